This is an optimization exercise on Yosys and OpenROAD, whose aim is small area, a short achievable clock period and few clock cycles, not a production implementation.
Where RTL was checked, it was by simulation tests only, not by an equivalence proof against the original.
Runs are listed by start time; runs that overlapped did not see each other's results, and the first one shown may already differ from the original design.
Some runs may be left out. An edit can pass the tests and still lose a function that they never use.
The RTL of runs 1 to 3 and 15 was laid out without a check of its function.

--- design/flow/run.sh ---
#!/bin/bash
# synth_recipe.tcl (not shown) runs the flow's synth.tcl, then flattens the netlist and writes it again
# the make line also repeats each setting of config.mk as NAME=value (left out here)
make -C /OpenROAD-flow-scripts/flow DESIGN_CONFIG=/design/flow/config.mk WORK_HOME=/design/flow/orfs CLKGATE_MAP_FILE= SYNTH_SCRIPT=/design/flow/synth_recipe.tcl finish
--- design/flow/config.mk ---
export PLATFORM = sky130hd
export DESIGN_NAME = tans_enc
export DESIGN_NICKNAME = tans_enc
export VERILOG_FILES = /design/flow/design.v
export SDC_FILE = /design/flow/constraint.sdc
export NUM_CORES = 4
export LEC_CHECK = 0
export CAP_MARGIN = 20
export CORE_MARGIN = 2
export CORE_UTILIZATION = 40
export SLEW_MARGIN = 20
--- design/flow/constraint.sdc ---
create_clock -name core_clock -period 10.0 [get_ports {clk}]
set_input_delay 2.0000 -clock core_clock [delete_from_list [all_inputs] [get_ports {clk}]]
set_output_delay 2.0000 -clock core_clock [all_outputs]
set_load 0.01 [all_outputs]
--- design/flow/design.v ---
module tans_enc (
    input  wire        clk,
    input  wire        rst,         
    input  wire        in_valid,
    output wire        in_ready,
    input  wire        in_init,     
    input  wire [7:0]  in_sym,
    input  wire [4:0]  in_lane,
    output wire        t_rd,
    output wire [7:0]  t_addr,
    input  wire [11:0] t_freq,
    input  wire [11:0] t_cum,
    output wire        w_valid,
    output wire [15:0] w_data,
    output wire        idle,
    output reg         sym_err,     
    output reg  [7:0]  err_sym,     
    input  wire [4:0]  x_lane,
    output wire [26:0] x_out
);
    localparam LOG2M = 11;
    localparam [26:0] M = 27'd1 << LOG2M;
    localparam [1:0] S_IDLE = 2'd0,
                     S_LOOK = 2'd1,
                     S_DIV  = 2'd2,
                     S_UPD  = 2'd3;
    reg [1:0]  state;
    reg [26:0] xe [0:31];
    reg [7:0]  sym;
    reg [4:0]  lane;
    reg [11:0] cum;
    reg [26:0] rem;           
    reg [26:0] dsh;           
    reg [3:0]  qbit;
    reg [15:0] q;
    wire [26:0] x_cur   = xe[lane];
    wire        need_w  = {1'b0, x_cur} >= {t_freq, 16'd0};
    wire [26:0] x_ren   = need_w ? {16'd0, x_cur[26:16]} : x_cur;
    wire        q_take  = rem >= dsh;
    assign in_ready = (state == S_IDLE);
    assign idle     = (state == S_IDLE);
    assign t_rd   = (state == S_IDLE) && in_valid && !in_init;
    assign t_addr = in_sym;
    assign w_valid = (state == S_LOOK) && (t_freq != 12'd0) && need_w;
    assign w_data  = x_cur[15:0];
    assign x_out = xe[x_lane];
    integer i;
    always @(posedge clk) begin
        if (rst) begin
            state   <= S_IDLE;
            sym_err <= 1'b0;
            err_sym <= 8'd0;
        end else begin
            case (state)
            S_IDLE: begin
                if (in_valid) begin
                    if (in_init) begin
                        for (i = 0; i < 32; i = i + 1)
                            xe[i] <= M;
                        sym_err <= 1'b0;
                        err_sym <= 8'd0;
                    end else begin
                        sym   <= in_sym;
                        lane  <= in_lane;
                        state <= S_LOOK;
                    end
                end
            end
            S_LOOK: begin
                if (t_freq == 12'd0) begin
                    if (!sym_err) begin
                        sym_err <= 1'b1;
                        err_sym <= sym;
                    end
                    state <= S_IDLE;
                end else begin
                    cum   <= t_cum;
                    rem   <= x_ren;
                    dsh   <= {t_freq, 15'd0};
                    qbit  <= 4'd15;
                    q     <= 16'd0;
                    state <= S_DIV;
                end
            end
            S_DIV: begin
                if (q_take) begin
                    rem     <= rem - dsh;
                    q[qbit] <= 1'b1;
                end
                dsh  <= dsh >> 1;
                qbit <= qbit - 4'd1;
                if (qbit == 4'd0)
                    state <= S_UPD;
            end
            S_UPD: begin
                xe[lane] <= {q, 11'd0} + {15'd0, cum} + rem;
                state    <= S_IDLE;
            end
            default: state <= S_IDLE;
            endcase
        end
    end
endmodule
==> results of run 1 <==
-- worst max-delay path: cells and delay by family (launching register included) --
family	cells	cell delay, ns
flops	1	0.87
compound gates	5	1.09
buf+inv	2	1.19
mux	3	1.85
simple gates	2	0.25
fa+ha+maj	1	0.28
-- Yosys cell counts, types with 6 or more instances --
cell and count:
xor2_1 28, a22o_1 6, o21a_1 10, a31oi_1 9, mux4_2 469, buf_4 17
nand2_1 146, mux2_2 55, xnor2_1 19, clkbuf_1 234, dfxtp_1 48, nor2b_1 22
o211ai_1 6, a221oi_1 7, o22ai_1 15, inv_1 73, edfxtp_1 931, a21oi_1 68
nand2b_1 14, buf_2 28, nand4_1 18, a22oi_1 52, buf_6 7, o21ai_0 109
nor3_1 47, and3_1 13, nor3b_1 9, ha_1 97, or3_1 8, a21o_1 20
buf_1 67, mux2i_1 101, nor2_1 885, nor4_1 8, nand3_1 42
-- stage by stage --
stage / setup WS (ns) / std cells / instance area, um^2 / utilization [%]
detailed placement: 2.44 / 5365 / 55000 / 43.0
global placement: 2.46 / 5365 / 55000 / 42.9
global route: 1.42 / 5569 / 58700 / 45.9
finish: 1.69 / 5570 / 58700 / 45.9
floorplan: 3.46 / 3749 / 51800 / -
CTS: 1.69 / 5569 / 58700 / 45.9
-- state kept, by name (all words and copies together), names as in the netlist, named ones only --
signal / flops
xe: 864
dsh: 27
rem: 27
q: 16
cum: 12
err_sym: 8
sym: 8
lane: 5
qbit: 4
state: 1
sym_err: 1
-- metal layers --
layer	routed length (um)	vias up
met3	24400	493
met2	85600	2696
met1	71600	18600
met5	28	-
met4	8980	4
li1	-	14300
-- cell type report --
| type | count | area share (%) |
|---|---|---|
| Timing Repair Buffer | 240 | 3.66 |
| Sequential cell | 979 | 49.3 |
| Inverter | 73 | 0.467 |
| Tap cell | 1729 | 3.69 |
| Antenna cell | 1 | 0.00426 |
| Multi-Input combinational cell | 2344 | 36.6 |
| Clock buffer | 137 | 4.97 |
| Clock inverter | 67 | 1.35 |
-- kinds of logic after synthesis --
family	count (synthesis)	share of synthesized area [%]
simple gates	1237	9.86
flops	979	55.9
mux	625	23.6
buf+inv	426	3.38
compound gates	335	4.08
fa+ha+maj	100	2.46
xor+xnor	47	0.795
-- layout by cell type (no fill, tap or decap), types with 72 or more instances in the layout --
| cell | synthesis | layout |
|---|---|---|
| nor2_1 | 885 | 884 |
| buf_4 | 17 | 127 |
| mux4_2 | 469 | 469 |
| clkdlybuf4s50_1 | 0 | 104 |
| nand2_1 | 146 | 82 |
| mux2i_1 | 101 | 101 |
| o21ai_0 | 109 | 109 |
| ha_1 | 97 | 97 |
| inv_1 | 73 | 72 |
| clkbuf_16 | 0 | 111 |
| edfxtp_1 | 931 | 931 |
-- worst min-delay path by stage --
| stage | endpoint | slack, ns | cells past startpoint |
|---|---|---|---|
| 2_1_floorplan | state[0] | 0.47 | 2 |
| 3_3_place_gp | err_sym[5] | 0.48 | 2 |
| 3_5_place_dp | err_sym[6] | 0.49 | 2 |
| 4_1_cts | state[0] | 0.50 | 2 |
| 5_1_grt | state[0] | 0.52 | 2 |
| 6_report | state[0] | 0.50 | 2 |
==> results.yml, run 1 <==
run_status:
  status: "complete, no violations"
global_route:
  antenna_found_initial: 3
  grt_pass1_vias: 35100
  grt.total_usage_pct: 28.7
  gr-usage-met3_pct: 7.20
  met2_usage_pct: 43.7
  grt_first_pass_wirelength_um: 266000
  gr-total-overflow: 0
  use_met1_pct: 39.0
  top_usage_layer: "met2"
  grt_max_degree: 106
job:
  drv_cap: 0
route:
  detail_route.vias_per_cell: 6.48
  drt_iter0_drc: 5588
  wl_per_cell_um: 34.2
  antenna_left: 0
  drc: 0
  routed_wl_um: 191000
  drtPass1Iterations: 6
  vias: 36100
clocking:
  hold_buffers: 0
  cts-root-buf: "clkbuf_16"
  postCtsSetupRepairBufs: 0
  cts_tree: "built"
  clockBufferDepth: 3
  clk_pin_slew_ns: 0.06
  insertion_delay_ns: 0.74
  cts_buffers: 108
  cts_sinks: 979
  cts_resized: 0
  htree_levels: 3
hold_path:
  hold_start: "state[0]"
  min_path_type: "reg2reg"
sta:
  clock_skew_ns: 0.0358
  setup_viol: 0
  slew_headroom_pct: 20.7
  finalSetupTns_ns: 0
  rsz0062_at_grt: "false"
  final_max_slew_viol_count: 0
  finalCritPeriodShare_pct: 83.1
  fmax_ghz: 0.120
  hold_violations: 0
  worstMarginPinSlew_ns: 1.19
  hold_ws_ns: 0.501
  finalCriticalPeriod_ns: 8.31
setup_path:
  critPathRequiredTime_ns: 8.00
  crit_path_cell_trace: "buf_4, mux4_2, mux4_2, mux2i_1, ha_1, nor2b_1, o21a_1, o21a_1, o21ai_0, o21a_1, o31ai_4, nor2b_1, clkdlybuf4s50_1"
  cp-end-kind: "primary output"
  cp_common_cell: "o21a_1"
  critPathKind: "reg2out"
  slowest_delay_ns: 0.87
  r2r_slack_ns: 4.30
  ff2ff_path_depth: 13
  crit_slowest_cell: "dfxtp_4"
  start_kind: "flip-flop"
  crit_fanout: 36
  critical_path.endpoint: "w_valid"
  critPathArrivalTime_ns: 6.31
  r2r_end: "rem[10]"
synth:
  ys_seq_area_share_pct: 55.9
  synth_edf_count: 931
  synth_fp_nets: 3895
  yosysWarnings: 1
  synth_area_um2: 51800
  syn_avg_cell_area_um2: 13.8
  syn_inst: 3749
  ys_async_sr_fraction_pct: 0
  ys_types: 69
  synth_top_area_share_pct: 54.0
  synth-seq-cells: 979
  synth_top_area_cell: "edfxtp_1"
  synth_area_leaders: "edfxtp_1 54%, mux4_2 20%, nor2_1 6.4%"
  ys.flop_type: "edfxtp_1"
floorplan:
  fp.dieH_um: 364
  die_area_um2: 132000
  ioPinCount: 110
  start_util_pct: 40.4
  core_area_um2: 128000
  die_w_um: 364
  placement_rows: 131
placement:
  dpl.hpwl_um: 107000
  port_buffers: 109
  globalplace.congestion: 0.889
cells_and_area:
  n_fill_cell: 11200
  ff_latch_area_um2: 28900
  drive_above_1_share_pct: 24.4
  multi_input_area_um2: 21500
  synthToLayoutAreaGrowth_pct: 13.4
  fin_nets: 3892
Power of run 1 is not shown: the default activity estimate is doubtful for this run.
==> inputs of run 2 (changes only) <==
==> design/flow/design.v (replaced) <==
module tans_enc (
    input  wire        clk,
    input  wire        rst,         
    input  wire        in_valid,
    output wire        in_ready,
    input  wire        in_init,     
    input  wire [7:0]  in_sym,
    input  wire [4:0]  in_lane,
    output wire        t_rd,
    output wire [7:0]  t_addr,
    input  wire [11:0] t_freq,
    input  wire [11:0] t_cum,
    output reg         w_valid,
    output reg  [15:0] w_data,
    output wire        idle,
    output reg         sym_err,     
    output reg  [7:0]  err_sym,     
    input  wire [4:0]  x_lane,
    output wire [26:0] x_out
);
    localparam LOG2M = 11;
    localparam [26:0] M = 27'd1 << LOG2M;
    localparam integer S = 6;
    function integer nb;
        input integer k;
        begin
            case (k)
            1: nb = 3;
            2: nb = 3;
            3: nb = 3;
            4: nb = 3;
            5: nb = 2;
            6: nb = 2;
            default: nb = 0;
            endcase
        end
    endfunction
    function [27:0] dstep;
        input [11:0] r;
        input [15:0] dq;
        input [11:0] f;
        reg   [12:0] t;
        reg   [13:0] d;
        begin
            t = {r, dq[15]};
            d = {1'b0, t} - {2'b00, f};
            if (!d[13]) dstep = {d[11:0], dq[14:0], 1'b1};
            else        dstep = {t[11:0], dq[14:0], 1'b0};
        end
    endfunction
    reg  [27*32-1:0] xs;                 
    reg        v1;
    reg [4:0]  lane1;
    reg [7:0]  sym1;
    reg [S:1]      vd;
    reg [5*S-1:0]  laned;
    reg [12*S-1:0] fd, cd, rd;
    reg [16*S-1:0] dqd;
    wire busy = v1 | (|vd);
    reg hazard;
    integer k;
    always @* begin
        hazard = v1 && lane1 == in_lane;
        for (k = 1; k <= S - 1; k = k + 1)
            hazard = hazard | (vd[k] && laned[5*(k-1) +: 5] == in_lane);
    end
    assign idle     = !busy;
    assign in_ready = in_init ? !busy : !hazard;
    wire   accept   = in_valid && in_ready;
    assign t_rd   = in_valid && !in_init;
    assign t_addr = in_sym;
    wire [4:0]  ra    = busy ? lane1 : x_lane;
    reg  [26:0] x_cur;
    integer n;
    always @* begin
        x_cur = 27'd0;
        for (n = 0; n < 32; n = n + 1)
            x_cur = x_cur | (xs[27*n +: 27] & {27{ra == n}});
    end
    assign x_out = x_cur;
    wire        f_ok   = t_freq != 12'd0;
    wire        need_w = {1'b0, x_cur[26:16]} >= t_freq;
    wire [26:0] x_ren  = need_w ? {16'd0, x_cur[26:16]} : x_cur;
    reg [28*S-1:0] dq_out;
    always @* begin : div
        reg [27:0] q;
        integer g;
        for (g = 1; g <= S; g = g + 1) begin
            q = {rd[12*(g-1) +: 12], dqd[16*(g-1) +: 16]};
            for (k = 0; k < nb(g); k = k + 1)
                q = dstep(q[27:16], q[15:0], fd[12*(g-1) +: 12]);
            dq_out[28*(g-1) +: 28] = q;
        end
    end
    wire [27:0] qs    = dq_out[28*(S-1) +: 28];
    wire [26:0] x_new = {qs[15:0], 11'd0} + {15'd0, cd[12*(S-1) +: 12]} + {15'd0, qs[27:16]};
    always @(posedge clk) begin
        lane1 <= in_lane;
        sym1  <= in_sym;
        laned <= {laned[5*(S-1)-1:0], lane1};
        fd    <= {fd[12*(S-1)-1:0], t_freq};
        cd    <= {cd[12*(S-1)-1:0], t_cum};
        for (k = 1; k < S; k = k + 1) begin
            rd[12*k +: 12]  <= dq_out[28*(k-1) + 16 +: 12];
            dqd[16*k +: 16] <= dq_out[28*(k-1) +: 16];
        end
        rd[11:0]  <= {1'b0, x_ren[26:16]};
        w_data    <= x_cur[15:0];
        dqd[15:0] <= x_ren[15:0];
        if (rst) begin
            v1      <= 1'b0;
            vd      <= {S{1'b0}};
            w_valid <= 1'b0;
            sym_err <= 1'b0;
            err_sym <= 8'd0;
        end else begin
            v1 <= accept && !in_init;
            vd <= {vd[S-1:1], v1 && f_ok};
            w_valid <= v1 && f_ok && need_w;
            if (v1 && !f_ok && !sym_err) begin
                sym_err <= 1'b1;
                err_sym <= sym1;
            end
            if (accept && in_init) begin
                sym_err <= 1'b0;
                err_sym <= 8'd0;
            end
        end
    end
    wire        init_we = !rst && accept && in_init;
    wire        upd_we  = !rst && vd[S];
    wire [26:0] wbus    = init_we ? M : x_new;
    genvar j;
    generate
        for (j = 0; j < 32; j = j + 1) begin : lanes
            always @(posedge clk)
                if (init_we || (upd_we && laned[5*(S-1) +: 5] == j))
                    xs[27*j +: 27] <= wbus;
        end
    endgenerate
endmodule
==> run 2 against run 1 <==
Still clean on timing, DRC and antenna. Sequential cell count grew 272. Die area grew 1.5%. Worst hold slack lost 0.18 ns. Global-route usage down 3.8 points. Synthesized cell count increased by 4.3%. Sequential share of layout area up 5.7 points. Via count down 0.95%. Fmax shrank 10%. Final cell count increased by 7.9%. First-iteration DRC count shrank 19%. Non-clock buffer count increased by 20. Critical path type unchanged. Largest cell class unchanged.
==> results.yml, run 2 <==
clocking:
  cts_tree: "built"
  cts-root-buf: "clkbuf_16"
  cts_sinks: 1251
  clk_pin_slew_ns: 0.06
  htree_levels: 4
  clockBufferDepth: 3
  insertion_delay_ns: 0.77
  postCtsSetupRepairBufs: 0
  cts_buffers: 132
synth:
  synth-seq-cells: 1251
  ys_top_cells_by_count: "864 x edfxtp_1, 387 x dfxtp_1, 226 x ha_1"
  ys_async_sr_fraction_pct: 0
  ys_types: 95
  synth_top_area_cell: "edfxtp_1"
  yosysWarnings: 1
  synthMostInstantiatedCell: "edfxtp_1"
  ys.flop_type: "edfxtp_1"
  synth_fp_nets: 4202
  synth_area_leaders: "edfxtp_1 49%, dfxtp_1 15%, ha_1 5.4%"
  syn_avg_cell_area_um2: 13.4
  syn_inst: 3912
  synth_area_um2: 52500
  synth_top_area_share_pct: 49.4
  ys_seq_area_share_pct: 64.1
  synth_edf_count: 864
global_route:
  grt.total_usage_pct: 24.9
  grt_first_pass_wirelength_um: 242000
  antenna_found_initial: 3
  grt_max_degree: 35
  grt_pass1_vias: 33900
  gr-total-overflow: 0
cells_and_area:
  fin_area_um2: 61300
  n_fill_cell: 11400
  synthToLayoutAreaGrowth_pct: 16.7
  largest_registers: "xs: 864 flops, dqd: 96 flops"
  drive_above_1_share_pct: 13.2
  largest_reg_flops: 864
  final_cell_mix: "864 x edfxtp_1, 387 x dfxtp_1, 226 x ha_1"
  fin_nets: 4459
  top_register: "xs"
  final_common_cell: "edfxtp_1"
placement:
  port_buffers: 109
  globalplace.congestion: 0.879
  placed_area_um2: 57000
  dp_slack_ns: 0.849
  dpl.hpwl_um: 106000
route:
  antenna_left: 0
  vias: 35700
  drt_iter0_drc: 4517
  drc: 0
  detail_route.vias_per_cell: 5.95
  routed_wl_um: 171000
  drtPass1Iterations: 6
  wl_per_cell_um: 28.4
sta:
  fmax_ghz: 0.108
  rsz0062_at_grt: "false"
  setup_viol: 0
  finalSetupTns_ns: 0
  finalCritPeriodShare_pct: 92.5
  setup_slack_ns: 0.748
  finalCriticalPeriod_ns: 9.25
  clock_skew_ns: 0.0276
  slew_headroom_pct: 17.0
  final_max_slew_viol_count: 0
  hold_violations: 0
  worstMarginPinSlew_ns: 1.24
  hold_ws_ns: 0.318
setup_path:
  critPathArrivalTime_ns: 7.25
  cp-end-kind: "primary output"
  critPathKind: "reg2out"
  crit_fanout: 34
  start_kind: "flip-flop"
  critPathRequiredTime_ns: 8.00
floorplan:
  die_w_um: 366
  die_area_um2: 134000
  fp.dieH_um: 366
  core_area_um2: 130000
  ioPinCount: 110
  start_util_pct: 40.4
  placement_rows: 132
hold_path:
  min_path_type: "reg2reg"
run_status:
  status: "complete, no violations"
job:
  drv_cap: 0
[run 2: worst paths after layout]
path	slack, ns	endpoint	from	cells past startpoint
hold / removal	0.32	cd[64]	cd[52]	0
setup reg to reg	0.89	xs[106]	fd[61]	34
hold reg to reg	0.32	cd[64]	cd[52]	0
setup / recovery	0.75	x_out[5]	vd[4]	11
[run 2: worst max-delay path, cell delays in order, from the launching register on]
cell             delay, ns
dfxtp_1               0.35
nor4_4                0.76
nand2_2               0.70
inv_2                 0.94
mux2_2                0.83
buf_4                 0.45
nor2_1                0.12
buf_4                 0.21
a222oi_1              0.38
o2111ai_1             0.27
or4_1                 0.83
clkdlybuf4s50_1       0.59
[run 2: kinds of logic (layout without fill, tap and decap cells)]
group	Yosys count	count (layout)	share of synthesized area, %
AND/OR/NAND/NOR	738	738	7.05
AO/OA/AOI/OAI	1020	1020	14.1
buffers and inverters	334	688	2.56
multiplexers	165	165	3.44
adder cells (fa/ha/maj)	244	244	6.07
XOR/XNOR	160	160	2.67
other	0	1	0
flip-flops	1251	1251	64.1
[run 2: what timing repair did]
action                     4_1_cts  5_1_grt
hold buffers                     0        0
resized for setup                0        1
setup endpoints to repair        0       32
[run 2: layer usage]
metal / global-route usage, % / vias to the layer above / share of wire [%]
li1: - / 15600 / -
met1: 32.1 / 17700 / 39
met2: 39.8 / 1966 / 46
met3: 5.90 / 418 / 10
met4: 11.2 / 0 / 4.9
met5: 0.178 / - / 0
[run 2: per-stage QoR]
step	utilization, %	instances
after global routing	47.2	6008
after global placement	43.9	5776
after detailed placement	43.9	5776
after floorplan	-	3912
after CTS	47.1	6007
final	47.2	6009
[run 2: final cells by class]
type | count | area (um^2) | share of cell area [%]
flip-flops and latches | 1251 | 33700 | 55.0
multi-input cells | 2327 | 18200 | 29.7
clock buffers | 181 | 3730 | 6.09
repair buffers | 260 | 2240 | 3.65
well taps | 1742 | 2180 | 3.55
inverters | 197 | 739 | 1.21
clock inverters | 50 | 518 | 0.845
diodes | 1 | 2.50 | 0.00408
Power of run 2 is left out: the tool's default activity adds up to more than one toggle a clock period on the data nets, which glitch-free logic cannot reach.
==> inputs of run 3 (changes only) <==
--- a/design/flow/design.v
+++ b/design/flow/design.v
@@ -13,3 +13,3 @@
     output reg         w_valid,
-    output reg  [15:0] w_data,
+    output wire [15:0] w_data,
     output wire        idle,
@@ -58,3 +58,4 @@
     reg [16*S-1:0] dqd;
-    wire busy = v1 | (|vd);
+    reg            nw1;
+    reg  busy;
     reg hazard;
@@ -82,3 +83,5 @@
     wire        need_w = {1'b0, x_cur[26:16]} >= t_freq;
-    wire [26:0] x_ren  = need_w ? {16'd0, x_cur[26:16]} : x_cur;
+    wire [26:0] x1     = {rd[10:0], dqd[15:0]};
+    assign w_data = x1[15:0];
+    wire [27:0] x_ren  = nw1 ? {17'd0, x1[26:16]} : {1'b0, x1};
     reg [28*S-1:0] dq_out;
@@ -88,3 +91,3 @@
         for (g = 1; g <= S; g = g + 1) begin
-            q = {rd[12*(g-1) +: 12], dqd[16*(g-1) +: 16]};
+            q = (g == 1) ? x_ren : {rd[12*(g-1) +: 12], dqd[16*(g-1) +: 16]};
             for (k = 0; k < nb(g); k = k + 1)
@@ -106,5 +109,5 @@
         end
-        rd[11:0]  <= {1'b0, x_ren[26:16]};
-        w_data    <= x_cur[15:0];
-        dqd[15:0] <= x_ren[15:0];
+        rd[11:0]  <= {1'b0, x_cur[26:16]};
+        dqd[15:0] <= x_cur[15:0];
+        nw1       <= need_w;
         if (rst) begin
@@ -112,2 +115,3 @@
             vd      <= {S{1'b0}};
+            busy    <= 1'b0;
             w_valid <= 1'b0;
@@ -118,2 +122,3 @@
             vd <= {vd[S-1:1], v1 && f_ok};
+            busy <= (accept && !in_init) || (v1 && f_ok) || (|vd[S-1:1]);
             w_valid <= v1 && f_ok && need_w;
--- a/design/flow/config.mk
+++ b/design/flow/config.mk
@@ -10,2 +10,3 @@
 export CORE_UTILIZATION = 40
+export SETUP_SLACK_MARGIN = 3.5
 export SLEW_MARGIN = 20
==> run 3 against run 2 <==
Sequential share of layout area fell by 5.3 points. Global-route usage up 1.9 points. First-iteration DRC count is 0.31% higher. Critical path depth rose by 24. Critical endpoint is now xs[312].
==> results.yml, run 3 <==
synth:
  synth_area_um2: 51300
  syn_avg_cell_area_um2: 13.6
  synth-seq-cells: 1237
  ys_types: 80
  yosysWarnings: 1
  ys_top_cells_by_count: "864 x edfxtp_1, 373 x dfxtp_1, 253 x a22oi_1"
  ys_seq_area_share_pct: 65.1
  synth_edf_count: 864
  synth_top_area_cell: "edfxtp_1"
  synth_area_leaders: "edfxtp_1 51%, dfxtp_1 15%, ha_1 5.5%"
  syn_inst: 3776
  synthMostInstantiatedCell: "edfxtp_1"
  synth_fp_nets: 4066
  synth_top_area_share_pct: 50.5
  ys_async_sr_fraction_pct: 0
  ys.flop_type: "edfxtp_1"
setup_path:
  crit_slowest_cell: "a211o_4"
  ff2ff_path_depth: 35
  r2r_end: "xs[312]"
  critPathArrivalTime_ns: 7.69
  start_kind: "flip-flop"
  critPathKind: "reg2reg"
  startpoint: "fd[61]"
  regToRegStartpoint: "fd[61]"
  r2r_slack_ns: 2.83
  cp_common_cell: "ha_4"
  cp-end-kind: "flip-flop"
  critical_path.endpoint: "xs[312]"
  critPathRequiredTime_ns: 10.52
  critPathBufInv: 6
  crit_fanout: 8
  slowest_delay_ns: 0.42
  path_depth: 35
  crit_family: "compound AO/OA/AOI/OAI gates"
clocking:
  cts_buffers: 131
  insertion_delay_ns: 0.78
  cts_sinks: 1237
  cts_tree: "built"
  clockBufferDepth: 3
  htree_levels: 4
  clk_pin_slew_ns: 0.06
  cts-root-buf: "clkbuf_16"
sta:
  slew_headroom_pct: 23.4
  finalCriticalPeriod_ns: 7.17
  finalSetupTns_ns: 0
  rsz0062_at_grt: "true"
  hold_violations: 0
  setup_viol: 0
  fmax_ghz: 0.140
  worstMarginPinSlew_ns: 1.15
  finalCritPeriodShare_pct: 71.7
  final_max_slew_viol_count: 0
  clock_skew_ns: 0.0584
global_route:
  grt_pass1_vias: 35100
  grt.total_usage_pct: 26.8
  antenna_found_initial: 5
  grt_first_pass_wirelength_um: 252000
  grt_max_degree: 38
  gr-total-overflow: 0
route:
  drtPass1Iterations: 5
  vias: 37100
  drt_iter0_drc: 4531
  wl_per_cell_um: 29.3
  routed_wl_um: 181000
  detail_route.vias_per_cell: 6.01
  antenna_left: 0
  drc: 0
floorplan:
  fp.dieH_um: 362
  start_util_pct: 40.3
  die_area_um2: 131000
  placement_rows: 131
  die_w_um: 362
  core_area_um2: 128000
  ioPinCount: 110
cells_and_area:
  final_common_cell: "edfxtp_1"
  final_cell_mix: "864 x edfxtp_1, 358 x dfxtp_1, 267 x buf_4"
  fin_nets: 4674
  top_register: "xs"
  drive_above_1_share_pct: 28.0
  largest_reg_flops: 864
  n_fill_cell: 10300
  synthToLayoutAreaGrowth_pct: 31.2
  largest_registers: "xs: 864 flops, dqd: 96 flops"
hold_path:
  min_path_type: "reg2reg"
run_status:
  status: "complete, no violations"
job:
  drv_cap: 0
placement:
  dpl.hpwl_um: 96300
  port_buffers: 109
  globalplace.congestion: 0.855
run 3: final cells by class:
type                    count  area (um^2)  share of cell area [%]
repair inverters            1         7.51                  0.0111
flip-flops and latches   1237        33400                    49.7
clock inverters            62          702                    1.04
diodes                      5         12.5                  0.0186
well taps                1662         2080                    3.09
repair buffers            586         6480                    9.62
clock buffers             180         3610                    5.36
multi-input cells        2220        20200                    30.0
inverters                 207          815                    1.21
run 3: worst min-delay path by stage:
| stage | start | endpoint | cells past startpoint |
|---|---|---|---|
| floorplan | cd[0] | cd[12] | 0 |
| global placement | dqd[22] | dqd[41] | 0 |
| detailed placement | dqd[70] | dqd[88] | 0 |
| CTS | dqd[54] | dqd[73] | 0 |
| global route | cd[36] | cd[48] | 0 |
| finish | dqd[54] | dqd[73] | 0 |
run 3: per-stage QoR:
stage	worst slack [ns]	std cells	area [um^2]	hold WS [ns]	util, %
after floorplan	3.06	3776	51700	0.310	-
after global placement	1.87	5498	55500	0.310	43.5
after global routing	2.62	6155	67300	0.324	52.8
after CTS	2.83	6061	65400	0.318	51.3
after detailed placement	1.85	5498	55500	0.312	43.5
final	2.83	6160	67300	0.307	52.8
run 3: layer usage:
metal / GRT usage (%) / wire [um] / vias to the layer above
li1: - / - / 15900
met1: 34.3 / 68400 / 18400
met2: 42.2 / 81300 / 2240
met3: 6.45 / 19700 / 540
met4: 13.8 / 11200 / 2
met5: 0 / 13 / -
run 3: kinds of logic after synthesis:
family / share of synthesized area [%]
multiplexers: 2.88
flip-flops: 65.1
XOR/XNOR: 2.73
AO/OA/AOI/OAI: 13.5
adder cells (fa/ha/maj): 6.21
AND/OR/NAND/NOR: 6.90
buffers and inverters: 2.71
run 3: repair_timing:
item,CTS,global route
setup endpoints to repair,815,816
setup buffers,268,84
hold buffers,0,0
gates cloned,53,10
pin swaps,181,147
gates resized for setup,513,268
Power of run 3 is left out for the same reason.
==> inputs of run 4 (changes only) <==
--- a/design/flow/design.v
+++ b/design/flow/design.v
@@ -22,3 +22,4 @@
     localparam [26:0] M = 27'd1 << LOG2M;
-    localparam integer S = 6;
+    localparam integer S = 4;
+    localparam R4 = 1;                
     function integer nb;
@@ -27,8 +28,6 @@
             case (k)
-            1: nb = 3;
-            2: nb = 3;
-            3: nb = 3;
-            4: nb = 3;
-            5: nb = 2;
-            6: nb = 2;
+            1: nb = 4;
+            2: nb = 4;
+            3: nb = 4;
+            4: nb = 4;
             default: nb = 0;
@@ -50,2 +49,20 @@
     endfunction
+    function [27:0] dstep4;
+        input [11:0] r;
+        input [15:0] dq;
+        input [11:0] f;
+        input [13:0] f3;
+        reg   [13:0] t;
+        reg   [14:0] d1, d2, d3;
+        begin
+            t  = {r, dq[15:14]};
+            d1 = {1'b0, t} - {3'b000, f};
+            d2 = {1'b0, t} - {2'b00, f, 1'b0};
+            d3 = {1'b0, t} - {1'b0, f3};
+            if (!d3[14])      dstep4 = {d3[11:0], dq[13:0], 2'b11};
+            else if (!d2[14]) dstep4 = {d2[11:0], dq[13:0], 2'b10};
+            else if (!d1[14]) dstep4 = {d1[11:0], dq[13:0], 2'b01};
+            else              dstep4 = {t[11:0],  dq[13:0], 2'b00};
+        end
+    endfunction
     reg  [27*32-1:0] xs;                 
@@ -57,2 +74,3 @@
     reg [12*S-1:0] fd, cd, rd;
+    reg [14*S-1:0] f3d;                  
     reg [16*S-1:0] dqd;
@@ -60,2 +78,6 @@
     reg  busy;
+    reg        wbv;
+    reg [4:0]  wblane;
+    reg [15:0] wbq;
+    reg [11:0] wbr, wbc;
     reg hazard;
@@ -64,3 +86,3 @@
         hazard = v1 && lane1 == in_lane;
-        for (k = 1; k <= S - 1; k = k + 1)
+        for (k = 1; k <= S; k = k + 1)
             hazard = hazard | (vd[k] && laned[5*(k-1) +: 5] == in_lane);
@@ -92,4 +114,11 @@
             q = (g == 1) ? x_ren : {rd[12*(g-1) +: 12], dqd[16*(g-1) +: 16]};
-            for (k = 0; k < nb(g); k = k + 1)
-                q = dstep(q[27:16], q[15:0], fd[12*(g-1) +: 12]);
+            if (R4) begin
+                for (k = 0; k < nb(g) / 2; k = k + 1)
+                    q = dstep4(q[27:16], q[15:0], fd[12*(g-1) +: 12], f3d[14*(g-1) +: 14]);
+                if (nb(g) % 2)
+                    q = dstep(q[27:16], q[15:0], fd[12*(g-1) +: 12]);
+            end else begin
+                for (k = 0; k < nb(g); k = k + 1)
+                    q = dstep(q[27:16], q[15:0], fd[12*(g-1) +: 12]);
+            end
             dq_out[28*(g-1) +: 28] = q;
@@ -98,3 +127,2 @@
     wire [27:0] qs    = dq_out[28*(S-1) +: 28];
-    wire [26:0] x_new = {qs[15:0], 11'd0} + {15'd0, cd[12*(S-1) +: 12]} + {15'd0, qs[27:16]};
     always @(posedge clk) begin
@@ -105,2 +133,3 @@
         cd    <= {cd[12*(S-1)-1:0], t_cum};
+        f3d   <= {f3d[14*(S-1)-1:0], {2'b00, t_freq} + {1'b0, t_freq, 1'b0}};
         for (k = 1; k < S; k = k + 1) begin
@@ -112,2 +141,6 @@
         nw1       <= need_w;
+        wblane    <= laned[5*(S-1) +: 5];
+        wbq       <= qs[15:0];
+        wbr       <= qs[27:16];
+        wbc       <= cd[12*(S-1) +: 12];
         if (rst) begin
@@ -116,2 +149,3 @@
             busy    <= 1'b0;
+            wbv     <= 1'b0;
             w_valid <= 1'b0;
@@ -122,3 +156,4 @@
             vd <= {vd[S-1:1], v1 && f_ok};
-            busy <= (accept && !in_init) || (v1 && f_ok) || (|vd[S-1:1]);
+            wbv  <= vd[S];
+            busy <= (accept && !in_init) || (v1 && f_ok) || (|vd);
             w_valid <= v1 && f_ok && need_w;
@@ -135,3 +170,4 @@
     wire        init_we = !rst && accept && in_init;
-    wire        upd_we  = !rst && vd[S];
+    wire        upd_we  = !rst && wbv;
+    wire [26:0] x_new   = {wbq, 11'd0} + {15'd0, wbc} + {15'd0, wbr};
     wire [26:0] wbus    = init_we ? M : x_new;
@@ -141,3 +177,3 @@
             always @(posedge clk)
-                if (init_we || (upd_we && laned[5*(S-1) +: 5] == j))
+                if (init_we || (upd_we && wblane == j))
                     xs[27*j +: 27] <= wbus;
--- a/design/flow/config.mk
+++ b/design/flow/config.mk
@@ -10,3 +10,2 @@
 export CORE_UTILIZATION = 40
-export SETUP_SLACK_MARGIN = 3.5
 export SLEW_MARGIN = 20
==> run 4 against run 3 <==
Core utilization fell by 6.7 points. Largest cell class unchanged. Sequential share of layout area rose by 1.8 points. Global-route usage fell by 1.2 points. Sequential cell count fell by 18. Cell area fell by 4.7%. Final cell count rose by 7.2%. Wire length rose by 3.0%. First-iteration DRC count rose by 3.2%. Area after synthesis rose by 9.1%.
==> results.yml, run 4 <==
run_status:
  status: "complete, no violations"
setup_path:
  crit_family: "buffers and inverters"
  start_kind: "input port"
  critPathArrivalTime_ns: 6.22
  cp_common_cell: "clkdlybuf4s50_1"
  cp-end-kind: "primary output"
  ff2ff_path_depth: 21
  critPathBufInv: 3
  crit_fanout: 16
  path_depth: 10
  slowest_delay_ns: 0.84
  crit_path_cell_trace: "clkdlybuf4s50_1, a31oi_1, nand2b_1, nor2_4, buf_4, a22o_1, a221oi_1, nand3_1, or4_1, clkdlybuf4s50_1"
  critPathKind: "in2out"
  critPathRequiredTime_ns: 8.00
  crit_slowest_cell: "a31oi_1"
route:
  detail_route.vias_per_cell: 5.95
  drc: 0
  drt_iter0_drc: 4677
  routed_wl_um: 186000
  antenna_left: 0
  vias: 39300
  wl_per_cell_um: 28.2
  drtPass1Iterations: 6
hold_path:
  min_path_type: "reg2reg"
  hold_depth: 0
floorplan:
  die_area_um2: 143000
  ioPinCount: 110
  placement_rows: 137
  start_util_pct: 40.2
  die_w_um: 378
  fp.dieH_um: 378
  core_area_um2: 139000
clocking:
  cts-root-buf: "clkbuf_16"
  hold_buffers: 0
  cts_tree: "built"
  insertion_delay_ns: 0.78
  clockBufferDepth: 3
  clk_pin_slew_ns: 0.06
  postCtsSetupRepairBufs: 0
  cts_buffers: 121
  htree_levels: 3
  cts_resized: 0
  cts_sinks: 1219
synth:
  syn_inst: 4445
  ys_async_sr_fraction_pct: 0
  syn_avg_cell_area_um2: 12.6
  synth_fp_nets: 4866
  synthMostInstantiatedCell: "edfxtp_1"
  ys_types: 97
  synth_top_area_cell: "edfxtp_1"
  ys.flop_type: "edfxtp_1"
  yosysWarnings: 1
  ys_top_cells_by_count: "864 x edfxtp_1, 355 x dfxtp_1, 348 x ha_1"
  synth_edf_count: 864
  synth_area_um2: 56000
  synth_area_leaders: "edfxtp_1 46%, dfxtp_1 13%, ha_1 7.8%"
  ys_seq_area_share_pct: 59.0
  synth_top_area_share_pct: 46.3
  synth-seq-cells: 1219
sta:
  finalCritPeriodShare_pct: 82.2
  setup_slack_ns: 1.78
  slew_headroom_pct: 18.1
  rsz0062_at_grt: "false"
  final_max_slew_viol_count: 0
  clock_skew_ns: 0.0819
  fmax_ghz: 0.122
  hold_violations: 0
  finalSetupTns_ns: 0
  setup_viol: 0
  worstMarginPinSlew_ns: 1.23
  finalCriticalPeriod_ns: 8.22
global_route:
  antenna_found_initial: 11
  grt_max_degree: 37
  grt_pass1_vias: 37400
  grt_first_pass_wirelength_um: 264000
  grt.total_usage_pct: 25.6
  gr-total-overflow: 0
cells_and_area:
  drive_above_1_share_pct: 9.32
  n_fill_cell: 12500
  final_common_cell: "edfxtp_1"
  synthToLayoutAreaGrowth_pct: 14.6
  largest_reg_flops: 864
  final_cell_mix: "864 x edfxtp_1, 355 x dfxtp_1, 348 x ha_1"
  fin_nets: 5037
  largest_registers: "xs: 864 flops, dqd: 64 flops, f3d: 56 flops"
  top_register: "xs"
placement:
  dpl.hpwl_um: 120000
  dp_slack_ns: 1.53
  port_buffers: 109
  globalplace.congestion: 0.879
job:
  drv_cap: 0
## run 4: changes by cell type in the layout (fill, tap and decap cells not counted), moves of 46 or more
cell / before / now
buf_12: 77 / 0
o21ai_0: 73 / 171
nor2_1: 151 / 199
ha_4: 46 / 0
nor2b_1: 41 / 90
xnor2_1: 73 / 134
nand2_1: 84 / 164
buf_4: 267 / 91
buf_6: 97 / 0
a21oi_1: 84 / 183
ha_1: 172 / 348
## run 4: cell families (layout without fill, tap and decap cells)
family	count (synthesis)	in the layout	share of synthesized area, %
compound gates	1269	1269	16.2
xor+xnor	234	234	3.66
fa+ha+maj	375	375	8.74
buf+inv	357	632	2.65
flops	1219	1219	59.0
mux	88	88	1.62
other cells	0	5	0
simple gates	903	903	8.12
## run 4: path summary, 6_finish.rpt
path	to	from	slack, ns
worst min register to register	dqd[41]	dqd[21]	0.28
worst min-delay path	dqd[41]	dqd[21]	0.28
worst max-delay path	x_out[18]	x_lane[1]	1.78
worst max register to register	rd[12]	nw1	2.51
## run 4: per-stage QoR
step	hold WS (ns)	utilization [%]	instances	cell area, um^2
after CTS	0.276	46.0	6596	64100
after floorplan	0.310	-	4445	56000
after global routing	0.291	46.1	6598	64200
final	0.282	46.1	6601	64200
after detailed placement	0.312	43.2	6369	60100
after global placement	0.311	43.2	6369	60100
## run 4: area by class of cell
class | count | area, um^2 | area share [%]
Sequential cell | 1219 | 33100 | 51.5
Multi-Input combinational cell | 2869 | 22200 | 34.6
Clock buffer | 152 | 3310 | 5.16
Tap cell | 1876 | 2350 | 3.66
Timing Repair Buffer | 200 | 1770 | 2.76
Inverter | 205 | 769 | 1.20
Clock inverter | 75 | 707 | 1.10
Antenna cell | 5 | 12.5 | 0.0195
## run 4: layer usage
layer  up-vias  global-route usage, %  wire, um
met4         8                   9.98      8200
met5         -                  0.343       120
li1      17500                      -         -
met1     19400                   33.3     74400
met2      1979                   42.2     86900
met3       414                   4.66     16500
Testbench counts for the RTL of run 4, summed over its fixed seeds: cycles 5,190.
Power of run 4 is not shown: the default activity estimate is doubtful for this run.
==> inputs of run 5 (changes only) <==
--- a/design/flow/config.mk
+++ b/design/flow/config.mk
@@ -7,2 +7,3 @@
 export LEC_CHECK = 0
+export ABC_AREA = 1
 export CAP_MARGIN = 20
@@ -10,2 +11,3 @@
 export CORE_UTILIZATION = 40
+export SETUP_SLACK_MARGIN = 3.0
 export SLEW_MARGIN = 20
==> run 5 against run 4 <==
Still clean. Synthesized cell count is 35% higher. Sequential cell count stayed put. Worst setup slack better by 1.1 ns. Critical endpoint is now x_out[25].
==> results.yml, run 5 <==
route:
  drc: 0
  wl_per_cell_um: 25.1
  routed_wl_um: 208000
  antenna_left: 0
  drt_iter0_drc: 5116
  detail_route.vias_per_cell: 5.54
  drtPass1Iterations: 6
  vias: 45900
job:
  drv_cap: 0
cells_and_area:
  top_register: "xs"
  drive_above_1_share_pct: 9.41
  fin_nets: 6675
  ff_latch_area_um2: 33100
  multi_input_area_um2: 23700
  synthToLayoutAreaGrowth_pct: 15.0
  final_common_cell: "nand2_1"
  n_fill_cell: 13700
  largest_registers: "xs: 864 flops, dqd: 64 flops, f3d: 56 flops"
  final_cell_mix: "1400 x nand2_1, 864 x edfxtp_1, 687 x inv_1"
  largest_reg_flops: 864
floorplan:
  ioPinCount: 110
  placement_rows: 141
  die_area_um2: 152000
  die_w_um: 390
  fp.dieH_um: 390
  core_area_um2: 148000
  start_util_pct: 40.3
setup_path:
  critPathRequiredTime_ns: 8.00
  crit_fanout: 6
  ff2ff_path_depth: 30
  regToRegStartpoint: "nw1"
  startpoint: "x_lane[0]"
  critPathKind: "in2out"
  critPathArrivalTime_ns: 5.13
  start_kind: "input port"
  cp-end-kind: "primary output"
sta:
  finalCriticalPeriod_ns: 7.13
  hold_violations: 0
  fmax_ghz: 0.140
  finalSetupTns_ns: 0
  slew_headroom_pct: 25.5
  finalCritPeriodShare_pct: 71.3
  rsz0062_at_grt: "true"
  setup_viol: 0
  worstMarginPinSlew_ns: 1.12
  clock_skew_ns: 0.0859
  final_max_slew_viol_count: 0
synth:
  synth_edf_count: 864
  synth_top_area_cell: "edfxtp_1"
  ys_seq_area_share_pct: 55.4
  syn_inst: 6020
  ys_async_sr_fraction_pct: 0
  ys.flop_type: "edfxtp_1"
  synthMostInstantiatedCell: "nand2_1"
  synth-seq-cells: 1219
  ys_types: 67
  synth_top_area_share_pct: 43.5
  synth_fp_nets: 6441
  yosysWarnings: 1
  ys_top_cells_by_count: "1422 x nand2_1, 864 x edfxtp_1, 698 x inv_1"
  syn_avg_cell_area_um2: 9.90
  synth_area_leaders: "edfxtp_1 44%, dfxtp_1 12%, nand2_1 9.0%"
  synth_area_um2: 59600
clocking:
  hold_buffers: 0
  cts-root-buf: "clkbuf_16"
  insertion_delay_ns: 0.78
  cts_tree: "built"
  htree_levels: 3
  cts_buffers: 120
  clk_pin_slew_ns: 0.06
  clockBufferDepth: 3
  cts_sinks: 1219
run_status:
  status: "complete, no violations"
global_route:
  grt_pass1_vias: 43400
  antenna_found_initial: 1
  grt_first_pass_wirelength_um: 295000
  grt.total_usage_pct: 26.5
  gr-total-overflow: 0
  grt_max_degree: 41
placement:
  dpl.hpwl_um: 140000
  globalplace.congestion: 0.939
  port_buffers: 109
hold_path:
  min_path_type: "reg2reg"
  hold_depth: 0
  hold_start: "fd[2]"
-- run 5: changes by cell type after synthesis, sizes merged, moves of 46 or more --
cell	delta
buf	+63
nor2b	-90
a22oi	-279
a21oi	+191
mux2i	-67
xnor2	-73
clkbuf	-73
nand4	+83
nor2	+78
nand3	+251
inv	+528
nand2b	-46
o21a	-50
nand2	+1283
-- run 5: what timing repair did --
action,4_1_cts,5_1_grt
setup endpoints to repair,27,40
cloned,0,3
pin swaps,20,22
setup buffers,44,16
hold endpoints to repair,0,0
resized for setup,123,88
-- run 5: path summary, 6_finish.rpt --
path / end / slack, ns
hold reg to reg: fd[14] / 0.29
setup / recovery: x_out[25] / 2.87
hold / removal: fd[14] / 0.29
setup reg to reg: rd[12] / 3.56
-- run 5: cell type report --
class | instances | area share, %
timing repair inverter | 3 | 0.0383
inverter | 739 | 4.38
clock inverter | 59 | 1.03
timing repair buffer | 251 | 3.38
sequential | 1219 | 48.2
multi-input combinational | 3920 | 34.6
tap | 1930 | 3.52
clock buffer | 167 | 4.84
antenna | 2 | 0.00730
-- run 5: worst max-delay path: stages --
cell	delay (ns)
clkdlybuf4s50_1	0.45
o21ai_4	0.31
inv_1	0.14
nand2_2	0.11
nor2_1	0.09
nand2_2	0.13
clkinvlp_4	0.17
buf_6	0.19
buf_12	0.15
a221oi_2	0.33
nand4_1	0.13
nor2_1	0.12
nand4_1	0.10
buf_4	0.20
clkdlybuf4s50_1	0.48
-- run 5: metrics by stage --
step	instances	cell area, um^2	worst slack [ns]	utilization [%]	hold slack [ns]
5_1_grt	8288	68600	2.85	46.4	0.318
3_5_place_dp	7999	63400	1.77	42.9	0.312
6_report	8290	68600	2.87	46.4	0.294
2_1_floorplan	6020	59600	4.52	-	0.310
4_1_cts	8269	68100	2.94	46.1	0.305
3_3_place_gp	7998	63300	1.74	42.8	0.310
-- run 5: per-layer routing --
layer  global-route usage, %  vias up  part of all wire (%)
met5                       0        -                0.0038
met4                    10.4        2                   4.3
li1                        -    21200                     -
met3                    4.24      424                   8.9
met1                    34.9    22100                    40
met2                    43.8     2192                    47
-- run 5: cells by family (layout without fill, tap and decap cells) --
| group | after synthesis | count (layout) | synth area share (%) |
|---|---|---|---|
| flops | 1219 | 1219 | 55.4 |
| xor+xnor | 193 | 193 | 2.84 |
| buf+inv | 881 | 1219 | 6.09 |
| fa+ha+maj | 375 | 375 | 8.21 |
| other cells | 0 | 2 | 0 |
| simple gates | 2403 | 2403 | 17.4 |
| compound gates | 949 | 949 | 10.0 |
Power of run 5 is not shown: the default activity estimate is doubtful for this run.
==> inputs of run 6 (changes only) <==
--- a/design/flow/config.mk
+++ b/design/flow/config.mk
@@ -7,3 +7,2 @@
 export LEC_CHECK = 0
-export ABC_AREA = 1
 export CAP_MARGIN = 20
==> run 6 against run 5 <==
Cell area down 4.8%. Via count decreased by 13%. Critical path type unchanged. Worst hold slack worse by 0.0093 ns. Sequential share of layout area grew 2.4 points. Non-clock buffer count up 19. Worst setup slack better by 0.17 ns. Die area shrank 6.0%. Clock skew down 0.0062 ns. Still clean. Final cell count down 20%. Critical path depth is 5 lower. Core utilization rose by 0.54 points. Wire length is 9.0% lower.
==> results.yml, run 6 <==
synth:
  syn_inst: 4445
  ys_seq_area_share_pct: 59.0
  synth-seq-cells: 1219
  synth_fp_nets: 4866
  syn_avg_cell_area_um2: 12.6
  ys.flop_type: "edfxtp_1"
  synth_top_area_share_pct: 46.3
  synth_area_um2: 56000
  ys_async_sr_fraction_pct: 0
  synth_edf_count: 864
  synth_area_leaders: "edfxtp_1 46%, dfxtp_1 13%, ha_1 7.8%"
  yosysWarnings: 1
  synthMostInstantiatedCell: "edfxtp_1"
  synth_top_area_cell: "edfxtp_1"
  ys_types: 97
  ys_top_cells_by_count: "864 x edfxtp_1, 355 x dfxtp_1, 348 x ha_1"
sta:
  rsz0062_at_grt: "false"
  setup_viol: 0
  fmax_ghz: 0.144
  slew_headroom_pct: 22.6
  worstMarginPinSlew_ns: 1.15
  finalCriticalPeriod_ns: 6.97
  clock_skew_ns: 0.0798
  final_max_slew_viol_count: 0
  finalCritPeriodShare_pct: 69.7
  hold_violations: 0
  finalSetupTns_ns: 0
global_route:
  gr-total-overflow: 0
  grt_pass1_vias: 37900
  grt_first_pass_wirelength_um: 268000
  antenna_found_initial: 14
  grt_max_degree: 37
  grt.total_usage_pct: 26.0
route:
  antenna_left: 0
  drtPass1Iterations: 6
  drc: 0
  routed_wl_um: 189000
  wl_per_cell_um: 28.4
  drt_iter0_drc: 4461
  detail_route.vias_per_cell: 5.96
  vias: 39800
setup_path:
  crit_fanout: 18
  start_kind: "input port"
  critPathRequiredTime_ns: 8.00
  regToRegStartpoint: "nw1"
  ff2ff_path_depth: 21
  r2r_slack_ns: 3.32
  critPathKind: "in2out"
  r2r_end: "rd[12]"
  cp-end-kind: "primary output"
  critPathArrivalTime_ns: 4.97
floorplan:
  placement_rows: 137
  ioPinCount: 110
  fp.dieH_um: 378
  start_util_pct: 40.2
  die_area_um2: 143000
  die_w_um: 378
  core_area_um2: 139000
hold_path:
  hold_start: "dqd[21]"
  min_path_type: "reg2reg"
  holdPathEnd: "dqd[41]"
  hold_depth: 0
cells_and_area:
  final_common_cell: "edfxtp_1"
  largest_registers: "xs: 864 flops, dqd: 64 flops, f3d: 56 flops"
  n_fill_cell: 12400
  final_cell_mix: "864 x edfxtp_1, 354 x dfxtp_1, 348 x ha_1"
  fin_nets: 5109
  top_register: "xs"
  drive_above_1_share_pct: 11.8
  synthToLayoutAreaGrowth_pct: 16.7
  largest_reg_flops: 864
clocking:
  insertion_delay_ns: 0.78
  cts-root-buf: "clkbuf_16"
  cts_sinks: 1219
  clk_pin_slew_ns: 0.06
  clockBufferDepth: 3
  cts_tree: "built"
  htree_levels: 3
  cts_buffers: 121
placement:
  dpl.hpwl_um: 120000
  port_buffers: 109
  globalplace.congestion: 0.879
run_status:
  status: "complete, no violations"
job:
  drv_cap: 0
## run 6: cell count changes after synthesis, sizes merged, moves of 50 or more
cell	previous run	this run
a21oi	377	186
nand4	151	68
nand3	345	94
nor2b	0	90
nand2	1448	165
mux2i	0	67
nor2	325	247
inv	733	205
xnor2	61	134
a22oi	0	279
o21a	9	59
clkbuf	33	106
buf	109	46
## run 6: cells by family after synthesis
family                     count (synthesis)  synth area share (%)
AOI/OAI and AO/OA                       1269                  16.2
xor gates and xnor gates                 234                  3.66
adders and majority gates                375                  8.74
buffers and inverters                    357                  2.65
DFF                                     1219                  59.0
muxes                                     88                  1.62
and+or+nand+nor                          903                  8.12
## run 6: timing repair
action,CTS,global route
gates resized for setup,104,31
hold buffers,0,0
setup buffers,61,9
setup endpoints to repair,58,72
cloned,2,0
pin swaps,30,7
## run 6: through the flow
| step | hold WS, ns | util (%) | setup slack, ns | cell area [um^2] | instances |
|---|---|---|---|---|---|
| 6_report | 0.285 | 46.9 | 3.03 | 65300 | 6671 |
| 5_1_grt | 0.291 | 46.9 | 3.00 | 65300 | 6668 |
| 4_1_cts | 0.276 | 46.7 | 2.92 | 65000 | 6659 |
| 3_5_place_dp | 0.312 | 43.2 | 1.53 | 60100 | 6369 |
| 3_3_place_gp | 0.311 | 43.2 | 1.60 | 60100 | 6369 |
| 2_1_floorplan | 0.310 | - | 4.05 | 56000 | 4445 |
## run 6: worst max path at each step
stage                     slack (ns)         to  depth (start not counted)  startpoint
final                           3.03  x_out[10]                         10   x_lane[4]
after global routing            3.00  x_out[10]                         11   x_lane[1]
after CTS                       2.92   x_out[9]                         11   x_lane[0]
after detailed placement        1.53    w_valid                         20   x_lane[1]
after global placement          1.60    w_valid                         20   x_lane[1]
after floorplan                 4.05  x_out[16]                         11   x_lane[2]
## run 6: worst max-delay path: stages
cell and delay (ns):
clkdlybuf4s50_1 0.44, mux2i_4 0.31, or2_4 0.26, nor2_4 0.14, buf_6 0.26, a22o_1 0.21
a221oi_1 0.23, nand4_1 0.14, or3_1 0.45, clkdlybuf4s50_1 0.51
## run 6: final cells by class
type	instances	area, um^2	area share (%)
Sequential cell	1219	33100	50.6
Multi-Input combinational cell	2871	22600	34.6
Clock buffer	152	3310	5.07
Timing Repair Buffer	270	2540	3.89
Tap cell	1876	2350	3.59
Inverter	205	769	1.18
Clock inverter	75	707	1.08
Antenna cell	3	7.51	0.0115
## run 6: metal layers
| layer | track usage (%) | vias to the layer above | part of all wire (%) |
|---|---|---|---|
| met5 | 0 | - | 0.040 |
| met4 | 11.1 | 10 | 4.8 |
| met3 | 5.04 | 462 | 9.0 |
| met2 | 42.6 | 2047 | 46 |
| met1 | 33.5 | 19600 | 40 |
| li1 | - | 17700 | - |
Power of run 6 is not shown: the default activity estimate is doubtful for this run.
==> inputs of run 7 (changes only) <==
--- a/design/flow/config.mk
+++ b/design/flow/config.mk
@@ -10,3 +10,3 @@
 export CORE_UTILIZATION = 40
-export SETUP_SLACK_MARGIN = 3.0
+export SETUP_SLACK_MARGIN = 3.5
 export SLEW_MARGIN = 20
==> run 7 against run 6 <==
Worst setup slack improved by 0.45 ns. Sequential cell count did not move. Register-to-register slack improved by 0.53 ns. Cell area rose by 1.0%. Final cell count rose by 0.37%. Via count rose by 0.50%. Synthesized cell count did not move. Critical path type unchanged. Critical endpoint is now x_out[9].
==> results.yml, run 7 <==
run_status:
  status: "complete, no violations"
floorplan:
  ioPinCount: 110
  core_area_um2: 139000
  start_util_pct: 40.2
  fp.dieH_um: 378
  placement_rows: 137
  die_area_um2: 143000
  die_w_um: 378
synth:
  synth_area_um2: 56000
  synth_top_area_cell: "edfxtp_1"
  ys.flop_type: "edfxtp_1"
  synth-seq-cells: 1219
  ys_top_cells_by_count: "864 x edfxtp_1, 355 x dfxtp_1, 348 x ha_1"
  yosysWarnings: 1
  ys_types: 97
  synth_edf_count: 864
  ys_seq_area_share_pct: 59.0
  syn_avg_cell_area_um2: 12.6
  synth_top_area_share_pct: 46.3
  synth_area_leaders: "edfxtp_1 46%, dfxtp_1 13%, ha_1 7.8%"
  syn_inst: 4445
  synthMostInstantiatedCell: "edfxtp_1"
  synth_fp_nets: 4866
  ys_async_sr_fraction_pct: 0
route:
  drt_iter0_drc: 4533
  wl_per_cell_um: 28.4
  drc: 0
  drtPass1Iterations: 6
  routed_wl_um: 190000
  vias: 40000
  antenna_left: 0
  detail_route.vias_per_cell: 5.97
setup_path:
  critPathKind: "in2out"
  start_kind: "input port"
  cp-end-kind: "primary output"
  crit_fanout: 27
  regToRegStartpoint: "f3d[28]"
  ff2ff_path_depth: 22
  r2r_end: "rd[47]"
  critPathRequiredTime_ns: 8.00
  r2r_slack_ns: 3.85
  critPathArrivalTime_ns: 4.52
hold_path:
  holdPathEnd: "dqd[41]"
  hold_depth: 0
  min_path_type: "reg2reg"
  hold_start: "dqd[21]"
clocking:
  cts_tree: "built"
  insertion_delay_ns: 0.79
  cts-root-buf: "clkbuf_16"
  htree_levels: 3
  cts_sinks: 1219
  clockBufferDepth: 3
  cts_buffers: 121
  clk_pin_slew_ns: 0.06
job:
  drv_cap: 0
global_route:
  grt_first_pass_wirelength_um: 268000
  gr-total-overflow: 0
  antenna_found_initial: 11
  grt_max_degree: 37
  grt.total_usage_pct: 26.0
  grt_pass1_vias: 37900
placement:
  dpl.hpwl_um: 120000
  globalplace.congestion: 0.879
  port_buffers: 109
cells_and_area:
  final_common_cell: "edfxtp_1"
  largest_reg_flops: 864
  drive_above_1_share_pct: 13.7
  fin_nets: 5134
  final_cell_mix: "864 x edfxtp_1, 352 x dfxtp_1, 348 x ha_1"
  synthToLayoutAreaGrowth_pct: 17.9
  final_core_util_pct: 47.4
  top_register: "xs"
  n_fill_cell: 12300
  largest_registers: "xs: 864 flops, dqd: 64 flops, f3d: 56 flops"
sta:
  clock_skew_ns: 0.0849
  worstMarginPinSlew_ns: 1.23
  setup_viol: 0
  hold_violations: 0
  rsz0062_at_grt: "true"
  final_max_slew_viol_count: 0
  finalCritPeriodShare_pct: 65.2
  finalCriticalPeriod_ns: 6.52
  fmax_ghz: 0.153
  slew_headroom_pct: 17.2
  finalSetupTns_ns: 0
## run 7: cell counts after synthesis
No cell type changed its count.
## run 7: layer usage
metal / vias up / GRT usage (%) / routed length [um]
li1: 17700 / - / -
met1: 19600 / 33.4 / 75600
met2: 2115 / 42.8 / 88000
met3: 489 / 5.17 / 16900
met4: 8 / 10.8 / 9790
met5: - / 0 / 97
## run 7: how the worst max path moves through the flow
stage               startpoint  cells past startpoint  slack, ns        end
floorplan            x_lane[2]                     11       4.05  x_out[16]
global placement     x_lane[1]                     20       1.60    w_valid
detailed placement   x_lane[1]                     20       1.53    w_valid
CTS                  x_lane[4]                     11       3.50  x_out[26]
global route         x_lane[4]                     12       3.42  x_out[20]
finish               x_lane[4]                     11       3.48   x_out[9]
## run 7: logic make-up (layout without fill, tap and decap cells)
logic type / Yosys count / after routing / synth area share, %
compound gates: 1269 / 1269 / 16.2
other cells: 0 / 3 / 0
simple gates: 903 / 905 / 8.12
mux: 88 / 88 / 1.62
fa+ha+maj: 375 / 375 / 8.74
buf+inv: 357 / 727 / 2.65
flops: 1219 / 1219 / 59.0
xor+xnor: 234 / 234 / 3.66
## run 7: repair_timing
item                       in CTS  in global routing
hold buffers                    0                  0
cloned                          3                  1
gates resized for setup       214                 95
setup buffers                  74                 19
setup endpoints to repair      81                 79
pin swaps                      48                 29
## run 7: per-stage QoR
stage	instance area (um^2)	setup slack, ns	hold slack (ns)	cells
finish	66000	3.48	0.285	6696
global route	66000	3.42	0.291	6694
CTS	65500	3.50	0.276	6673
detailed placement	60100	1.53	0.312	6369
global placement	60100	1.60	0.311	6369
floorplan	56000	4.05	0.310	4445
## run 7: layout make-up
class | instances | area (um^2) | share of cell area (%)
repair buffers | 295 | 2890 | 4.37
multi-input cells | 2871 | 22900 | 34.7
clock buffers | 152 | 3310 | 5.02
inverters | 205 | 773 | 1.17
flip-flops and latches | 1219 | 33100 | 50.1
diodes | 3 | 7.51 | 0.0114
well taps | 1876 | 2350 | 3.56
clock inverters | 75 | 707 | 1.07
## run 7: worst max-delay path, cell delays in order
cell	delay [ns]
dlygate4sd2_1	0.25
mux2i_4	0.30
or2_4	0.22
buf_12	0.12
nor2_4	0.04
buf_12	0.20
a22o_1	0.26
a221oi_1	0.24
nand4_1	0.21
or3_4	0.48
clkbuf_2	0.15
Power of run 7 is not shown: the default activity estimate is doubtful for this run.
==> inputs of run 8 (changes only) <==
==> design/flow/flow/run.sh (new file) <==
#!/bin/bash
# The standard layout, with the ports buffered by buf_4 cells instead of the
# delay buffers buffer_ports picks by default.
set -euo pipefail
export BUFFER_PORTS_ARGS="-buffer_cell sky130_fd_sc_hd__buf_4"
bash standard.sh > standard.log 2>&1
==> design/flow/standard.sh (new file) <==
#!/bin/bash
# synth_recipe.tcl (not shown) runs the flow's synth.tcl, then flattens the netlist and writes it again
# the make line also repeats each setting of config.mk as NAME=value (left out here)
make -C /OpenROAD-flow-scripts/flow DESIGN_CONFIG=/design/flow/config.mk WORK_HOME=/design/flow/orfs CLKGATE_MAP_FILE= SYNTH_SCRIPT=/design/flow/synth_recipe.tcl "${@:-finish}"
--- a/design/flow/config.mk
+++ b/design/flow/config.mk
@@ -10,3 +10,3 @@
 export CORE_UTILIZATION = 40
-export SETUP_SLACK_MARGIN = 3.5
+export SETUP_SLACK_MARGIN = 3.0
 export SLEW_MARGIN = 20
removed: design/flow/run.sh
==> run 8 against run 7 <==
Via count down 1.8%. Non-clock buffer count down 67. Synthesized cell count unchanged. Area after synthesis unchanged. Still clean. Fmax down 6.2%. Critical path type unchanged. Wire length down 2.9%. Sequential cell count unchanged. Cell area down 2.0%. Register-to-register slack worse by 0.50 ns. Worst hold slack better by 0.033 ns. Critical path depth down 1.
==> results.yml, run 8 <==
hold_path:
  min_path_type: "reg2reg"
  hold_depth: 0
  hold_start: "cd[30]"
  holdPathEnd: "cd[42]"
synth:
  yosys.area_share.simple_pct: 8.12
  synth_xor_area_share_pct: 3.66
  synth_comb_area_leader: "compound AO/OA/AOI/OAI gates"
  synth_edf_count: 864
  ys_async_sr_fraction_pct: 0
  synthMostInstantiatedCell: "edfxtp_1"
  ys.flop_type: "edfxtp_1"
  synth-seq-cells: 1219
  syn_avg_cell_area_um2: 12.6
  synth_fp_nets: 4866
  synth_top_area_cell: "edfxtp_1"
  yosysWarnings: 1
  syn_inst: 4445
  synth_compound_area_share_pct: 16.2
  synth_area_um2: 56000
  ys_seq_area_share_pct: 59.0
  muxShareOfSynthArea_pct: 1.62
  ys_top_cells_by_count: "864 x edfxtp_1, 355 x dfxtp_1, 348 x ha_1"
  synth_top_area_share_pct: 46.3
  post_synth_fa_ha_maj_area_fraction_pct: 8.74
  ys_types: 97
  synth_area_leaders: "edfxtp_1 46%, dfxtp_1 13%, ha_1 7.8%"
floorplan:
  fp.dieH_um: 378
  die_area_um2: 143000
  start_util_pct: 40.2
  core_area_um2: 139000
  die_w_um: 378
  ioPinCount: 110
  placement_rows: 137
sta:
  worstMarginPinSlew_ns: 1.20
  hold_violations: 0
  slew_headroom_pct: 19.6
  finalCritPeriodShare_pct: 69.5
  finalCriticalPeriod_ns: 6.95
  fmax_ghz: 0.144
  finalSetupTns_ns: 0
  final_max_slew_viol_count: 0
  hold_ws_ns: 0.318
  rsz0062_at_grt: "false"
  clock_skew_ns: 0.0372
  setup_viol: 0
cells_and_area:
  largest_reg_flops: 864
  top_register: "xs"
  final_cell_mix: "864 x edfxtp_1, 355 x dfxtp_1, 348 x ha_1"
  final_common_cell: "edfxtp_1"
  synthToLayoutAreaGrowth_pct: 15.5
  fin_nets: 5078
  drive_above_1_share_pct: 12.6
  multi_input_area_um2: 22300
  ff_latch_area_um2: 33100
  largest_registers: "xs: 864 flops, dqd: 64 flops, f3d: 56 flops"
  n_fill_cell: 12400
setup_path:
  cp_common_cell: "buf_4"
  cp-end-kind: "primary output"
  critPathRequiredTime_ns: 8.00
  crit_fanout: 27
  critPathArrivalTime_ns: 4.95
  critPathKind: "in2out"
  ff2ff_path_depth: 23
  slowest_delay_ns: 0.68
  start_kind: "input port"
  startpoint: "x_lane[4]"
  crit_path_cell_trace: "buf_4, mux2i_2, or2_4, nor2_4, buf_4, a22o_1, a221oi_1, nand3_1, or4_1, buf_4"
  crit_slowest_cell: "or4_1"
  regToRegStartpoint: "f3d[14]"
  r2r_slack_ns: 3.35
  r2r_end: "rd[25]"
clocking:
  insertion_delay_ns: 0.77
  cts_buffers: 132
  cts_sinks: 1219
  hold_buffers: 0
  cts_tree: "built"
  cts-root-buf: "clkbuf_16"
  clk_pin_slew_ns: 0.06
  clockBufferDepth: 3
  htree_levels: 4
global_route:
  antenna_found_initial: 10
  grt_first_pass_wirelength_um: 261000
  grt.total_usage_pct: 25.3
  grt_pass1_vias: 37300
  gr-total-overflow: 0
  grt_max_degree: 37
route:
  drc: 0
  vias: 39200
  detail_route.vias_per_cell: 5.91
  drtPass1Iterations: 6
  routed_wl_um: 185000
  wl_per_cell_um: 27.8
  antenna_left: 0
  drt_iter0_drc: 4253
run_status:
  status: "complete, no violations"
placement:
  port_buffers: 109
  dpl.hpwl_um: 117000
  globalplace.congestion: 0.866
job:
  drv_cap: 0
## run 8: cell counts after synthesis
No cell type changed its count.
## run 8: final cells by class
cell class | instances | area share, %
antenna | 1 | 0.00387
clock inverter | 75 | 1.17
sequential | 1219 | 51.1
clock buffer | 167 | 5.55
multi-input combinational | 2871 | 34.6
inverter | 205 | 1.19
timing repair buffer | 228 | 2.76
tap | 1876 | 3.63
## run 8: logic make-up after synthesis
kind of cell	after synthesis
compound gates	1269
fa+ha+maj	375
buf+inv	357
xor+xnor	234
simple gates	903
flops	1219
mux	88
## run 8: worst max-delay path by stage
stage                      to  slack, ns  cells after the start
floorplan           x_out[16]       4.05                     11
global placement     x_out[4]       2.52                     10
detailed placement   x_out[1]       2.47                     10
CTS                  x_out[1]       2.93                     10
global route         x_out[8]       3.00                     10
finish              x_out[23]       3.05                     10
## run 8: metal layers
layer  part of all wire [%]  up-vias  global-route usage, %  wire (um)
li1                       -    17600                      -          -
met1                     40    19300                   32.9      74700
met2                     47     1933                   41.9      86900
met3                    8.5      399                   4.64      15600
met4                    4.1        6                   9.75       7550
met5                  0.019        -                      0         36
## run 8: critical path, delay by kind of cell
kind | cells | cell delay [ns]
buffers and inverters | 3 | 0.64
and+or+nand+nor | 4 | 1.27
muxes | 1 | 0.46
AOI/OAI and AO/OA | 2 | 0.53
## run 8: what timing repair did
item                       4_1_cts  5_1_grt
gates resized for setup         14       18
setup buffers                   17       10
pin swaps                        8        2
setup endpoints to repair       37       63
gates cloned                     2        0
## run 8: stage by stage
| stage | util [%] | cells | cell area [um^2] | worst slack, ns |
|---|---|---|---|---|
| floorplan | - | 4445 | 56000 | 4.05 |
| global placement | 43.0 | 6368 | 59800 | 2.52 |
| detailed placement | 43.0 | 6368 | 59800 | 2.47 |
| CTS | 46.3 | 6629 | 64400 | 2.93 |
| global route | 46.4 | 6641 | 64600 | 3.00 |
| finish | 46.4 | 6642 | 64600 | 3.05 |
Power of run 8 is not shown: the default activity estimate is doubtful for this run.
==> inputs of run 9 (changes only) <==
==> design/flow/run.sh (new file) <==
#!/bin/bash
# synth_recipe.tcl (not shown) runs the flow's synth.tcl, then flattens the netlist and writes it again
# the make line also repeats each setting of config.mk as NAME=value (left out here)
make -C /OpenROAD-flow-scripts/flow DESIGN_CONFIG=/design/flow/config.mk WORK_HOME=/design/flow/orfs CLKGATE_MAP_FILE= SYNTH_SCRIPT=/design/flow/synth_recipe.tcl finish
--- a/design/flow/config.mk
+++ b/design/flow/config.mk
@@ -10,3 +10,3 @@
 export CORE_UTILIZATION = 40
-export SETUP_SLACK_MARGIN = 3.0
+export SETUP_SLACK_MARGIN = 4.0
 export SLEW_MARGIN = 20
removed: design/flow/flow/run.sh
removed: design/flow/standard.sh
==> run 9 against run 8 <==
Still clean on timing, DRC and antenna. Synthesized cell count stayed put. Final cell count is 2.7% higher. Global-route usage is 2.1 points higher. Critical path type unchanged. Critical endpoint is now x_out[1].
==> results.yml, run 9 <==
floorplan:
  die_area_um2: 143000
  ioPinCount: 110
  die_w_um: 378
  placement_rows: 137
  core_area_um2: 139000
  start_util_pct: 40.2
  fp.dieH_um: 378
setup_path:
  crit_slowest_cell: "or4_4"
  critPathArrivalTime_ns: 4.29
  r2r_end: "rd[21]"
  cp_common_cell: "buf_6"
  slowest_delay_ns: 0.61
  crit_fanout: 11
  regToRegStartpoint: "nw1"
  start_kind: "input port"
  cp-end-kind: "primary output"
  path_depth: 14
  critPathBufInv: 7
  crit_path_cell_trace: "buf_6, mux2i_4, buf_12, buf_6, buf_6, nand2b_4, buf_12, nor2_4, buf_6, a22o_1, a221oi_2, nand3_1, or4_4, buf_6"
  critPathKind: "in2out"
  ff2ff_path_depth: 22
  crit_family: "buffers and inverters"
  r2r_slack_ns: 4.19
  critPathRequiredTime_ns: 8.00
placement:
  dpl.hpwl_um: 120000
  placed_area_um2: 60100
  placed_cells: 6369
  globalplace.congestion: 0.879
  port_buffers: 109
clocking:
  insertion_delay_ns: 0.78
  cts-root-buf: "clkbuf_16"
  cts_tree: "built"
  cts_sinks: 1219
  htree_levels: 3
  clk_pin_slew_ns: 0.06
  cts_buffers: 121
  clockBufferDepth: 3
  hold_buffers: 0
sta:
  finalSetupTns_ns: 0
  worstMarginPinSlew_ns: 1.13
  finalCriticalPeriod_ns: 6.29
  rsz0062_at_grt: "true"
  final_max_slew_viol_count: 0
  fmax_ghz: 0.159
  finalCritPeriodShare_pct: 62.9
  slew_headroom_pct: 24.7
  hold_violations: 0
  setup_viol: 0
  clock_skew_ns: 0.0776
synth:
  syn_avg_cell_area_um2: 12.6
  yosysWarnings: 1
  ys_types: 97
  synth_top_area_cell: "edfxtp_1"
  synth_area_leaders: "edfxtp_1 46%, dfxtp_1 13%, ha_1 7.8%"
  synthMostInstantiatedCell: "edfxtp_1"
  synth_area_um2: 56000
  ys_top_cells_by_count: "864 x edfxtp_1, 355 x dfxtp_1, 348 x ha_1"
  ys_async_sr_fraction_pct: 0
  synth-seq-cells: 1219
  syn_inst: 4445
  ys.flop_type: "edfxtp_1"
  ys_seq_area_share_pct: 59.0
  synth_fp_nets: 4866
  synth_edf_count: 864
  synth_top_area_share_pct: 46.3
route:
  drt_iter0_drc: 4998
  detail_route.vias_per_cell: 6.05
  wl_per_cell_um: 29.6
  routed_wl_um: 202000
  drc: 0
  vias: 41300
  antenna_left: 0
  drtPass1Iterations: 6
run_status:
  status: "complete, no violations"
cells_and_area:
  synthToLayoutAreaGrowth_pct: 22.8
  n_fill_cell: 12000
  multi_input_area_um2: 23700
  drive_above_1_share_pct: 18.5
  fin_nets: 5255
  final_cell_mix: "864 x edfxtp_1, 349 x dfxtp_1, 346 x ha_1"
  largest_registers: "xs: 864 flops, dqd: 64 flops, f3d: 56 flops"
  final_common_cell: "edfxtp_1"
  final_core_util_pct: 49.4
  largest_reg_flops: 864
  top_register: "xs"
  fin_area_um2: 68700
  ff_latch_area_um2: 33100
  layoutNonFillerInstCount: 6823
hold_path:
  hold_start: "dqd[21]"
  hold_depth: 0
  min_path_type: "reg2reg"
  holdPathEnd: "dqd[41]"
global_route:
  antenna_found_initial: 11
  grt_pass1_vias: 39100
  grt_max_degree: 37
  grt_first_pass_wirelength_um: 281000
  gr-total-overflow: 0
  grt.total_usage_pct: 27.4
job:
  drv_cap: 0
run 9: cell type report:
type,instances,area share (%)
well taps,1876,3.42
flip-flops and latches,1219,48.1
clock buffers,152,4.82
repair buffers,413,7.02
clock inverters,75,1.03
diodes,9,0.0328
multi-input cells,2874,34.4
inverters,205,1.14
run 9: cells by family (layout without fill, tap and decap cells):
logic type               Yosys count  in the layout  synth area share (%)
AO/OA/AOI/OAI                   1269           1270                  16.2
XOR/XNOR                         234            234                  3.66
adder cells (fa/ha/maj)          375            375                  8.74
buffers and inverters            357            845                  2.65
flip-flops                      1219           1219                  59.0
multiplexers                      88             88                  1.62
other                              0              9                     0
AND/OR/NAND/NOR                  903            907                  8.12
run 9: worst max path at each step:
stage | startpoint | end
after detailed placement | x_lane[1] | w_valid
after floorplan | x_lane[2] | x_out[16]
after global routing | x_lane[4] | x_out[25]
after CTS | x_lane[4] | x_out[17]
after global placement | x_lane[1] | w_valid
final | x_lane[4] | x_out[1]
run 9: worst register-to-register path, delay by kind of cell, from the launching register on:
family,cells,cell delay [ns]
flip-flops,1,0.46
buffers and inverters,2,0.28
AND/OR/NAND/NOR,5,1.01
AO/OA/AOI/OAI,10,2.40
adder cells (fa/ha/maj),3,0.98
multiplexers,2,0.54
run 9: per-stage QoR:
stage / worst slack (ns) / hold slack [ns]
global placement: 1.60 / 0.311
detailed placement: 1.53 / 0.312
global route: 3.70 / 0.291
finish: 3.71 / 0.284
floorplan: 4.05 / 0.310
CTS: 3.82 / 0.276
run 9: layer usage:
metal	vias up	wire length [um]	GRT usage (%)
li1	18000	-	-
met3	607	20400	6.03
met1	20200	77600	34.8
met4	4	13000	15.0
met2	2505	91100	43.6
met5	-	23	0
run 9: timing repair:
item                       in CTS  in global routing
setup endpoints to repair      86                 84
setup buffers                 138                 49
gates resized for setup       499                140
pin swaps                     119                104
cloned                         26                  5
Power of run 9 is not shown: the default activity estimate is doubtful for this run.
==> inputs of run 10 (changes only) <==
--- a/design/flow/config.mk
+++ b/design/flow/config.mk
@@ -9,4 +9,7 @@
 export CORE_MARGIN = 2
-export CORE_UTILIZATION = 40
-export SETUP_SLACK_MARGIN = 4.0
+export CORE_UTILIZATION = 55
+export CTS_CLUSTER_DIAMETER = 120
+export CTS_CLUSTER_SIZE = 22
+export PLACE_DENSITY = 0.7
+export SETUP_SLACK_MARGIN = 3.5
 export SLEW_MARGIN = 20
==> run 10 against run 9 <==
Still clean. Register-to-register slack worse by 0.35 ns. Count of clock-buffer cells in the layout down 52. Non-clock buffer count down 99. Highest routed layer unchanged.
==> results.yml, run 10 <==
run_status:
  status: "complete, no violations"
sta:
  finalCriticalPeriod_ns: 6.50
  hold_violations: 0
  final_max_slew_viol_count: 0
  finalCritPeriodShare_pct: 65.0
  rsz0062_at_grt: "true"
  clock_skew_ns: 0.0401
  finalSetupTns_ns: 0
  fmax_ghz: 0.154
  worstMarginPinSlew_ns: 1.13
  setup_viol: 0
  slew_headroom_pct: 24.3
route:
  drt_iter0_drc: 5367
  routed_wl_um: 179000
  wl_per_cell_um: 29.4
  vias: 40000
  drtPass1Iterations: 6
  antenna_left: 0
  drc: 0
  detail_route.vias_per_cell: 6.56
synth:
  synth-seq-cells: 1219
  synth_top_area_cell: "edfxtp_1"
  synth_top_area_share_pct: 46.3
  synth_edf_count: 864
  ys.flop_type: "edfxtp_1"
  synthMostInstantiatedCell: "edfxtp_1"
  yosysWarnings: 1
  synth_area_um2: 56000
  synth_area_leaders: "edfxtp_1 46%, dfxtp_1 13%, ha_1 7.8%"
  synth_fp_nets: 4866
  ys_seq_area_share_pct: 59.0
  ys_types: 97
  ys_top_cells_by_count: "864 x edfxtp_1, 355 x dfxtp_1, 348 x ha_1"
  syn_avg_cell_area_um2: 12.6
  ys_async_sr_fraction_pct: 0
  syn_inst: 4445
floorplan:
  fp.dieH_um: 323
  core_area_um2: 101000
  placement_rows: 117
  ioPinCount: 110
  die_w_um: 323
  start_util_pct: 55.3
  die_area_um2: 104000
clocking:
  insertion_delay_ns: 0.68
  clockBufferDepth: 3
  clk_pin_slew_ns: 0.08
  cts_buffers: 67
  cts-root-buf: "clkbuf_16"
  htree_levels: 3
  cts_tree: "built"
  hold_buffers: 0
  cts_sinks: 1219
cells_and_area:
  synthToLayoutAreaGrowth_pct: 13.0
  multi_input_area_um2: 22800
  final_common_cell: "edfxtp_1"
  n_fill_cell: 7720
  largest_reg_flops: 864
  fin_nets: 5101
  drive_above_1_share_pct: 11.8
  largest_registers: "xs: 864 flops, dqd: 64 flops, f3d: 56 flops"
  ff_latch_area_um2: 33100
  final_cell_mix: "864 x edfxtp_1, 352 x dfxtp_1, 348 x ha_1"
  top_register: "xs"
global_route:
  grt_first_pass_wirelength_um: 255000
  grt.total_usage_pct: 33.9
  antenna_found_initial: 7
  gr-total-overflow: 0
  grt_pass1_vias: 37500
  grt_max_degree: 37
setup_path:
  slowest_delay_ns: 0.53
  critPathRequiredTime_ns: 8.00
  cp-end-kind: "primary output"
  crit_slowest_cell: "or4_4"
  critPathKind: "in2out"
  crit_path_cell_trace: "buf_2, mux2i_4, or2_4, buf_6, nor2_4, buf_12, buf_16, a22o_1, a221oi_1, nand3_1, or4_4, dlygate4sd2_1"
  critPathArrivalTime_ns: 4.50
  start_kind: "input port"
  crit_fanout: 6
placement:
  dpl.hpwl_um: 113000
  port_buffers: 109
  globalplace.congestion: 0.928
job:
  drv_cap: 0
hold_path:
  min_path_type: "reg2reg"
-- run 10: cell counts after synthesis --
Identical to the previous run, type by type.
-- run 10: what timing repair did --
action / 4_1_cts / 5_1_grt
setup buffers: 94 / 11
setup endpoints to repair: 71 / 76
gates cloned: 6 / 0
resized for setup: 187 / 90
pin swaps: 51 / 23
-- run 10: critical path, delay by kind of cell --
kind                   cells  cell delay, ns
muxes                      1            0.30
AOI/OAI and AO/OA          2            0.45
and+or+nand+nor            4            0.93
buffers and inverters      5            0.82
-- run 10: path summary, 6_finish.rpt --
kind | from | to | slack [ns] | cells past startpoint
setup / recovery | x_lane[4] | x_out[15] | 3.50 | 12
hold / removal | cd[9] | cd[21] | 0.33 | 0
setup reg to reg | dqd[14] | rd[12] | 3.84 | 21
hold reg to reg | cd[9] | cd[21] | 0.33 | 0
-- run 10: cell type report --
| type | instances | share of cell area (%) |
|---|---|---|
| flip-flops and latches | 1219 | 52.2 |
| multi-input cells | 2873 | 36.0 |
| repair buffers | 314 | 4.76 |
| clock buffers | 100 | 2.85 |
| well taps | 1368 | 2.70 |
| inverters | 205 | 1.22 |
| clock inverters | 10 | 0.245 |
| diodes | 9 | 0.0356 |
-- run 10: routing by layer --
layer  GRT usage [%]  wire, um  vias up
met5               0        10        -
met4            17.8     11600        2
met2            54.7     82100     2481
met3            6.94     19200      635
li1                -         -    17500
met1            43.2     66500    19300
-- run 10: cell families (layout without fill, tap and decap cells) --
logic type / count (synthesis) / count (layout) / synth area share, %
multiplexers: 88 / 88 / 1.62
adder cells (fa/ha/maj): 375 / 375 / 8.74
XOR/XNOR: 234 / 234 / 3.66
flip-flops: 1219 / 1219 / 59.0
AO/OA/AOI/OAI: 1269 / 1269 / 16.2
other: 0 / 9 / 0
buffers and inverters: 357 / 629 / 2.65
AND/OR/NAND/NOR: 903 / 907 / 8.12
-- run 10: stage by stage --
stage          area, um^2  hold WS (ns)  worst slack [ns]  std cells  util, %
2_1_floorplan       56000         0.310              4.05       4445        -
3_3_place_gp        59500         0.311              1.85       5867     58.7
3_5_place_dp        59500         0.312              1.81       5868     58.7
4_1_cts             62900         0.324              3.48       6078     62.1
5_1_grt             63300         0.332              3.48       6091     62.5
6_report            63300         0.326              3.50       6098     62.5
Power of run 10 is not shown: the default activity estimate is doubtful for this run.
==> inputs of run 11 (changes only) <==
--- a/design/flow/config.mk
+++ b/design/flow/config.mk
@@ -9,6 +9,5 @@
 export CORE_MARGIN = 2
-export CORE_UTILIZATION = 55
+export CORE_UTILIZATION = 40
 export CTS_CLUSTER_DIAMETER = 120
 export CTS_CLUSTER_SIZE = 22
-export PLACE_DENSITY = 0.7
 export SETUP_SLACK_MARGIN = 3.5
==> run 11 against run 10 <==
Still clean on timing, DRC and antenna. Count of clock-buffer cells in the layout up 3. First-iteration DRC count down 12%. Worst hold slack worse by 0.0077 ns. Fmax up 0.17%. Non-clock buffer count down 21. Cell area up 1.2%. Critical path depth unchanged. Final cell count up 7.9%. Synthesized cell count unchanged. Sequential share of layout area down 0.61 points.
==> results.yml, run 11 <==
run_status:
  status: "complete, no violations"
clocking:
  htree_levels: 3
  cts_tree: "built"
  hold_buffers: 0
  cts-root-buf: "clkbuf_16"
  clk_pin_slew_ns: 0.10
  insertion_delay_ns: 0.73
  cts_sinks: 1219
  cts_buffers: 67
  clockBufferDepth: 3
synth:
  ys_seq_area_share_pct: 59.0
  synth_top_area_share_pct: 46.3
  synth-seq-cells: 1219
  synthMostInstantiatedCell: "edfxtp_1"
  synth_fp_nets: 4866
  yosysWarnings: 1
  synth_edf_count: 864
  synth_area_um2: 56000
  synth_area_leaders: "edfxtp_1 46%, dfxtp_1 13%, ha_1 7.8%"
  synth_top_area_cell: "edfxtp_1"
  syn_inst: 4445
  ys_top_cells_by_count: "864 x edfxtp_1, 355 x dfxtp_1, 348 x ha_1"
  ys.flop_type: "edfxtp_1"
  ys_async_sr_fraction_pct: 0
  ys_types: 97
  syn_avg_cell_area_um2: 12.6
route:
  wl_per_cell_um: 28.8
  drt_iter0_drc: 4739
  routed_wl_um: 189000
  antenna_left: 0
  vias: 39500
  detail_route.vias_per_cell: 6.00
  drc: 0
  drtPass1Iterations: 6
sta:
  fmax_ghz: 0.154
  finalCritPeriodShare_pct: 64.9
  hold_ws_ns: 0.318
  worstMarginPinSlew_ns: 1.19
  setup_viol: 0
  finalSetupTns_ns: 0
  slew_headroom_pct: 20.3
  clock_skew_ns: 0.0583
  rsz0062_at_grt: "true"
  finalCriticalPeriod_ns: 6.49
  final_max_slew_viol_count: 0
  hold_violations: 0
setup_path:
  start_kind: "input port"
  critPathKind: "in2out"
  critPathRequiredTime_ns: 8.00
  path_depth: 12
  crit_family: "buffers and inverters"
  crit_slowest_cell: "nor2_4"
  critPathArrivalTime_ns: 4.49
  cp_common_cell: "dlygate4sd2_1"
  slowest_delay_ns: 0.47
  r2r_slack_ns: 3.81
  regToRegStartpoint: "fd[13]"
  r2r_end: "rd[35]"
  cp-end-kind: "primary output"
  crit_path_cell_trace: "dlygate4sd2_1, mux2i_4, buf_4, nand2b_4, nor2_4, buf_6, a22oi_1, nand4_1, nor3_1, and2_1, inv_1, dlygate4sd2_1"
  critPathBufInv: 5
  ff2ff_path_depth: 22
  crit_fanout: 9
placement:
  globalplace.congestion: 0.879
  port_buffers: 109
  dpl.hpwl_um: 120000
  placed_area_um2: 60100
cells_and_area:
  fin_nets: 5078
  drive_above_1_share_pct: 11.8
  top_register: "xs"
  fin_area_um2: 64000
  final_cell_mix: "864 x edfxtp_1, 352 x dfxtp_1, 348 x ha_1"
  largest_reg_flops: 864
  final_core_util_pct: 46.0
  final_common_cell: "edfxtp_1"
  largest_registers: "xs: 864 flops, dqd: 64 flops, f3d: 56 flops"
  synthToLayoutAreaGrowth_pct: 14.4
floorplan:
  ioPinCount: 110
  placement_rows: 137
  die_w_um: 378
  fp.dieH_um: 378
  core_area_um2: 139000
  die_area_um2: 143000
  start_util_pct: 40.2
global_route:
  grt_first_pass_wirelength_um: 267000
  grt_max_degree: 37
  antenna_found_initial: 6
  grt_pass1_vias: 37600
  gr-total-overflow: 0
  grt.total_usage_pct: 26.0
job:
  drv_cap: 0
hold_path:
  holdPathEnd: "dqd[55]"
  min_path_type: "reg2reg"
  hold_start: "dqd[35]"
  hold_depth: 0
[run 11: cell counts after synthesis]
Identical to the previous run, type by type.
[run 11: worst reg2reg max path, delay by kind of cell, from the launching register on]
| family | cells | cell delay, ns |
|---|---|---|
| AOI/OAI and AO/OA | 14 | 3.21 |
| adders and majority gates | 2 | 0.88 |
| buffers and inverters | 2 | 0.42 |
| DFF | 1 | 0.49 |
| muxes | 2 | 0.72 |
| and+or+nand+nor | 2 | 0.37 |
[run 11: metal layers]
| layer | vias to the layer above | track usage (%) | wire length (um) |
|---|---|---|---|
| met2 | 2014 | 42.8 | 88200 |
| met1 | 19500 | 33.3 | 74800 |
| li1 | 17500 | - | - |
| met4 | 2 | 11.2 | 9450 |
| met5 | - | 0.103 | 13 |
| met3 | 414 | 5.15 | 16900 |
[run 11: cells by family (layout without fill, tap and decap cells)]
kind of cell	count (synthesis)	count (layout)	share of synthesized area [%]
AO/OA/AOI/OAI	1269	1269	16.2
multiplexers	88	88	1.62
XOR/XNOR	234	234	3.66
adder cells (fa/ha/maj)	375	375	8.74
other	0	4	0
buffers and inverters	357	612	2.65
AND/OR/NAND/NOR	903	905	8.12
flip-flops	1219	1219	59.0
[run 11: timing repair]
action                                  4_1_cts  5_1_grt
endpoints found under the setup margin       80       79
setup buffers                                72       17
pin swaps                                    50       31
resized for setup                           232       97
cloned                                        5        1
[run 11: worst max path at each step]
stage,from,to,slack (ns)
3_3_place_gp,x_lane[1],w_valid,1.60
5_1_grt,x_lane[4],x_out[18],3.45
4_1_cts,x_lane[4],x_out[18],3.50
3_5_place_dp,x_lane[1],w_valid,1.53
2_1_floorplan,x_lane[2],x_out[16],4.05
6_report,x_lane[4],x_out[16],3.51
[run 11: layout make-up]
| class | instances | area, um^2 |
|---|---|---|
| fillers | 12500 | 75200 |
| inverters | 205 | 773 |
| clock inverters | 11 | 188 |
| flip-flops and latches | 1219 | 33100 |
| repair buffers | 293 | 2920 |
| multi-input cells | 2871 | 22900 |
| diodes | 4 | 10.0 |
| well taps | 1876 | 2350 |
| clock buffers | 103 | 1810 |
[run 11: per-stage QoR]
| stage | worst slack, ns | instances |
|---|---|---|
| floorplan | 4.05 | 4445 |
| global placement | 1.60 | 6369 |
| detailed placement | 1.53 | 6369 |
| CTS | 3.50 | 6560 |
| global route | 3.45 | 6578 |
| finish | 3.51 | 6582 |
Power of run 11 is not shown: the default activity estimate is doubtful for this run.
==> inputs of run 12 (changes only) <==
--- a/design/flow/config.mk
+++ b/design/flow/config.mk
@@ -11,3 +11,3 @@
 export CTS_CLUSTER_DIAMETER = 120
-export CTS_CLUSTER_SIZE = 22
+export CTS_CLUSTER_SIZE = 26
 export SETUP_SLACK_MARGIN = 3.5
==> run 12 against run 11 <==
Sequential share of layout area rose by 0.39 points. Worst hold slack improved by 0.0032 ns. Cell area fell by 0.75%. Worst setup slack got worse by 0.057 ns. Critical endpoint is now w_valid. Global-route usage fell by 0.39 points. Die area did not move. Clock skew rose by 0.032 ns. Count of clock-buffer cells in the layout fell by 12. Non-clock buffer count fell by 4. First-iteration DRC count fell by 2.8%. Wire length fell by 1.1%.
==> results.yml, run 12 <==
setup_path:
  crit_family: "compound AO/OA/AOI/OAI gates"
  regToRegStartpoint: "dqd[15]"
  path_depth: 21
  slowest_delay_ns: 0.76
  cp-end-kind: "flip-flop"
  critPathKind: "in2reg"
  crit_fanout: 9
  critical_path.endpoint: "w_valid"
  startpoint: "x_lane[4]"
  cp_common_cell: "a21o_1"
  r2r_end: "rd[12]"
  r2r_slack_ns: 3.85
  crit_slowest_cell: "a2111oi_0"
  critPathBufInv: 4
  critPathArrivalTime_ns: 7.12
  critPathRequiredTime_ns: 10.58
  ff2ff_path_depth: 21
  crit_path_cell_trace: "clkdlybuf4s15_1, mux2i_4, buf_6, or2_4, nor2_4, buf_4, a22o_1, a221oi_2, nand3_1, or4_4, buf_4, ha_1, a21o_1, a21o_1, a21o_1, a21o_1, a21o_1, a21oi_1, nor2b_1, o2111ai_1, a2111oi_0"
  start_kind: "input port"
synth:
  ys.flop_type: "edfxtp_1"
  post_synth_fa_ha_maj_area_fraction_pct: 8.74
  yosys.area_share.simple_pct: 8.12
  synth-seq-cells: 1219
  syn_avg_cell_area_um2: 12.6
  yosysWarnings: 1
  synth_xor_area_share_pct: 3.66
  synth_top_area_cell: "edfxtp_1"
  synth_area_um2: 56000
  synth_area_leaders: "edfxtp_1 46%, dfxtp_1 13%, ha_1 7.8%"
  ys_async_sr_fraction_pct: 0
  synthMostInstantiatedCell: "edfxtp_1"
  synth_comb_area_leader: "compound AO/OA/AOI/OAI gates"
  syn_inst: 4445
  ys_seq_area_share_pct: 59.0
  ys_types: 97
  synth_fp_nets: 4866
  muxShareOfSynthArea_pct: 1.62
  ys_top_cells_by_count: "864 x edfxtp_1, 355 x dfxtp_1, 348 x ha_1"
  synth_edf_count: 864
  synth_top_area_share_pct: 46.3
  synth_compound_area_share_pct: 16.2
sta:
  slew_headroom_pct: 23.9
  finalSetupTns_ns: 0
  worstMarginPinSlew_ns: 1.13
  finalCriticalPeriod_ns: 6.54
  rsz0062_at_grt: "true"
  fmax_ghz: 0.153
  hold_violations: 0
  setup_viol: 0
  finalCritPeriodShare_pct: 65.4
  final_max_slew_viol_count: 0
  clock_skew_ns: 0.0904
route:
  drtPass1Iterations: 8
  antenna_left: 0
  drt_iter0_drc: 4605
  routed_wl_um: 187000
  drc: 0
  wl_per_cell_um: 28.5
  vias: 39200
  detail_route.vias_per_cell: 5.98
cells_and_area:
  multi_input_area_um2: 22900
  layoutNonFillerInstCount: 6564
  largest_reg_flops: 864
  synthToLayoutAreaGrowth_pct: 13.5
  largest_registers: "xs: 864 flops, dqd: 64 flops, f3d: 56 flops"
  final_common_cell: "edfxtp_1"
  n_fill_cell: 12500
  top_register: "xs"
  ff_latch_area_um2: 33100
  final_cell_mix: "864 x edfxtp_1, 352 x dfxtp_1, 348 x ha_1"
  fin_nets: 5062
  drive_above_1_share_pct: 11.3
clocking:
  cts-root-buf: "clkbuf_16"
  htree_levels: 2
  cts_tree: "built"
  cts_sinks: 1219
  clk_pin_slew_ns: 0.12
  cts_buffers: 55
  hold_buffers: 0
  clockBufferDepth: 3
  insertion_delay_ns: 0.76
floorplan:
  start_util_pct: 40.2
  placement_rows: 137
  fp.dieH_um: 378
  die_w_um: 378
  die_area_um2: 143000
  ioPinCount: 110
  core_area_um2: 139000
global_route:
  grt.total_usage_pct: 25.6
  grt_max_degree: 37
  antenna_found_initial: 8
  grt_pass1_vias: 37200
  grt_first_pass_wirelength_um: 265000
  gr-total-overflow: 0
placement:
  port_buffers: 109
  dpl.hpwl_um: 120000
  globalplace.congestion: 0.879
  placed_cells: 6369
hold_path:
  min_path_type: "reg2reg"
  hold_depth: 0
run_status:
  status: "complete, no violations"
job:
  drv_cap: 0
[run 12: how the worst min path moves through the flow]
stage                  from      end  slack [ns]
global route        dqd[24]  dqd[44]        0.34
global placement     cd[30]   cd[42]        0.31
finish              dqd[35]  dqd[55]        0.32
floorplan             cd[0]   cd[12]        0.31
detailed placement   cd[26]   cd[38]        0.31
CTS                 dqd[52]   wbq[8]        0.33
[run 12: repair_timing]
item | CTS | global route
endpoints found under the hold margin | 0 | 0
cloned | 2 | 0
setup buffers | 74 | 15
endpoints found under the setup margin | 80 | 79
pin swaps | 46 | 23
resized for setup | 215 | 88
[run 12: kinds of logic after synthesis]
group | after synthesis
compound gates | 1269
flops | 1219
fa+ha+maj | 375
mux | 88
xor+xnor | 234
simple gates | 903
buf+inv | 357
[run 12: layout make-up]
type	count	share of cell area, %
repair buffers	289	4.36
clock inverters	12	0.297
flip-flops and latches	1219	52.0
diodes	1	0.00394
multi-input cells	2871	36.0
well taps	1876	3.69
inverters	205	1.22
clock buffers	91	2.39
[run 12: routing by layer]
layer	track usage (%)	vias to the layer above	routed length, um
li1	-	17500	-
met1	33.5	19400	74900
met2	42.4	1936	87200
met3	4.14	388	16100
met4	10.2	6	8940
met5	0.206	-	46
[run 12: per-stage QoR]
stage | setup WS [ns] | hold WS, ns | area (um^2) | utilization [%]
3_5_place_dp | 1.53 | 0.312 | 60100 | 43.2
3_3_place_gp | 1.60 | 0.311 | 60100 | 43.2
2_1_floorplan | 4.05 | 0.310 | 56000 | -
6_report | 3.46 | 0.321 | 63500 | 45.7
4_1_cts | 3.49 | 0.332 | 63100 | 45.3
5_1_grt | 3.45 | 0.339 | 63500 | 45.7
Power of run 12 is not shown: the default activity estimate is doubtful for this run.
==> inputs of run 13 (changes only) <==
--- a/design/flow/design.v
+++ b/design/flow/design.v
@@ -132,6 +132,6 @@
         fd    <= {fd[12*(S-1)-1:0], t_freq};
-        cd    <= {cd[12*(S-1)-1:0], t_cum};
-        f3d   <= {f3d[14*(S-1)-1:0], {2'b00, t_freq} + {1'b0, t_freq, 1'b0}};
+        cd    <= {cd[12*(S-1)-1:0], 1'b0, t_cum[10:0]};
+        f3d   <= {f3d[14*(S-1)-1:0], 1'b0, {1'b0, t_freq} + {t_freq, 1'b0}};
         for (k = 1; k < S; k = k + 1) begin
-            rd[12*k +: 12]  <= dq_out[28*(k-1) + 16 +: 12];
+            rd[12*k +: 12]  <= {1'b0, dq_out[28*(k-1) + 16 +: 11]};
             dqd[16*k +: 16] <= dq_out[28*(k-1) +: 16];
@@ -143,3 +143,3 @@
         wbq       <= qs[15:0];
-        wbr       <= qs[27:16];
+        wbr       <= {1'b0, qs[26:16]};
         wbc       <= cd[12*(S-1) +: 12];
@@ -171,3 +171,4 @@
     wire        upd_we  = !rst && wbv;
-    wire [26:0] x_new   = {wbq, 11'd0} + {15'd0, wbc} + {15'd0, wbr};
+    wire [10:0] x_lo    = wbc[10:0] + wbr[10:0];
+    wire [26:0] x_new   = {wbq, x_lo};
     wire [26:0] wbus    = init_we ? M : x_new;
--- a/design/flow/config.mk
+++ b/design/flow/config.mk
@@ -11,4 +11,4 @@
 export CTS_CLUSTER_DIAMETER = 120
-export CTS_CLUSTER_SIZE = 26
-export SETUP_SLACK_MARGIN = 3.5
+export CTS_CLUSTER_SIZE = 22
+export SETUP_SLACK_MARGIN = 3.8
 export SLEW_MARGIN = 20
==> run 13 against run 12 <==
Worst setup slack gained 0.10 ns. Register-to-register slack gained 0.09 ns. Cell area grew 0.52%. Sequential cell count shrank 13. Largest cell class unchanged. Highest routed layer unchanged.
==> results.yml, run 13 <==
sta:
  worstMarginPinSlew_ns: 1.14
  final_max_slew_viol_count: 0
  setup_viol: 0
  finalCritPeriodShare_pct: 64.4
  hold_violations: 0
  fmax_ghz: 0.155
  slew_headroom_pct: 24.1
  rsz0062_at_grt: "true"
  finalSetupTns_ns: 0
  finalCriticalPeriod_ns: 6.44
  clock_skew_ns: 0.0610
  setup_slack_ns: 3.56
placement:
  globalplace.congestion: 0.865
  dp_slack_ns: 1.64
  port_buffers: 108
  dpl.hpwl_um: 110000
hold_path:
  hold_depth: 0
  min_path_type: "reg2reg"
setup_path:
  critPathArrivalTime_ns: 4.44
  cp-end-kind: "primary output"
  crit_fanout: 5
  start_kind: "input port"
  ff2ff_path_depth: 22
  critPathKind: "in2out"
  critPathRequiredTime_ns: 8.00
route:
  antenna_left: 0
  drc: 0
  detail_route.vias_per_cell: 6.00
  wl_per_cell_um: 29.0
  vias: 38200
  drt_iter0_drc: 5148
  drtPass1Iterations: 6
  routed_wl_um: 185000
synth:
  ys_types: 99
  ys.flop_type: "edfxtp_1"
  synth_edf_count: 864
  ys_seq_area_share_pct: 60.6
  synth_fp_nets: 4603
  synth_top_area_cell: "edfxtp_1"
  synth_area_um2: 54100
  syn_inst: 4205
  yosysWarnings: 1
  synth_area_leaders: "edfxtp_1 48%, dfxtp_1 13%, ha_1 7.5%"
  synth-seq-cells: 1206
  ys_top_cells_by_count: "864 x edfxtp_1, 342 x dfxtp_1, 326 x ha_1"
  synthMostInstantiatedCell: "edfxtp_1"
  syn_avg_cell_area_um2: 12.9
  ys_async_sr_fraction_pct: 0
  synth_top_area_share_pct: 48.0
cells_and_area:
  largest_registers: "xs: 864 flops, dqd: 64 flops"
  fin_nets: 4959
  final_cell_mix: "864 x edfxtp_1, 341 x dfxtp_1, 326 x ha_1"
  largest_reg_flops: 864
  ff_latch_area_um2: 32800
  multi_input_area_um2: 21500
  synthToLayoutAreaGrowth_pct: 18.1
  n_fill_cell: 11700
  drive_above_1_share_pct: 15.8
  final_common_cell: "edfxtp_1"
  top_register: "xs"
clocking:
  cts_buffers: 61
  clk_pin_slew_ns: 0.09
  clockBufferDepth: 3
  cts-root-buf: "clkbuf_16"
  insertion_delay_ns: 0.75
  htree_levels: 2
  hold_buffers: 0
  cts_tree: "built"
  cts_sinks: 1206
global_route:
  antenna_found_initial: 18
  grt.total_usage_pct: 26.0
  gr-total-overflow: 0
  grt_max_degree: 41
  grt_pass1_vias: 35400
  grt_first_pass_wirelength_um: 257000
floorplan:
  die_w_um: 372
  placement_rows: 134
  ioPinCount: 110
  start_util_pct: 40.4
  fp.dieH_um: 372
  core_area_um2: 134000
  die_area_um2: 138000
run_status:
  status: "complete, no violations"
job:
  drv_cap: 0
==> run 13: cells by family after synthesis <==
family | after synthesis | share of synthesized area (%)
flip-flops | 1206 | 60.6
multiplexers | 90 | 1.73
AO/OA/AOI/OAI | 1181 | 15.4
AND/OR/NAND/NOR | 827 | 7.82
XOR/XNOR | 207 | 3.35
adder cells (fa/ha/maj) | 352 | 8.50
buffers and inverters | 342 | 2.58
==> run 13: final timing paths <==
check,startpoint,endpoint,slack (ns)
setup / recovery,x_lane[4],x_out[25],3.56
hold / removal,cd[8],cd[20],0.32
setup reg to reg,dqd[14],rd[13],3.94
hold reg to reg,cd[8],cd[20],0.32
==> run 13: timing repair <==
action,4_1_cts,5_1_grt
gates cloned,13,4
setup buffers,164,49
pin swaps,112,88
gates resized for setup,402,104
endpoints found under the setup margin,80,72
==> run 13: worst max-delay path, stage by stage <==
cell and delay, ns:
buf_12 0.09, mux2i_4 0.10, buf_6 0.18, buf_6 0.11, nand2b_4 0.10, buf_6 0.12, nor2_4 0.07, buf_12 0.17
a22o_1 0.21, a221oi_2 0.26, nand3_1 0.18, or4_4 0.66, buf_6 0.16
==> run 13: per-layer routing <==
metal,vias up,global-route usage [%],routed length [um]
li1,16900,-,-
met1,18900,35.4,74200
met2,2021,40.8,83400
met3,387,5.07,19200
met4,14,10.1,8250
met5,-,0,87
==> run 13: per-stage QoR <==
| stage | hold slack, ns | cells | area (um^2) | util, % |
|---|---|---|---|---|
| 2_1_floorplan | 0.310 | 4205 | 54100 | - |
| 3_5_place_dp | 0.312 | 6036 | 58100 | 43.4 |
| 4_1_cts | 0.321 | 6319 | 62900 | 47.0 |
| 5_1_grt | 0.331 | 6372 | 63900 | 47.7 |
| 6_report | 0.322 | 6376 | 63900 | 47.7 |
| 3_3_place_gp | 0.311 | 6036 | 58100 | 43.4 |
==> run 13: final cells by class <==
| type | instances | area share (%) |
|---|---|---|
| clock inverter | 7 | 0.245 |
| clock buffer | 99 | 2.63 |
| multi-input combinational | 2659 | 33.7 |
| antenna | 4 | 0.0157 |
| tap | 1768 | 3.46 |
| timing repair buffer | 434 | 7.43 |
| sequential | 1206 | 51.3 |
| inverter | 199 | 1.18 |
Testbench counts for the RTL of run 13, summed over its fixed seeds: cycles 5,190.
Power of run 13 is not shown: the default activity estimate is doubtful for this run.
==> inputs of run 14 (changes only) <==
--- a/design/flow/config.mk
+++ b/design/flow/config.mk
@@ -12,3 +12,3 @@
 export CTS_CLUSTER_SIZE = 22
-export SETUP_SLACK_MARGIN = 3.8
+export SETUP_SLACK_MARGIN = 3.5
 export SLEW_MARGIN = 20
==> run 14 against run 13 <==
Wire length shrank 4.2%. Count of clock-buffer cells in the layout stayed put. Via count is 2.6% lower. Critical path type unchanged.
==> results.yml, run 14 <==
synth:
  synthMostInstantiatedCell: "edfxtp_1"
  yosysWarnings: 1
  synth_fp_nets: 4603
  ys.flop_type: "edfxtp_1"
  ys_top_cells_by_count: "864 x edfxtp_1, 342 x dfxtp_1, 326 x ha_1"
  synth_area_leaders: "edfxtp_1 48%, dfxtp_1 13%, ha_1 7.5%"
  synth_area_um2: 54100
  synth_edf_count: 864
  syn_inst: 4205
  ys_async_sr_fraction_pct: 0
  synth-seq-cells: 1206
  syn_avg_cell_area_um2: 12.9
  synth_top_area_cell: "edfxtp_1"
  synth_top_area_share_pct: 48.0
  ys_seq_area_share_pct: 60.6
  ys_types: 99
setup_path:
  crit_path_cell_trace: "buf_4, mux2i_4, buf_4, buf_4, nand2b_4, buf_12, nor2_4, buf_4, a22o_1, a221oi_1, nand3_1, or4_4, buf_2"
  critPathKind: "in2out"
  cp-end-kind: "primary output"
  start_kind: "input port"
  cp_common_cell: "buf_4"
  critPathRequiredTime_ns: 8.00
  crit_fanout: 6
  crit_family: "buffers and inverters"
  crit_slowest_cell: "or4_4"
  critPathBufInv: 6
  slowest_delay_ns: 0.59
  critPathArrivalTime_ns: 4.49
cells_and_area:
  largest_reg_flops: 864
  final_cell_mix: "864 x edfxtp_1, 342 x dfxtp_1, 326 x ha_1"
  final_core_util_pct: 46.1
  synthToLayoutAreaGrowth_pct: 14.0
  final_common_cell: "edfxtp_1"
  drive_above_1_share_pct: 11.9
  n_fill_cell: 11900
  top_register: "xs"
  largest_registers: "xs: 864 flops, dqd: 64 flops"
  fin_area_um2: 61700
  fin_nets: 4832
placement:
  globalplace.congestion: 0.865
  dp_slack_ns: 1.64
  port_buffers: 108
  dpl.hpwl_um: 110000
  placed_area_um2: 58100
sta:
  final_max_slew_viol_count: 0
  fmax_ghz: 0.154
  setup_slack_ns: 3.51
  finalCritPeriodShare_pct: 64.9
  setup_viol: 0
  hold_violations: 0
  clock_skew_ns: 0.0548
  slew_headroom_pct: 25.4
  worstMarginPinSlew_ns: 1.12
  finalCriticalPeriod_ns: 6.49
  rsz0062_at_grt: "true"
  finalSetupTns_ns: 0
job:
  drv_cap: 0
clocking:
  insertion_delay_ns: 0.74
  hold_buffers: 0
  cts_buffers: 61
  cts_sinks: 1206
  clk_pin_slew_ns: 0.09
  htree_levels: 2
  cts-root-buf: "clkbuf_16"
  clockBufferDepth: 3
  cts_tree: "built"
route:
  detail_route.vias_per_cell: 5.96
  vias: 37200
  drtPass1Iterations: 6
  drc: 0
  routed_wl_um: 177000
  wl_per_cell_um: 28.4
  drt_iter0_drc: 4825
  antenna_left: 0
global_route:
  grt_max_degree: 41
  grt_first_pass_wirelength_um: 250000
  grt_pass1_vias: 34800
  grt.total_usage_pct: 25.2
  antenna_found_initial: 15
  gr-total-overflow: 0
floorplan:
  core_area_um2: 134000
  die_w_um: 372
  placement_rows: 134
  fp.dieH_um: 372
  start_util_pct: 40.4
  ioPinCount: 110
  die_area_um2: 138000
hold_path:
  min_path_type: "reg2reg"
run_status:
  status: "complete, no violations"
==> run 14: cell types whose count changed in the layout (fill, tap and decap cells not counted), sizes merged <==
cell | before | now
buf | 347 | 210
clkdlybuf4s15 | 0 | 8
diode | 4 | 9
clkdlybuf4s50 | 72 | 76
bufbuf | 5 | 2
clkbuf | 105 | 106
clkinvlp | 1 | 0
inv | 198 | 199
==> run 14: layout make-up <==
type / count / area, um^2 / area share, %
Antenna cell: 9 / 22.5 / 0.0365
Clock buffer: 99 / 1680 / 2.72
Clock inverter: 7 / 156 / 0.254
Inverter: 199 / 747 / 1.21
Multi-Input combinational cell: 2659 / 21100 / 34.2
Sequential cell: 1206 / 32800 / 53.2
Tap cell: 1768 / 2210 / 3.59
Timing Repair Buffer: 307 / 2940 / 4.76
==> run 14: worst paths after layout <==
check        startpoint         to  slack [ns]  cells after the start
max           x_lane[4]  x_out[25]        3.51                     13
min               cd[8]     cd[20]        0.32                      0
max reg2reg      fd[25]     rd[40]        3.84                     23
min reg2reg       cd[8]     cd[20]        0.32                      0
==> run 14: stage by stage <==
stage          hold WS, ns  std cells
3_3_place_gp         0.311       6036
5_1_grt              0.331       6246
2_1_floorplan        0.310       4205
3_5_place_dp         0.312       6036
4_1_cts              0.321       6242
6_report             0.320       6254
==> run 14: layer usage <==
metal	vias to the layer above	global-route usage, %	part of all wire (%)
li1	16600	-	-
met1	18500	34.9	41
met2	1766	40.0	45
met3	308	4.11	9.4
met4	6	8.90	4.0
met5	-	0	0.023
==> run 14: timing repair <==
action / CTS / global route
pin swaps: 60 / 14
endpoints found under the setup margin: 61 / 55
setup buffers: 96 / 3
gates resized for setup: 223 / 49
gates cloned: 4 / 0
==> run 14: worst register-to-register path: cells and delay by family (launching register included) <==
| family | cells | cell delay (ns) |
|---|---|---|
| buffers and inverters | 5 | 0.91 |
| adder cells (fa/ha/maj) | 2 | 0.60 |
| flip-flops | 1 | 0.48 |
| AND/OR/NAND/NOR | 6 | 1.71 |
| AO/OA/AOI/OAI | 10 | 2.41 |
==> run 14: cells by family (layout without fill, tap and decap cells) <==
kind of cell             Yosys count  after routing  synth area share, %
adder cells (fa/ha/maj)          352            352                 8.50
flip-flops                      1206           1206                 60.6
AND/OR/NAND/NOR                  827            829                 7.82
XOR/XNOR                         207            207                 3.35
AO/OA/AOI/OAI                   1181           1181                 15.4
other                              0              9                    0
buffers and inverters            342            612                 2.58
multiplexers                      90             90                 1.73
Power of run 14 is not shown: the default activity estimate is doubtful for this run.
==> inputs of run 15 (changes only) <==
--- a/design/flow/design.v
+++ b/design/flow/design.v
@@ -70,3 +70,2 @@
     reg [4:0]  lane1;
-    reg [7:0]  sym1;
     reg [S:1]      vd;
@@ -129,3 +128,2 @@
         lane1 <= in_lane;
-        sym1  <= in_sym;
         laned <= {laned[5*(S-1)-1:0], lane1};
@@ -159,6 +157,6 @@
             w_valid <= v1 && f_ok && need_w;
-            if (v1 && !f_ok && !sym_err) begin
+            if (v1 && !f_ok && !sym_err)
                 sym_err <= 1'b1;
-                err_sym <= sym1;
-            end
+            else if (!sym_err && accept && !in_init)
+                err_sym <= in_sym;
             if (accept && in_init) begin
==> run 15 against run 14 <==
Still clean on timing, DRC and antenna. Fmax up 0.20%. Synthesized cell count up 0.14%. Sequential share of layout area down 0.38 points. Core utilization down 0.29 points. Wire length about the same. Worst hold slack better by 0.0043 ns. Non-clock buffer count down 4. Area after synthesis up 0.25%. First-iteration DRC count down 12%. Via count down 0.83%. Clock skew down 0.0052 ns. Critical endpoint is now x_out[21].
==> results.yml, run 15 <==
setup_path:
  crit_path_cell_trace: "dlygate4sd2_1, mux2i_4, or2_4, buf_12, nor2_4, buf_12, a22o_1, a221oi_1, nand3_1, or4_4, buf_2"
  startpoint: "x_lane[4]"
  cp-end-kind: "primary output"
  critPathArrivalTime_ns: 4.48
  regToRegStartpoint: "rd[0]"
  critPathRequiredTime_ns: 8.00
  slowest_delay_ns: 0.58
  cp_common_cell: "buf_12"
  crit_fanout: 27
  start_kind: "input port"
  critPathKind: "in2out"
  crit_slowest_cell: "or4_4"
synth:
  synth_top_area_cell: "edfxtp_1"
  synth_top_area_share_pct: 47.8
  synth_edf_count: 864
  ys.flop_type: "edfxtp_1"
  synth_area_leaders: "edfxtp_1 48%, dfxtp_1 12%, ha_1 7.5%"
  ys_types: 103
  syn_avg_cell_area_um2: 12.9
  synth_fp_nets: 4609
  synth-seq-cells: 1198
  synth_area_um2: 54200
  yosysWarnings: 1
  ys_seq_area_share_pct: 60.2
  syn_inst: 4211
  ys_top_cells_by_count: "864 x edfxtp_1, 334 x dfxtp_1, 326 x ha_1"
  synthMostInstantiatedCell: "edfxtp_1"
  ys_async_sr_fraction_pct: 0
clocking:
  clockBufferDepth: 3
  cts_buffers: 61
  clk_pin_slew_ns: 0.09
  cts_sinks: 1198
  cts-root-buf: "clkbuf_16"
  htree_levels: 2
  insertion_delay_ns: 0.73
  cts_tree: "built"
cells_and_area:
  final_common_cell: "edfxtp_1"
  final_cell_mix: "864 x edfxtp_1, 333 x dfxtp_1, 326 x ha_1"
  synthToLayoutAreaGrowth_pct: 14.0
  ff_latch_area_um2: 32600
  largest_registers: "xs: 864 flops, dqd: 64 flops"
  drive_above_1_share_pct: 12.4
  largest_reg_flops: 864
  fin_area_um2: 61800
  multi_input_area_um2: 21500
  top_register: "xs"
  fin_nets: 4831
  n_fill_cell: 12000
route:
  vias: 36900
  routed_wl_um: 178000
  drt_iter0_drc: 4230
  drc: 0
  wl_per_cell_um: 28.4
  drtPass1Iterations: 5
  detail_route.vias_per_cell: 5.90
  antenna_left: 0
global_route:
  gr-total-overflow: 0
  antenna_found_initial: 2
  grt.total_usage_pct: 24.9
  grt_max_degree: 43
  grt_first_pass_wirelength_um: 248000
  grt_pass1_vias: 34600
sta:
  finalSetupTns_ns: 0
  finalCriticalPeriod_ns: 6.48
  finalCritPeriodShare_pct: 64.8
  hold_violations: 0
  clock_skew_ns: 0.0496
  worstMarginPinSlew_ns: 1.13
  slew_headroom_pct: 24.4
  rsz0062_at_grt: "true"
  final_max_slew_viol_count: 0
  setup_viol: 0
  fmax_ghz: 0.154
placement:
  port_buffers: 108
  globalplace.congestion: 0.846
  dpl.hpwl_um: 108000
  placed_area_um2: 58200
job:
  drv_cap: 0
hold_path:
  hold_start: "cd[41]"
  min_path_type: "reg2reg"
run_status:
  status: "complete, no violations"
floorplan:
  ioPinCount: 110
  die_area_um2: 139000
  fp.dieH_um: 372
  placement_rows: 135
  die_w_um: 372
  start_util_pct: 40.2
  core_area_um2: 135000
run 15: cell types whose count changed after synthesis, sizes merged, moves of 9 or more:
cell / delta
a211oi: +9
a21o: +10
a21oi: -11
a22oi: -11
inv: -9
nand2b: +10
nand3b: +11
nand4: +9
nor2b: -15
nor3: -9
o21ai: +11
o221ai: +11
run 15: final timing paths:
| path | endpoint | cells after the start | slack [ns] |
|---|---|---|---|
| min | wbc[5] | 0 | 0.32 |
| min reg2reg | wbc[5] | 0 | 0.32 |
| max reg2reg | rd[13] | 21 | 3.88 |
| max | x_out[21] | 11 | 3.52 |
run 15: per-layer routing:
metal  up-vias  GRT usage, %  part of all wire [%]
li1      16700             -                     -
met1     18300          32.6                    40
met2      1589          41.4                    47
met3       334          3.69                   8.1
met4         0          10.0                   4.6
met5         -             0                     0
run 15: through the flow:
stage / utilization, % / hold slack, ns / setup WS, ns / std cells
after floorplan: - / 0.310 / 4.07 / 4211
after global placement: 43.1 / 0.312 / 1.69 / 6048
after detailed placement: 43.1 / 0.312 / 1.68 / 6048
after CTS: 45.5 / 0.324 / 3.41 / 6250
after global routing: 45.8 / 0.326 / 3.42 / 6259
final: 45.8 / 0.324 / 3.52 / 6263
run 15: worst max-delay path: cells and delay by family:
family	cells	cell delay [ns]
simple gates	4	0.95
buf+inv	4	0.75
compound gates	2	0.47
mux	1	0.25
run 15: repair_timing:
item                       4_1_cts  5_1_grt
hold buffers                     0        0
pin swaps                       62       39
cloned                           4        2
setup endpoints to repair       55       68
setup buffers                   90        7
gates resized for setup        231       88
run 15: final cells by class:
type                            instances  area share (%)
Sequential cell                      1198            52.8
Inverter                              189            1.15
Clock buffer                          101            2.71
Clock inverter                          7           0.164
Antenna cell                            4          0.0162
Multi-Input combinational cell       2680            34.8
Tap cell                             1781            3.61
Timing Repair Buffer                  303            4.74
run 15: kinds of logic after synthesis:
group	synth area share (%)
buf+inv	2.60
fa+ha+maj	8.48
xor+xnor	3.38
compound gates	15.6
mux	1.85
simple gates	7.91
flops	60.2
Power of run 15 is not shown: the default activity estimate is doubtful for this run.
==> inputs of run 16 (changes only) <==
--- a/design/flow/design.v
+++ b/design/flow/design.v
@@ -70,2 +70,3 @@
     reg [4:0]  lane1;
+    reg [7:0]  sym1;
     reg [S:1]      vd;
@@ -128,2 +129,3 @@
         lane1 <= in_lane;
+        sym1  <= in_sym;
         laned <= {laned[5*(S-1)-1:0], lane1};
@@ -157,6 +159,6 @@
             w_valid <= v1 && f_ok && need_w;
-            if (v1 && !f_ok && !sym_err)
+            if (v1 && !f_ok && !sym_err) begin
                 sym_err <= 1'b1;
-            else if (!sym_err && accept && !in_init)
-                err_sym <= in_sym;
+                err_sym <= sym1;
+            end
             if (accept && in_init) begin
--- a/design/flow/config.mk
+++ b/design/flow/config.mk
@@ -14 +14,2 @@
 export SLEW_MARGIN = 20
+export TNS_END_PERCENT = 0
==> run 16 against run 15 <==
Die area shrank 0.25%. First-iteration DRC count is 9.3% higher. Non-clock buffer count increased by 3. Sequential share of layout area increased by 0.51 points. Critical path depth did not move. Synthesized cell count is 0.14% lower. Count of clock-buffer cells in the layout down 2. Fmax decreased by 1.6%. Worst hold slack got worse by 0.0045 ns. Cell area fell by 0.47%. Clock skew increased by 0.0096 ns.
==> results.yml, run 16 <==
run_status:
  status: "complete, no violations"
clocking:
  cts_tree: "built"
  cts-root-buf: "clkbuf_16"
  hold_buffers: 0
  cts_buffers: 61
  clockBufferDepth: 3
  insertion_delay_ns: 0.75
  clk_pin_slew_ns: 0.09
  htree_levels: 2
  cts_sinks: 1206
setup_path:
  regToRegStartpoint: "fd[25]"
  start_kind: "input port"
  critPathKind: "in2out"
  startpoint: "x_lane[2]"
  slowest_delay_ns: 0.57
  cp-end-kind: "primary output"
  cp_common_cell: "dlygate4sd2_1"
  crit_fanout: 14
  crit_path_cell_trace: "dlygate4sd2_1, a31oi_1, buf_4, nand2b_4, nor2_4, buf_12, a22o_1, a221oi_1, nand3_1, or4_4, dlygate4sd2_1"
  crit_slowest_cell: "or4_4"
  critPathRequiredTime_ns: 8.00
  critPathArrivalTime_ns: 4.58
route:
  drt_iter0_drc: 4623
  wl_met3_um: 17100
  detail_route.vias_per_cell: 5.95
  wl_met2_um: 80000
  routed_wl_um: 177000
  antenna_left: 0
  drt-met1-wl_um: 72800
  drtPass1Iterations: 6
  routed.top_layer: "met5"
  vias: 37200
  drc: 0
  wl_per_cell_um: 28.4
cells_and_area:
  largest_reg_flops: 864
  n_fill_cell: 12000
  final_cell_mix: "864 x edfxtp_1, 342 x dfxtp_1, 326 x ha_1"
  final_common_cell: "edfxtp_1"
  synthToLayoutAreaGrowth_pct: 13.7
  ff_latch_area_um2: 32800
  top_register: "xs"
  fin_nets: 4831
  multi_input_area_um2: 21000
  largest_registers: "xs: 864 flops, dqd: 64 flops"
  drive_above_1_share_pct: 11.4
placement:
  port_buffers: 108
  globalplace.congestion: 0.865
  dpl.hpwl_um: 110000
sta:
  clock_skew_ns: 0.0592
  setup_viol: 0
  finalCriticalPeriod_ns: 6.58
  finalCritPeriodShare_pct: 65.8
  fmax_ghz: 0.152
  worstMarginPinSlew_ns: 1.16
  final_max_slew_viol_count: 0
  slew_headroom_pct: 22.8
  rsz0062_at_grt: "true"
  hold_violations: 0
  finalSetupTns_ns: 0
synth:
  synth_top_area_cell: "edfxtp_1"
  synth_area_leaders: "edfxtp_1 48%, dfxtp_1 13%, ha_1 7.5%"
  syn_inst: 4205
  ys_types: 99
  synth_edf_count: 864
  synth_fp_nets: 4603
  ys_top_cells_by_count: "864 x edfxtp_1, 342 x dfxtp_1, 326 x ha_1"
  ys.flop_type: "edfxtp_1"
  ys_seq_area_share_pct: 60.6
  syn_avg_cell_area_um2: 12.9
  synthMostInstantiatedCell: "edfxtp_1"
  ys_async_sr_fraction_pct: 0
  yosysWarnings: 1
  synth_top_area_share_pct: 48.0
  synth_area_um2: 54100
  synth-seq-cells: 1206
global_route:
  grt_pass1_vias: 34800
  antenna_found_initial: 15
  grt.total_usage_pct: 25.2
  grt_max_degree: 41
  gr-total-overflow: 0
  grt_first_pass_wirelength_um: 250000
hold_path:
  min_path_type: "reg2reg"
  hold_start: "cd[8]"
floorplan:
  die_area_um2: 138000
  core_area_um2: 134000
  start_util_pct: 40.4
  fp.dieH_um: 372
  placement_rows: 134
  ioPinCount: 110
  die_w_um: 372
job:
  drv_cap: 0
==> run 16: layout make-up <==
| class | count | share of cell area [%] |
|---|---|---|
| sequential | 1206 | 53.3 |
| tap | 1768 | 3.60 |
| antenna | 7 | 0.0285 |
| clock buffer | 99 | 2.73 |
| multi-input combinational | 2659 | 34.2 |
| timing repair buffer | 306 | 4.68 |
| inverter | 199 | 1.21 |
| clock inverter | 7 | 0.254 |
==> run 16: worst paths after layout <==
check,end,slack [ns],cells after the start
max,x_out[3],3.42,11
min,cd[20],0.32,0
max reg2reg,rd[40],3.74,23
min reg2reg,cd[20],0.32,0
==> run 16: metal layers <==
metal / up-vias / GRT usage [%]
met4: 6 / 9.21
met5: - / 0
met2: 1809 / 39.8
met3: 306 / 4.38
met1: 18400 / 34.7
li1: 16600 / -
==> run 16: cell families (layout without fill, tap and decap cells) <==
kind of cell | Yosys count | in the layout | share of synthesized area (%)
AO/OA/AOI/OAI | 1181 | 1181 | 15.4
XOR/XNOR | 207 | 207 | 3.35
adder cells (fa/ha/maj) | 352 | 352 | 8.50
buffers and inverters | 342 | 611 | 2.58
flip-flops | 1206 | 1206 | 60.6
multiplexers | 90 | 90 | 1.73
other | 0 | 7 | 0
AND/OR/NAND/NOR | 827 | 829 | 7.82
==> run 16: through the flow <==
| step | instances | instance area (um^2) | setup WS, ns | util [%] | hold slack (ns) |
|---|---|---|---|---|---|
| after floorplan | 4205 | 54100 | 3.98 | - | 0.310 |
| after global placement | 6036 | 58100 | 1.64 | 43.4 | 0.311 |
| after detailed placement | 6036 | 58100 | 1.64 | 43.4 | 0.312 |
| after CTS | 6232 | 61300 | 3.28 | 45.8 | 0.321 |
| after global routing | 6244 | 61500 | 3.35 | 46.0 | 0.331 |
| final | 6251 | 61500 | 3.42 | 46.0 | 0.320 |
==> run 16: timing repair <==
item / 4_1_cts / 5_1_grt
gates cloned: 4 / 0
endpoints found under the setup margin: 61 / 77
pin swaps: 49 / 15
gates resized for setup: 164 / 48
setup buffers: 86 / 12
==> run 16: critical path: cells and delay by family <==
family | cells | cell delay, ns
AOI/OAI and AO/OA | 3 | 0.64
buffers and inverters | 4 | 0.93
and+or+nand+nor | 4 | 0.99
Testbench counts for the RTL of run 16, summed over its fixed seeds: cycles 5,190.
Power of run 16 is not shown: the default activity estimate is doubtful for this run.
==> inputs of run 17 (changes only) <==
--- a/design/flow/config.mk
+++ b/design/flow/config.mk
@@ -14,2 +14,2 @@
 export SLEW_MARGIN = 20
-export TNS_END_PERCENT = 0
+export TNS_END_PERCENT = 10
==> run 17 against run 16 <==
First-iteration DRC count increased by 2.0%. Final cell count about the same. Die area unchanged. Register-to-register slack improved by 0.07 ns. Core utilization increased by 0.078 points. Worst setup slack improved by 0.025 ns. Sequential cell count unchanged. Global-route usage about the same. Worst hold slack improved by 0.0025 ns. Clock skew decreased by 0.0040 ns. Sequential share of layout area decreased by 0.090 points. Largest cell class unchanged.
==> results.yml, run 17 <==
cells_and_area:
  largest_reg_flops: 864
  fin_nets: 4833
  synthToLayoutAreaGrowth_pct: 13.9
  multi_input_area_um2: 21100
  top_register: "xs"
  final_common_cell: "edfxtp_1"
  largest_registers: "xs: 864 flops, dqd: 64 flops"
  ff_latch_area_um2: 32800
  final_cell_mix: "864 x edfxtp_1, 342 x dfxtp_1, 326 x ha_1"
  n_fill_cell: 11900
  drive_above_1_share_pct: 11.6
placement:
  port_buffers: 108
  dpl.hpwl_um: 110000
  globalplace.congestion: 0.865
sta:
  finalCriticalPeriod_ns: 6.56
  hold_violations: 0
  finalCritPeriodShare_pct: 65.6
  fmax_ghz: 0.152
  worstMarginPinSlew_ns: 1.15
  setup_viol: 0
  clock_skew_ns: 0.0553
  finalSetupTns_ns: 0
  slew_headroom_pct: 23.5
  rsz0062_at_grt: "true"
  final_max_slew_viol_count: 0
floorplan:
  die_area_um2: 138000
  die_w_um: 372
  start_util_pct: 40.4
  fp.dieH_um: 372
  core_area_um2: 134000
  placement_rows: 134
  ioPinCount: 110
synth:
  synthMostInstantiatedCell: "edfxtp_1"
  ys_async_sr_fraction_pct: 0
  synth_area_leaders: "edfxtp_1 48%, dfxtp_1 13%, ha_1 7.5%"
  yosysWarnings: 1
  synth_edf_count: 864
  ys_types: 99
  syn_avg_cell_area_um2: 12.9
  synth_fp_nets: 4603
  syn_inst: 4205
  synth_top_area_cell: "edfxtp_1"
  ys_seq_area_share_pct: 60.6
  synth-seq-cells: 1206
  ys_top_cells_by_count: "864 x edfxtp_1, 342 x dfxtp_1, 326 x ha_1"
  synth_area_um2: 54100
  synth_top_area_share_pct: 48.0
  ys.flop_type: "edfxtp_1"
route:
  detail_route.vias_per_cell: 5.97
  drt_iter0_drc: 4714
  antenna_left: 0
  drc: 0
  vias: 37300
  routed_wl_um: 178000
  wl_per_cell_um: 28.4
  drtPass1Iterations: 8
clocking:
  hold_buffers: 0
  insertion_delay_ns: 0.75
  cts_sinks: 1206
  cts-root-buf: "clkbuf_16"
  clockBufferDepth: 3
  htree_levels: 2
  cts_buffers: 61
  cts_tree: "built"
  clk_pin_slew_ns: 0.09
setup_path:
  cp-end-kind: "primary output"
  regToRegStartpoint: "nw1"
  critPathArrivalTime_ns: 4.56
  r2r_slack_ns: 3.81
  crit_fanout: 14
  ff2ff_path_depth: 23
  critPathRequiredTime_ns: 8.00
  critPathKind: "in2out"
  start_kind: "input port"
  r2r_end: "rd[22]"
global_route:
  grt_first_pass_wirelength_um: 250000
  gr-total-overflow: 0
  grt_pass1_vias: 34700
  grt_max_degree: 41
  grt.total_usage_pct: 25.2
  antenna_found_initial: 15
hold_path:
  hold_start: "cd[8]"
  holdPathEnd: "cd[20]"
  min_path_type: "reg2reg"
  hold_depth: 0
run_status:
  status: "complete, no violations"
job:
  drv_cap: 0
[run 17: worst max path at each step]
stage / cells after the start / from / end
final: 11 / x_lane[2] / x_out[10]
after global routing: 11 / x_lane[2] / x_out[11]
after CTS: 20 / fd[12] / rd[26]
after detailed placement: 10 / x_lane[2] / x_out[23]
after global placement: 10 / x_lane[2] / x_out[23]
after floorplan: 10 / x_lane[2] / x_out[21]
[run 17: cells by family (layout without fill, tap and decap cells)]
family,count (synthesis),in the layout,share of synthesized area [%]
DFF,1206,1206,60.6
AOI/OAI and AO/OA,1181,1181,15.4
and+or+nand+nor,827,829,7.82
adders and majority gates,352,352,8.50
buffers and inverters,342,613,2.58
xor gates and xnor gates,207,207,3.35
muxes,90,90,1.73
other,0,9,0
[run 17: what timing repair did]
action	in CTS	in global routing
setup buffers	87	13
setup endpoints to repair	61	77
cloned	4	0
pin swaps	51	18
endpoints found under the hold margin	0	0
gates resized for setup	181	52
[run 17: worst max-delay path, cell delays in order]
cell and delay (ns):
dlygate4sd2_1 0.27, a31oi_1 0.19, buf_4 0.16, nand2b_4 0.20, nor2_4 0.09, buf_12 0.18
a22o_1 0.24, a221oi_1 0.21, nand3_1 0.17, or4_4 0.58, clkdlybuf4s15_1 0.25
[run 17: routing by layer]
layer	track usage, %	vias up	wire length, um
met5	0	-	30
met4	8.94	6	7210
met3	4.11	325	17400
met2	39.9	1867	80500
met1	34.9	18500	72500
li1	-	16600	-
[run 17: area by class of cell]
type / count / area share (%)
repair buffers: 308 / 4.76
multi-input cells: 2659 / 34.2
diodes: 9 / 0.0365
well taps: 1768 / 3.59
flip-flops and latches: 1206 / 53.2
clock inverters: 7 / 0.254
inverters: 199 / 1.21
clock buffers: 99 / 2.72
[run 17: stage by stage]
stage | cells | hold slack [ns] | cell area (um^2) | util, % | worst slack [ns]
6_report | 6255 | 0.322 | 61600 | 46.1 | 3.44
5_1_grt | 6246 | 0.331 | 61600 | 46.0 | 3.38
4_1_cts | 6233 | 0.321 | 61300 | 45.8 | 3.29
3_5_place_dp | 6036 | 0.312 | 58100 | 43.4 | 1.64
3_3_place_gp | 6036 | 0.311 | 58100 | 43.4 | 1.64
2_1_floorplan | 4205 | 0.310 | 54100 | - | 3.98
Power of run 17 is not shown: the default activity estimate is doubtful for this run.

==> what the ideal ports hide <==
No port has a modelled driver above. Below, the same layouts with a new extraction and two added sets of constraints.
Step 1, drivers: a clkbuf_16 drives clk and a buf_2 each remaining input, both assumed.
Step 2 moves the port delays by t, midway between the first and last clock arrival at a register: inputs arrive t later, outputs are due t later. That takes back most of the time a late clock gives input paths.
a / b / c = ideal / step 1 / step 2; a / b = the first two.
run	shift t [ns]	slack for setup (ns)	pins driven straight from the clock port
run 1	0.799	1.689 / 1.607 / 2.406	1
run 2	0.825	0.748 / 0.677 / 0.888	1
run 3	0.826	2.833 / 2.833 / 2.833	1
run 4	0.820	1.775 / 1.723 / 1.479	1
run 5	0.815	2.866 / 2.844 / 2.844	1
run 6	0.818	3.034 / 2.981 / 2.457	1
run 7	0.823	3.480 / 3.450 / 2.724	1
run 8	0.829	3.046 / 3.018 / 3.018	1
run 9	0.817	3.706 / 3.666 / 3.194	1
run 10	0.734	3.502 / 3.443 / 3.443	1
run 11	0.770	3.513 / 3.491 / 2.779	1
run 12	0.785	3.456 / 3.471 / 2.689	1
run 13	0.790	3.556 / 3.406 / 3.406	1
run 14	0.788	3.509 / 3.346 / 3.346	1
run 15	0.777	3.522 / 3.503 / 3.503	1
run 16	0.791	3.416 / 3.262 / 3.262	1
run 17	0.792	3.440 / 3.289 / 3.289	1
After both steps setup and hold are still met in every run listed. For run 12, which loses most, drivers alone change the setup slack by +0.015 ns; drivers and shift together by -0.767 ns.
